Context: an optimization exercise on an open-source flow, tuned for small area. The choices shown serve that exercise and are no tape-out recipe. The RTL was checked by simulation tests, not by an equivalence proof against the original design. Runs are listed by start time; runs that overlapped did not see each other's results, and the first one shown may already differ from the original design. The series may have gaps, and a smaller design here may also do less where the tests do not look. The flow treats the clock pin as an ideal source, which a real chip does not have. Power and IR drop assume default switching activity.

$ cat config.mk
export PLATFORM = sky130hd
export DESIGN_NAME = serper_unit
export DESIGN_NICKNAME = serper_unit
export VERILOG_FILES = /design/flow/design.v
export SDC_FILE = /design/flow/constraint.sdc
export NUM_CORES = 4
export LEC_CHECK = 0
export CAP_MARGIN = 20
export CORE_MARGIN = 2
export CORE_UTILIZATION = 40
export SLEW_MARGIN = 20
$ cat constraint.sdc
create_clock -name core_clock -period 12.0 [get_ports {clk}]
set_input_delay 2.4000 -clock core_clock [delete_from_list [all_inputs] [get_ports {clk}]]
set_output_delay 2.4000 -clock core_clock [all_outputs]
set_load 0.01 [all_outputs]
$ cat design.v
module serper_unit (
    input  wire        clk,
    input  wire        rst,
    input  wire        in_valid,
    output wire        in_ready,
    input  wire [15:0] in_w,
    input  wire        in_draining,
    input  wire        in_ce,
    input  wire        in_brk,
    input  wire        in_nine,
    input  wire [15:0] in_bit_time,
    input  wire [18:0] in_frame,
    input  wire [31:0] in_now,
    input  wire [31:0] in_done_at,
    input  wire [18:0] in_frozen_rem,
    input  wire [18:0] in_accum,
    output reg         out_valid,
    output reg         out_noop,
    output reg  [19:0] out_baud,
    output reg  [18:0] out_tx_period,
    output reg  [16:0] out_rx_period,
    output reg         out_resc,
    output reg         out_sched,
    output reg  [15:0] out_bit_time,
    output reg  [18:0] out_frame,
    output reg  [31:0] out_time
);
    localparam [21:0] CLOCK_CONSTANT = 22'd3546895;
    localparam [16:0] LINE_CYCLES    = 17'd227;
    localparam        DW             = 35;    
    function [17:0] table_rate(input [3:0] i);
        case (i)
            4'd0:  table_rate = 18'd0;
            4'd1:  table_rate = 18'd110;
            4'd2:  table_rate = 18'd300;
            4'd3:  table_rate = 18'd600;
            4'd4:  table_rate = 18'd1200;
            4'd5:  table_rate = 18'd2400;
            4'd6:  table_rate = 18'd4800;
            4'd7:  table_rate = 18'd9600;
            4'd8:  table_rate = 18'd14400;
            4'd9:  table_rate = 18'd19200;
            4'd10: table_rate = 18'd31400;
            4'd11: table_rate = 18'd38400;
            4'd12: table_rate = 18'd57600;
            4'd13: table_rate = 18'd115200;
            4'd14: table_rate = 18'd128000;
            default: table_rate = 18'd256000;
        endcase
    endfunction
    function [21:0] walk_limit(input [3:0] i);
        case (i)
            4'd0:    walk_limit = 26'd0 * 26'd100 / 26'd97;
            4'd1:    walk_limit = 26'd110 * 26'd100 / 26'd97;
            4'd2:    walk_limit = 26'd300 * 26'd100 / 26'd97;
            4'd3:    walk_limit = 26'd600 * 26'd100 / 26'd97;
            4'd4:    walk_limit = 26'd1200 * 26'd100 / 26'd97;
            4'd5:    walk_limit = 26'd2400 * 26'd100 / 26'd97;
            4'd6:    walk_limit = 26'd4800 * 26'd100 / 26'd97;
            4'd7:    walk_limit = 26'd9600 * 26'd100 / 26'd97;
            4'd8:    walk_limit = 26'd14400 * 26'd100 / 26'd97;
            4'd9:    walk_limit = 26'd19200 * 26'd100 / 26'd97;
            4'd10:   walk_limit = 26'd31400 * 26'd100 / 26'd97;
            4'd11:   walk_limit = 26'd38400 * 26'd100 / 26'd97;
            4'd12:   walk_limit = 26'd57600 * 26'd100 / 26'd97;
            4'd13:   walk_limit = 26'd115200 * 26'd100 / 26'd97;
            4'd14:   walk_limit = 26'd128000 * 26'd100 / 26'd97;
            default: walk_limit = 26'd256000 * 26'd100 / 26'd97;
        endcase
    endfunction
    localparam [2:0] S_IDLE = 3'd0,
                     S_DIV  = 3'd1,
                     S_WALK = 3'd2,
                     S_PER  = 3'd3,
                     S_RMUL = 3'd4,
                     S_RFIN = 3'd5,
                     S_OUT  = 3'd6;
    reg [2:0] state;
    reg [15:0] period;
    reg        period_set;
    reg [19:0] applied_baud;
    reg [18:0] tx_period;
    reg [16:0] rx_period;
    reg [15:0] w_q;
    reg        draining_q, ce_q, brk_q, nine_q;
    reg [15:0] bit_time_q;
    reg [18:0] frame_q;
    reg [31:0] now_q, done_at_q;
    reg [18:0] frozen_q, accum_q;
    reg [DW-1:0] div_quo;       
    reg [16:0]   div_rem;
    reg [15:0]   div_den;
    reg [5:0]    div_cnt;
    reg          div_resc;      
    reg [21:0]   per;
    reg [4:0]    walk_idx;
    wire [15:0] m_plus1 = {1'b0, w_q[14:0]} + 16'd1;
    wire [3:0]  nbits   = w_q[15] ? 4'd11 : 4'd10;
    wire [18:0] new_tx  = m_plus1 * nbits;
    wire [16:0] tx_q4   = new_tx[18:2];
    wire [16:0] new_rx  = (tx_q4 > LINE_CYCLES) ? tx_q4 : LINE_CYCLES;
    wire [3:0]  old_bits  = nine_q ? 4'd11 : 4'd10;
    wire [18:0] new_frame = m_plus1 * old_bits;
    reg  [18:0] rem;
    always @(*) begin
        if (ce_q) begin
            if (brk_q)
                rem = frozen_q;
            else
                rem = (done_at_q > now_q) ? done_at_q - now_q : 32'd0;
        end else begin
            rem = (frame_q > accum_q) ? frame_q - accum_q : 19'd0;
        end
    end
    wire [16:0] div_trial = {div_rem[15:0], div_quo[DW-1]};
    wire        div_fits  = div_trial >= {1'b0, div_den};
    wire [16:0] div_next  = div_fits ? div_trial - {1'b0, div_den} : div_trial;
    wire [DW-1:0] div_quo_next = {div_quo[DW-2:0], div_fits};
    wire [DW-1:0] ceil_q = div_quo + {{(DW-1){1'b0}}, (div_rem != 17'd0)};
    assign in_ready = (state == S_IDLE);
    always @(posedge clk) begin
        if (rst) begin
            state        <= S_IDLE;
            period       <= 16'h0000;
            period_set   <= 1'b0;
            applied_baud <= 20'd0;
            tx_period    <= 19'd10;
            rx_period    <= LINE_CYCLES;
            out_valid    <= 1'b0;
        end else begin
            out_valid <= 1'b0;
            case (state)
                S_IDLE: begin
                    if (in_valid) begin
                        w_q        <= in_w;
                        draining_q <= in_draining;
                        ce_q       <= in_ce;
                        brk_q      <= in_brk;
                        nine_q     <= in_nine;
                        bit_time_q <= in_bit_time;
                        frame_q    <= in_frame;
                        now_q      <= in_now;
                        done_at_q  <= in_done_at;
                        frozen_q   <= in_frozen_rem;
                        accum_q    <= in_accum;
                        out_resc   <= 1'b0;
                        out_sched  <= 1'b0;
                        if (period_set && in_w == period) begin
                            out_noop <= 1'b1;
                            state    <= S_OUT;
                        end else begin
                            out_noop   <= 1'b0;
                            period     <= in_w;
                            period_set <= 1'b1;
                            div_quo    <= {{(DW-22){1'b0}}, CLOCK_CONSTANT};
                            div_rem    <= 17'd0;
                            div_den    <= {1'b0, in_w[14:0]} + 16'd1;
                            div_cnt    <= DW[5:0];
                            div_resc   <= 1'b0;
                            state      <= S_DIV;
                        end
                    end
                end
                S_DIV: begin
                    div_rem <= div_next;
                    div_quo <= div_quo_next;
                    div_cnt <= div_cnt - 6'd1;
                    if (div_cnt == 6'd1) begin
                        per      <= (div_quo_next[21:0] == 22'd0) ? 22'd1 : div_quo_next[21:0];
                        walk_idx <= 5'd0;
                        state    <= div_resc ? S_RFIN : S_WALK;
                    end
                end
                S_WALK: begin
                    if (walk_idx == 5'd16) begin
                        applied_baud <= w_q[15] ? {1'b0, table_rate(4'd1), 1'b0}
                                                : {2'b00, table_rate(4'd1)};
                        state        <= S_PER;
                    end else if (per > walk_limit(walk_idx[3:0])) begin
                        walk_idx <= walk_idx + 5'd1;
                    end else begin
                        applied_baud <= w_q[15] ? {1'b0, table_rate(walk_idx[3:0]), 1'b0}
                                                : {2'b00, table_rate(walk_idx[3:0])};
                        state        <= S_PER;
                    end
                end
                S_PER: begin
                    tx_period <= new_tx;
                    rx_period <= new_rx;
                    if (draining_q && m_plus1 != bit_time_q)
                        state <= S_RMUL;
                    else
                        state <= S_OUT;
                end
                S_RMUL: begin
                    div_quo  <= rem * m_plus1;
                    div_rem  <= 17'd0;
                    div_den  <= bit_time_q;
                    div_cnt  <= DW[5:0];
                    div_resc <= 1'b1;
                    state    <= S_DIV;
                end
                S_RFIN: begin
                    out_resc     <= 1'b1;
                    out_sched    <= ce_q && !brk_q;
                    out_bit_time <= m_plus1;
                    out_frame    <= new_frame;
                    if (ce_q && !brk_q)
                        out_time <= now_q + ceil_q[31:0];
                    else if (ce_q)
                        out_time <= {13'd0, ceil_q[18:0]};
                    else
                        out_time <= {13'd0, new_frame - ceil_q[18:0]};
                    state <= S_OUT;
                end
                S_OUT: begin
                    out_valid     <= 1'b1;
                    out_baud      <= applied_baud;
                    out_tx_period <= tx_period;
                    out_rx_period <= rx_period;
                    state         <= S_IDLE;
                end
                default: state <= S_IDLE;
            endcase
        end
    end
endmodule
$ cat run.sh
#!/bin/bash
# synth_recipe.tcl (not shown) runs the flow's synth.tcl, then flattens the netlist and writes it again
# the make line also repeats each setting of config.mk as NAME=value (left out here)
make -C /OpenROAD-flow-scripts/flow DESIGN_CONFIG=/design/flow/config.mk WORK_HOME=/design/flow/orfs CLKGATE_MAP_FILE= SYNTH_SCRIPT=/design/flow/synth_recipe.tcl finish
==> results of run 1 <==
critical path: cells and delay by family (launching register included):
kind / cells / cell delay, ns
fa+ha+maj: 9 / 4.09
mux: 1 / 0.18
simple gates: 4 / 0.79
buf+inv: 4 / 0.23
compound gates: 14 / 4.07
flops: 1 / 0.36
final timing paths:
check,start,end,slack [ns],depth (start not counted)
max reg2reg,done_at_q[0],div_quo[33],2.03,32
min,tx_period[1],out_tx_period[1],0.43,0
min reg2reg,tx_period[1],out_tx_period[1],0.43,0
max,done_at_q[0],div_quo[33],2.03,32
power by group through the flow:
stage / logic, uW / clock network [uW] / registers, uW
5_1_grt: 10600 / 1960 / 2420
6_report: 9460 / 1860 / 2400
3_5_place_dp: 9460 / 0 / 2430
4_1_cts: 9530 / 1900 / 2390
2_1_floorplan: 6970 / 0 / 2370
3_3_place_gp: 9420 / 0 / 2430
routing by layer:
layer | GRT usage, % | part of all wire (%) | vias up | wire (um)
met4 | 7.26 | 3.2 | 2 | 3530
li1 | - | - | 13400 | -
met5 | 0 | 0.012 | - | 13
met2 | 38.7 | 49 | 851 | 52900
met3 | 3.24 | 5.6 | 188 | 6070
met1 | 29.3 | 42 | 13900 | 46100
synthesized netlist by cell type, types with 71 or more instances:
cell type | n | area (um^2)
ha_1 | 310 | 3880
a21o_1 | 76 | 571
edfxtp_1 | 383 | 11500
xnor2_1 | 148 | 1300
a21oi_1 | 211 | 1060
dfxtp_1 | 111 | 2220
fa_1 | 267 | 5350
and2_1 | 71 | 444
o21ai_0 | 131 | 656
xor2_1 | 91 | 797
clkbuf_1 | 115 | 432
nand2_1 | 403 | 1510
inv_1 | 527 | 1980
nor2_1 | 301 | 1130
through the flow:
| step | power (uW) | utilization, % | setup WS [ns] | cells |
|---|---|---|---|---|
| floorplan | 9340 | - | 1.74 | 3799 |
| finish | 13700 | 47.1 | 2.03 | 5360 |
| detailed placement | 11900 | 44.9 | 2.06 | 5249 |
| global route | 15000 | 47.1 | 1.29 | 5360 |
| CTS | 13800 | 47.1 | 2.04 | 5355 |
| global placement | 11800 | 44.9 | 2.12 | 5249 |
flip-flops by register name, summed over array words and instances (netlist names), 17 cells and up, named ones only:
name,flops
applied_baud,18
frame_q,19
done_at_q,32
out_tx_period,19
frozen_q,19
div_rem,17
tx_period,19
out_time,32
out_baud,18
per,22
out_frame,19
div_quo,35
accum_q,19
rx_period,17
now_q,32
out_rx_period,17
area by class of cell:
cell class	instances	area (um^2)
Clock buffer	75	1560
Multi-Input combinational cell	2635	21300
Antenna cell	3	7.51
Clock inverter	31	447
Timing Repair Buffer	336	3250
Tap cell	1254	1570
Fill cell	8849	49200
Inverter	532	2000
Sequential cell	494	13700
cell families after synthesis:
kind of cell | share of synthesized area (%)
AO/OA/AOI/OAI | 11.8
XOR/XNOR | 5.59
adder cells (fa/ha/maj) | 24.6
buffers and inverters | 6.79
flip-flops | 36.7
multiplexers | 1.32
other | 0.0100
AND/OR/NAND/NOR | 13.2
==> impl_metrics.py, run 1 <==
metrics = {
    "timing": {
        "period_share_pct": 83.1,
        "final_hold_viol_count": 0,
        "drv_slew": 0,
        "finalSetupViolCount": 0,
        "post-route-min-period_ns": 9.97,
        "rsz0062_at_grt": "no",
        "max_slew.worst_pin.slew_ns": 1.10,
        "skew_ns": 0.0309,
        "max_freq_ghz": 0.100,
        "hold_ws_ns": 0.428,
        "relSlewSlack_pct": 26.4,
        "setup_tns_ns": 0,
    },
    "power": {
        "pwr-share-comb_pct": 69.0,
        "switchingPower_uw": 6580,
        "vdd_ir_drop_max_mv": 0.453,
        "p_int_uw": 7140,
        "p_clk_share_pct": 13.5,
        "seq_power_share_pct": 17.5,
        "leakage_uw": 0.0188,
        "switching_share_pct": 48.0,
        "p_per_area_mw_per_mm2": 313,
    },
    "setup_path": {
        "cp.arrival_ns": 10.38,
        "crit_path_end_kind": "register",
        "crit_type": "reg -> reg",
        "crit_path_max_fanout": 13,
        "cpPeakStageDelay_ns": 0.91,
        "cp_common_cell": "fa_1",
        "cp.required_ns": 12.40,
        "crit_path_top_delay_cell": "a22oi_1",
        "startpoint_type": "register",
    },
    "cells_and_area": {
        "syn_to_final_growth_pct": 17.1,
        "drive_gt1_share_pct": 4.97,
        "nNetsFinal": 4792,
        "final_cell_mix": "inv_1 (526), nand2_1 (403), edfxtp_1 (383)",
        "fin_area_mm2": 0.0438,
        "layout_commonest_cell": "inv_1",
    },
    "place": {
        "place.gp.congestion": 0.900,
        "io_buffers": 285,
        "hpwl_mm": 83.7,
        "placed_cell_area_mm2": 0.0418,
    },
    "worst_hold_path": {
        "hold_class": "reg -> reg",
    },
    "logic_synthesis": {
        "synth_area_mm2": 0.0374,
        "synth_edf_count": 383,
        "postSynthAreaPerCell_um2": 9.85,
        "ys_warn_count": 1,
        "synthFlopType": "edfxtp_1",
        "yosysSeqAreaShare_pct": 36.7,
        "postSynthRegisterBits": 494,
        "netlist_instances": 3798,
        "async_reset_ff_share_pct": 0,
        "synth_cell_type_count": 84,
    },
    "global_routing": {
        "grt_util_all_layers_pct": 22.6,
        "grt_pass1_wl_mm": 164,
        "antenna_found_initial": 7,
        "grt_start_max_net_pins": 136,
        "grt_pass1_vias": 27600,
        "overflow": 0,
    },
    "floorplan": {
        "core-area_mm2": 0.0930,
        "dieArea_mm2": 0.0960,
        "rows": 112,
        "die_h_um": 310,
        "die_x_um": 310,
        "ios": 288,
        "start_util_pct": 40.2,
    },
    "clocking": {
        "clockBufferDepth": 3,
        "cts_tree": "done",
        "cts_hold_buf": 0,
        "root_buffer": "clkbuf_16",
        "cts-resized-gates": 0,
        "clk_pin_slew_ns": 0.06,
        "cts_buffers": 56,
        "cts_setup_buffers": 0,
        "clock_sinks": 494,
        "clk_latency_ns": 0.66,
        "h-tree-depth": 2,
    },
    "routing": {
        "dr_total_vias": 28300,
        "routedWlPerCell_um": 20.3,
        "first_iter_violations": 1907,
        "drtAntennaViolNets": 0,
        "via_per_inst": 5.27,
        "first_pass_iters": 7,
        "routed_wl_mm": 109,
        "drc": 0,
    },
    "run": {
        "max_cap_viol_count": 0,
    },
    "outcome": {
        "status": "complete, no violations",
    },
}
==> run 2, diff against run 1 <==
==> design.v (replaced) <==
module serper_unit (
    input  wire        clk,
    input  wire        rst,
    input  wire        in_valid,
    output wire        in_ready,
    input  wire [15:0] in_w,
    input  wire        in_draining,
    input  wire        in_ce,
    input  wire        in_brk,
    input  wire        in_nine,
    input  wire [15:0] in_bit_time,
    input  wire [18:0] in_frame,
    input  wire [31:0] in_now,
    input  wire [31:0] in_done_at,
    input  wire [18:0] in_frozen_rem,
    input  wire [18:0] in_accum,
    output reg         out_valid,
    output wire        out_noop,
    output wire [19:0] out_baud,
    output wire [18:0] out_tx_period,
    output wire [16:0] out_rx_period,
    output wire        out_resc,
    output wire        out_sched,
    output wire [15:0] out_bit_time,
    output wire [18:0] out_frame,
    output wire [31:0] out_time
);
    function [19:0] radd19(input [18:0] x, input [18:0] y, input ci);
        integer k;
        reg c;
        begin
            c = ci;
            for (k = 0; k < 19; k = k + 1) begin
                radd19[k] = x[k] ^ y[k] ^ c;
                c = (x[k] & y[k]) | (x[k] & c) | (y[k] & c);
            end
            radd19[19] = c;
        end
    endfunction
    function [16:0] radd16(input [15:0] x, input [15:0] y, input ci);
        integer k;
        reg c;
        begin
            c = ci;
            for (k = 0; k < 16; k = k + 1) begin
                radd16[k] = x[k] ^ y[k] ^ c;
                c = (x[k] & y[k]) | (x[k] & c) | (y[k] & c);
            end
            radd16[16] = c;
        end
    endfunction
    function gtc15(input [14:0] x, input [14:0] kc);
        integer k;
        reg g;
        begin
            g = 1'b0;
            for (k = 0; k < 15; k = k + 1)
                g = kc[k] ? (x[k] & g) : (x[k] | g);
            gtc15 = g;
        end
    endfunction
    function gtc17(input [16:0] x, input [16:0] kc);
        integer k;
        reg g;
        begin
            g = 1'b0;
            for (k = 0; k < 17; k = k + 1)
                g = kc[k] ? (x[k] & g) : (x[k] | g);
            gtc17 = g;
        end
    endfunction
    function carry19(input [18:0] x, input [18:0] y, input ci);
        integer k;
        reg c;
        begin
            c = ci;
            for (k = 0; k < 19; k = k + 1)
                c = (x[k] & y[k]) | (x[k] & c) | (y[k] & c);
            carry19 = c;
        end
    endfunction
    function carry13(input [12:0] x, input [12:0] y, input ci);
        integer k;
        reg c;
        begin
            c = ci;
            for (k = 0; k < 13; k = k + 1)
                c = (x[k] & y[k]) | (x[k] & c) | (y[k] & c);
            carry13 = c;
        end
    endfunction
    function [6:0] inc7(input [6:0] x);
        integer k;
        reg c;
        begin
            c = 1'b1;
            for (k = 0; k < 7; k = k + 1) begin
                inc7[k] = x[k] ^ c;
                c = x[k] & c;
            end
        end
    endfunction
    reg        busy;
    reg        divp, finp;
    reg [6:0]  t;           
    reg [34:0] a;
    reg [31:0] tm;          
    reg [15:0] d;           
    reg        cy;
    reg [15:0] period;
    reg        pset;
    reg        noop_q, drain_q, nine_q, ce_q, cenb_q;
    wire [14:0] m  = period[14:0];
    wire        nb = period[15];
    wire [15:0] n  = radd16({1'b0, m}, 16'd0, 1'b1);
    wire [3:0] idx =
        gtc15(m, 15'd31112) ? 4'd1  :
        gtc15(m, 15'd11440) ? 4'd2  :
        gtc15(m, 15'd5729)  ? 4'd3  :
        gtc15(m, 15'd2864)  ? 4'd4  :
        gtc15(m, 15'd1432)  ? 4'd5  :
        gtc15(m, 15'd715)   ? 4'd6  :
        gtc15(m, 15'd357)   ? 4'd7  :
        gtc15(m, 15'd237)   ? 4'd8  :
        gtc15(m, 15'd178)   ? 4'd9  :
        gtc15(m, 15'd108)   ? 4'd10 :
        gtc15(m, 15'd88)    ? 4'd11 :
        gtc15(m, 15'd58)    ? 4'd12 :
        gtc15(m, 15'd28)    ? 4'd13 :
        gtc15(m, 15'd25)    ? 4'd14 :
        gtc15(m, 15'd12)    ? 4'd15 : 4'd1;
    reg [17:0] rate;
    always @(*) begin
        case (idx)
            4'd2:  rate = 18'd300;
            4'd3:  rate = 18'd600;
            4'd4:  rate = 18'd1200;
            4'd5:  rate = 18'd2400;
            4'd6:  rate = 18'd4800;
            4'd7:  rate = 18'd9600;
            4'd8:  rate = 18'd14400;
            4'd9:  rate = 18'd19200;
            4'd10: rate = 18'd31400;
            4'd11: rate = 18'd38400;
            4'd12: rate = 18'd57600;
            4'd13: rate = 18'd115200;
            4'd14: rate = 18'd128000;
            4'd15: rate = 18'd256000;
            default: rate = 18'd110;
        endcase
    end
    assign out_baud = nb ? {1'b0, rate, 1'b0} : {2'b00, rate};
    wire [19:0] n10s = radd19({n, 3'b000}, {2'b00, n, 1'b0}, 1'b0);
    wire [18:0] n10 = n10s[18:0];
    wire [19:0] txs = radd19(n10, nb ? {3'b000, n} : 19'd0, 1'b0);
    wire [18:0] tx  = txs[18:0];
    wire [19:0] frs = radd19(n10, nine_q ? {3'b000, n} : 19'd0, 1'b0);
    assign out_tx_period = tx;
    assign out_rx_period = gtc17(tx[18:2], 17'd227) ? tx[18:2] : 17'd227;
    assign out_frame     = frs[18:0];
    assign out_bit_time  = n;
    assign out_noop  = noop_q;
    assign out_resc  = !noop_q && drain_q && (n != d);
    assign out_sched = out_resc && cenb_q;
    assign out_time  = tm;
    assign in_ready = !busy;
    wire accept = in_valid && !busy;
    wire [19:0] ddl  = radd19(in_done_at[18:0], ~in_now[18:0], 1'b1);
    wire        dd_ge = carry13(in_done_at[31:19], ~in_now[31:19], ddl[19]);
    wire        a_le = carry19(in_frame, ~in_accum, 1'b1);
    wire [18:0] rem0 =
        in_ce ? (in_brk ? in_frozen_rem : (dd_ge ? ddl[18:0] : 19'd0))
              : (a_le ? in_accum : in_frame);
    wire mul   = busy && !divp;
    wire fin   = finp;
    wire first = (t == 7'd0) || (t == 7'd39);
    wire [15:0] op1  = first ? 16'd0 : a[34:19];
    wire [15:0] op2  = mul ? ((a[0] && !fin) ? n : 16'd0) : ~d;
    wire [16:0] s    = radd16(op1, op2, !mul);
    wire        fits = s[16];
    wire sa   = cenb_q & tm[0];
    wire sb   = a[0];
    wire sc   = first ? (ce_q & (|a[34:20])) : cy;
    wire ssum = sa ^ sb ^ sc;
    always @(posedge clk) begin
        if (!busy)
            a <= {s[16:0], rem0[18:0]};
        else if (mul)
            a <= {s[16:0], a[18:1]};
        else
            a <= {(fits ? s[14:0] : a[33:19]), a[18:0], fits};
        cy <= (sa & sb) | (sa & sc) | (sb & sc);
        if (!busy)
            tm <= {in_now[24:0], in_now[31:25]};
        else if (fin)
            tm <= {ssum, tm[31:1]};
        else
            tm <= {tm[0], tm[31:1]};
        if (!busy) begin
            d       <= in_bit_time;
            noop_q  <= pset && (in_w == period);
            drain_q <= in_draining;
            nine_q  <= in_nine;
            ce_q    <= in_ce;
            cenb_q  <= in_ce && !in_brk;
        end
        if (accept)
            period <= in_w;
        t <= busy ? inc7(t) : 7'd0;
        if (!busy || t == 7'd38) divp <= 1'b0;
        else if (t == 7'd18)     divp <= 1'b1;
        if (!busy || t == 7'd70) finp <= 1'b0;
        else if (t == 7'd38)     finp <= 1'b1;
        if (rst) begin
            busy      <= 1'b0;
            pset      <= 1'b0;
            out_valid <= 1'b0;
        end else begin
            out_valid <= busy && (t == 7'd70);
            if (accept) begin
                busy <= 1'b1;
                pset <= 1'b1;
            end else if (t == 7'd70)
                busy <= 1'b0;
        end
    end
endmodule
==> impl_metrics.py, run 2 <==
metrics = {
    "routing": {
        "routed_wl_mm": 30.7,
        "top_layer": "met4",
        "via_per_inst": 5.28,
        "wl_met2_mm": 14.1,
        "first_iter_violations": 546,
        "first_pass_iters": 5,
        "dr_total_vias": 8908,
        "met1_length_mm": 13.1,
        "drc": 0,
        "drtAntennaViolNets": 0,
        "routedWlPerCell_um": 18.2,
        "wl_met3_mm": 2.61,
    },
    "setup_path": {
        "r2r_setup_slack_ns": 1.81,
        "crit_path_top_delay_cell": "fa_1",
        "crit_path_max_fanout": 8,
        "cpPeakStageDelay_ns": 0.53,
        "cp.required_ns": 9.60,
        "crit_path_end_kind": "primary output",
        "cp.arrival_ns": 9.31,
        "cp_common_cell": "fa_2",
        "startpoint_type": "register",
        "crit_type": "reg -> out",
    },
    "cells_and_area": {
        "syn_to_final_growth_pct": 39.9,
        "layout_commonest_cell": "clkdlybuf4s50_1",
        "reg_top3": "a (35), tm (32)",
        "largest_reg_flops": 35,
        "diodes": 0,
        "multiInputGateArea_mm2": 0.00635,
        "final.fill_count": 2276,
        "drive_gt1_share_pct": 9.32,
        "nNetsFinal": 1623,
        "regArea_mm2": 0.00272,
        "final_cell_mix": "clkdlybuf4s50_1 (285), inv_1 (128), nand2_1 (104)",
        "regMostFlops": "a",
    },
    "clocking": {
        "clockBufferDepth": 2,
        "root_buffer": "clkbuf_16",
        "cts_tree": "done",
        "h-tree-depth": 4,
        "clk_pin_slew_ns": 0.06,
        "clk_latency_ns": 0.43,
        "cts_buffers": 17,
        "clock_sinks": 117,
        "cts_hold_buf": 0,
    },
    "logic_synthesis": {
        "synth_cell_type_count": 69,
        "synth_area_mm2": 0.00974,
        "async_reset_ff_share_pct": 0,
        "postSynthRegisterBits": 117,
        "yosysSeqAreaShare_pct": 27.8,
        "synthFlopType": "dfxtp_1",
        "netlist_instances": 1082,
        "netlist_top_cells_area": "dfxtp_1 (16%), fa_1 (16%), edfxtp_1 (11%)",
        "synthTopCellsByCount": "inv_1 (128), nand2_1 (104), dfxtp_1 (80)",
        "ys_warn_count": 1,
        "yosysMostFrequentCell": "inv_1",
        "postSynthAreaPerCell_um2": 9.01,
        "synth_top_area_share_pct": 16.4,
        "yosysTopAreaCell": "dfxtp_1",
        "synth_edf_count": 37,
    },
    "floorplan": {
        "rows": 57,
        "die_h_um": 160,
        "die_x_um": 160,
        "start_util_pct": 40.4,
        "dieArea_mm2": 0.0256,
        "ios": 288,
        "core-area_mm2": 0.0241,
    },
    "timing": {
        "finalSetupViolCount": 0,
        "max_slew.worst_pin.slew_ns": 1.10,
        "post-route-min-period_ns": 11.71,
        "max_freq_ghz": 0.0854,
        "skew_ns": 0.0138,
        "period_share_pct": 97.6,
        "relSlewSlack_pct": 26.8,
        "fin_ws_ns": 0.291,
        "final_hold_viol_count": 0,
        "drv_slew": 0,
    },
    "place": {
        "io_buffers": 285,
        "place.gp.congestion": 0.886,
        "hpwl_mm": 24.4,
        "place_ws_ns": -0.0616,
    },
    "global_routing": {
        "grt_pass1_wl_mm": 48.1,
        "grt_pass1_vias": 8965,
        "overflow": 0,
        "antenna_found_initial": 0,
        "grt_util_all_layers_pct": 23.7,
        "grt_start_max_net_pins": 88,
    },
    "outcome": {
        "status": "complete, no violations",
    },
    "power": {
        "finalPower_uw": 1880,
        "vdd_ir_drop_max_mv": 0.0957,
        "leakage_uw": 0.00560,
        "p_per_area_mw_per_mm2": 138,
    },
    "run": {
        "max_cap_viol_count": 0,
    },
    "worst_hold_path": {
        "hold_class": "reg -> reg",
    },
}
-- run 2: cell count changes after synthesis, sizes merged, moves of 45 or more --
cell | previous run | this run
a21o | 76 | 16
a21oi | 212 | 42
and2 | 71 | 26
clkbuf | 115 | 51
edfxtp | 383 | 37
fa | 267 | 77
ha | 310 | 36
inv | 528 | 128
nand2 | 403 | 104
nand3 | 54 | 8
nor2 | 301 | 47
o21ai | 134 | 52
xnor2 | 148 | 31
xor2 | 91 | 5
-- run 2: cells by family after synthesis --
family          count (synthesis)  synth area share [%]
simple gates                  302                  15.1
flops                         117                  27.8
other cells                     1                0.0385
buf+inv                       200                  8.04
fa+ha+maj                     121                  21.3
compound gates                235                  16.9
mux                            70                  7.55
xor+xnor                       36                  3.24
-- run 2: where the power goes --
part | switching, uW | total, uW | internal, uW | leakage, uW
registers | 54.1 | 527 | 473 | 0.00104
clock network | 205 | 494 | 289 | 0.000280
logic | 403 | 863 | 461 | 0.00428
-- run 2: layout make-up --
cell class / instances / area share (%)
clock buffer: 17 / 3.12
clock inverter: 15 / 1.04
inverter: 130 / 3.58
multi-input combinational: 766 / 46.6
sequential: 117 / 19.9
tap: 324 / 2.97
timing repair buffer: 318 / 22.7
-- run 2: final timing paths --
check	endpoint	cells after the start	startpoint
max	out_rx_period[4]	27	period[0]
max reg2reg	a[33]	27	busy
min	t[0]	1	t[0]
min reg2reg	t[0]	1	t[0]
-- run 2: what timing repair did --
action,in CTS,in global routing
gates resized for setup,13,10
setup buffers,3,1
endpoints found under the setup margin,8,8
pin swaps,1,1
gates cloned,0,0
-- run 2: critical path: cells and delay by family, from the launching register on --
family	cells	cell delay, ns
AND/OR/NAND/NOR	3	0.95
buffers and inverters	5	0.83
adder cells (fa/ha/maj)	18	6.53
AO/OA/AOI/OAI	1	0.16
flip-flops	1	0.43
-- run 2: layer usage --
layer	GRT usage, %	vias up
li1	-	4292
met1	30.0	4162
met2	38.9	405
met3	6.52	49
met4	8.60	0
met5	0	-
-- run 2: stage by stage --
stage | util (%) | hold WS, ns | cell area (um^2) | cells | setup TNS, ns
after floorplan | - | 0.402 | 9750 | 1083 | 0
after detailed placement | 53.7 | 0.425 | 12900 | 1650 | -0.348
final | 56.5 | 0.438 | 13600 | 1687 | 0
after global placement | 53.7 | 0.418 | 12900 | 1650 | -0.0300
after CTS | 56.3 | 0.439 | 13600 | 1685 | 0
after global routing | 56.5 | 0.476 | 13600 | 1687 | -0.0595
==> run 3, diff against run 2 <==
==> flow/run.sh (new file) <==
#!/bin/bash
# The standard ORFS layout (standard.sh: standard synthesis, floorplan,
# placement, CTS, routing), with one change: the buffers that global placement
# puts on every input and output port are the smallest buffer cell, buf_1,
# instead of the default clkdlybuf4s50_1. make's full output goes to
# flow_make.log here; each ORFS step keeps its own log under orfs/logs/.
set -euo pipefail
bash standard.sh 'BUFFER_PORTS_ARGS=-buffer_cell sky130_fd_sc_hd__buf_1' finish > flow_make.log 2>&1
==> standard.sh (new file) <==
#!/bin/bash
# synth_recipe.tcl (not shown) runs the flow's synth.tcl, then flattens the netlist and writes it again
# the make line also repeats each setting of config.mk as NAME=value (left out here)
make -C /OpenROAD-flow-scripts/flow DESIGN_CONFIG=/design/flow/config.mk WORK_HOME=/design/flow/orfs CLKGATE_MAP_FILE= SYNTH_SCRIPT=/design/flow/synth_recipe.tcl "${@:-finish}"
removed: run.sh
==> impl_metrics.py, run 3 <==
metrics = {
    "setup_path": {
        "r2r_cells": 26,
        "r2r_end": "a[26]",
        "crit_path_max_fanout": 8,
        "crit_path_end_kind": "primary output",
        "cpPeakStageDelay_ns": 0.56,
        "r2r_setup_slack_ns": 2.26,
        "crit_type": "reg -> out",
        "cp_top_family": "adder cells",
        "cp.required_ns": 9.60,
        "crit_path_top_delay_cell": "or4_1",
        "cp_common_cell": "fa_1",
        "cp.arrival_ns": 9.23,
        "reg2reg_from": "busy",
        "path_buf_inv": 5,
        "startpoint_type": "register",
    },
    "clocking": {
        "clk_latency_ns": 0.41,
        "cts_hold_buf": 0,
        "clockBufferDepth": 2,
        "root_buffer": "clkbuf_16",
        "cts_tree": "done",
        "h-tree-depth": 4,
        "clk_pin_slew_ns": 0.06,
        "cts_buffers": 17,
        "clock_sinks": 117,
    },
    "routing": {
        "dr_total_vias": 8753,
        "via_per_inst": 5.22,
        "met1_length_mm": 12.3,
        "wl_met3_mm": 2.22,
        "first_pass_iters": 5,
        "routedWlPerCell_um": 17.3,
        "drtAntennaViolNets": 0,
        "wl_met2_mm": 13.9,
        "drc": 0,
        "top_layer": "met4",
        "routed_wl_mm": 29.0,
        "first_iter_violations": 508,
    },
    "cells_and_area": {
        "nNetsFinal": 1612,
        "largest_reg_flops": 35,
        "regMostFlops": "a",
        "final_cell_mix": "buf_1 (284), inv_1 (128), nand2_1 (104)",
        "layout_commonest_cell": "buf_1",
        "fin_area_mm2": 0.0118,
        "drive_gt1_share_pct": 8.06,
        "syn_to_final_growth_pct": 20.7,
        "reg_top3": "a (35), tm (32)",
    },
    "floorplan": {
        "dieArea_mm2": 0.0256,
        "start_util_pct": 40.4,
        "rows": 57,
        "ios": 288,
        "core-area_mm2": 0.0241,
        "die_x_um": 160,
        "die_h_um": 160,
    },
    "worst_hold_path": {
        "min_to": "t[0]",
        "worstHoldPathCells": 1,
        "hold_class": "reg -> reg",
        "hp-start": "t[0]",
    },
    "logic_synthesis": {
        "synth_top_area_share_pct": 16.4,
        "synth_area_mm2": 0.00974,
        "ys_warn_count": 1,
        "synth_edf_count": 37,
        "async_reset_ff_share_pct": 0,
        "synth_cell_type_count": 69,
        "synthFlopType": "dfxtp_1",
        "yosysTopAreaCell": "dfxtp_1",
        "yosysSeqAreaShare_pct": 27.8,
        "synthTopCellsByCount": "inv_1 (128), nand2_1 (104), dfxtp_1 (80)",
        "netlist_top_cells_area": "dfxtp_1 (16%), fa_1 (16%), edfxtp_1 (11%)",
        "postSynthAreaPerCell_um2": 9.01,
        "yosysMostFrequentCell": "inv_1",
        "postSynthRegisterBits": 117,
        "netlist_instances": 1082,
    },
    "power": {
        "vdd_ir_drop_max_mv": 0.0865,
        "leakage_uw": 0.00478,
        "p_per_area_mw_per_mm2": 143,
    },
    "timing": {
        "drv_slew": 0,
        "final_hold_viol_count": 0,
        "period_share_pct": 97.0,
        "post-route-min-period_ns": 11.63,
        "rsz0062_at_grt": "no",
        "skew_ns": 0.0191,
        "relSlewSlack_pct": 27.9,
        "finalSetupViolCount": 0,
        "setup_tns_ns": 0,
        "max_freq_ghz": 0.0860,
        "max_slew.worst_pin.slew_ns": 1.08,
    },
    "global_routing": {
        "grt_pass1_wl_mm": 46.9,
        "grt_util_all_layers_pct": 22.9,
        "overflow": 0,
        "grt_pass1_vias": 8826,
        "antenna_found_initial": 2,
        "grt_start_max_net_pins": 113,
    },
    "outcome": {
        "status": "complete, no violations",
    },
    "place": {
        "hpwl_mm": 23.1,
        "place.gp.congestion": 0.882,
        "io_buffers": 285,
        "placed_cell_area_mm2": 0.0111,
    },
    "run": {
        "max_cap_viol_count": 0,
    },
}
run 3: cell counts after synthesis:
Identical to the previous run, type by type.
run 3: cell families after synthesis:
| logic type | count (synthesis) | synth area share (%) |
|---|---|---|
| AND/OR/NAND/NOR | 302 | 15.1 |
| AO/OA/AOI/OAI | 235 | 16.9 |
| buffers and inverters | 200 | 8.04 |
| adder cells (fa/ha/maj) | 121 | 21.3 |
| flip-flops | 117 | 27.8 |
| multiplexers | 70 | 7.55 |
| XOR/XNOR | 36 | 3.24 |
| other | 1 | 0.0385 |
run 3: per-layer routing:
metal,vias up,global-route usage (%)
met5,-,0
li1,4273,-
met2,377,38.9
met4,0,7.00
met3,37,5.61
met1,4066,28.8
run 3: repair_timing:
action / 4_1_cts / 5_1_grt
endpoints found under the setup margin: 8 / 8
pin swaps: 1 / 1
setup buffers: 2 / 0
gates resized for setup: 6 / 11
run 3: how the worst max path moves through the flow:
stage	startpoint	endpoint	slack [ns]	depth (start not counted)
CTS	period[0]	out_rx_period[4]	0.05	26
global route	period[0]	out_rx_period[4]	0.02	27
floorplan	period[0]	out_rx_period[2]	0.37	25
detailed placement	period[0]	out_rx_period[4]	0.17	25
global placement	period[0]	out_rx_period[3]	0.28	25
finish	period[0]	out_rx_period[4]	0.37	27
run 3: worst reg2reg max path, delay by kind of cell (launching register included):
| kind | cells | cell delay, ns |
|---|---|---|
| flip-flops | 1 | 0.43 |
| buffers and inverters | 4 | 0.64 |
| multiplexers | 1 | 0.31 |
| adder cells (fa/ha/maj) | 16 | 7.53 |
| AO/OA/AOI/OAI | 3 | 0.49 |
| AND/OR/NAND/NOR | 2 | 0.25 |
run 3: final cells by class:
cell class / count / area, um^2
fill: 2401 / 12300
multi-input combinational: 766 / 6340
sequential: 117 / 2720
timing repair buffer: 307 / 1240
inverter: 130 / 488
clock buffer: 21 / 483
tap: 324 / 405
clock inverter: 11 / 86.3
antenna: 1 / 2.50
run 3: report_power, final:
group          switching, uW  internal (uW)
Sequential              50.6            473
Clock                    197            292
Combinational            393            280
run 3: metrics by stage:
stage / total power (uW) / cells / hold slack, ns / setup WS [ns] / utilization (%)
final: 1690 / 1677 / 0.441 / 0.365 / 48.8
after global routing: 1810 / 1676 / 0.469 / 0.0210 / 48.8
after CTS: 1700 / 1675 / 0.448 / 0.0498 / 48.6
after detailed placement: 1190 / 1641 / 0.435 / 0.174 / 46.0
after global placement: 1190 / 1641 / 0.418 / 0.285 / 46.0
after floorplan: 971 / 1083 / 0.402 / 0.366 / -
==> run 4, diff against run 3 <==
==> flow/run.sh (replaced) <==
#!/bin/bash
set -euo pipefail
rm -rf scripts_local
cp -r "$FLOW_HOME/scripts" scripts_local
cp flow/abc_map.script scripts_local/abc_speed.script
bash standard.sh \
  "SCRIPTS_DIR=$PWD/scripts_local" \
  'BUFFER_PORTS_ARGS=-buffer_cell sky130_fd_sc_hd__buf_1' \
  'CTS_ARGS=-sink_clustering_enable -repair_clock_nets -dont_use_dummy_load -buf_list sky130_fd_sc_hd__clkbuf_8 -sink_clustering_size 60 -sink_clustering_max_diameter 300' \
  finish > flow_make.log 2>&1
==> flow/abc_map.script (new file) <==
strash
ifraig
scorr
dc2
strash
dch -f
amap
strash
dch -f
amap
topo
stime -c
dnsize -c
==> impl_metrics.py, run 4 <==
metrics = {
    "run": {
        "max_cap_viol_count": 0,
    },
    "cells_and_area": {
        "syn_to_final_growth_pct": 22.1,
        "diodes": 0,
        "multiInputGateArea_mm2": 0.00541,
        "drive_gt1_share_pct": 5.39,
        "fin_util_pct": 49.5,
        "reg_top3": "a (35), tm (32)",
        "layout_commonest_cell": "buf_1",
        "fin_area_mm2": 0.0108,
        "final.fill_count": 2249,
        "regMostFlops": "a",
        "regArea_mm2": 0.00271,
        "finalNonFillerCells": 1617,
        "final_cell_mix": "buf_1 (285), clkinv_1 (195), nor2_1 (116)",
        "nNetsFinal": 1612,
        "largest_reg_flops": 35,
    },
    "power": {
        "vdd_ir_drop_max_mv": 0.0682,
        "p_per_area_mw_per_mm2": 133,
        "finalPower_uw": 1430,
        "leakage_uw": 0.00380,
    },
    "logic_synthesis": {
        "synthFlopType": "dfxtp_1",
        "yosysMostFrequentCell": "clkinv_1",
        "synth_area_mm2": 0.00882,
        "netlist_top_cells_area": "dfxtp_1 (18%), fa_1 (17%), edfxtp_1 (13%)",
        "postSynthAreaPerCell_um2": 8.66,
        "netlist_instances": 1018,
        "async_reset_ff_share_pct": 0,
        "postSynthRegisterBits": 117,
        "ys_warn_count": 1,
        "yosysTopAreaCell": "dfxtp_1",
        "synthTopCellsByCount": "clkinv_1 (199), nor2_1 (117), nand2_1 (90)",
        "synth_top_area_share_pct": 18.2,
        "synth_edf_count": 37,
        "synth_cell_type_count": 49,
        "yosysSeqAreaShare_pct": 30.8,
    },
    "routing": {
        "first_iter_violations": 417,
        "first_pass_iters": 5,
        "drc": 0,
        "dr_total_vias": 8645,
        "routedWlPerCell_um": 16.6,
        "drtAntennaViolNets": 0,
        "via_per_inst": 5.35,
        "routed_wl_mm": 26.8,
    },
    "clocking": {
        "clk_latency_ns": 0.45,
        "clockBufferDepth": 2,
        "clk_pin_slew_ns": 0.07,
        "cts_tree": "done",
        "h-tree-depth": 4,
        "root_buffer": "clkbuf_8",
        "cts_buffers": 17,
        "clock_sinks": 117,
    },
    "setup_path": {
        "cp_top_family": "adder cells",
        "reg2reg_from": "busy",
        "crit_path_max_fanout": 8,
        "cp.arrival_ns": 9.21,
        "crit_path_top_delay_cell": "fa_1",
        "crit_type": "reg -> out",
        "cp.required_ns": 9.60,
        "cpPeakStageDelay_ns": 0.47,
        "path_buf_inv": 4,
        "r2r_setup_slack_ns": 1.32,
        "startpoint_type": "register",
        "crit_path_end_kind": "primary output",
        "cp-startpoint": "period[1]",
        "cp_common_cell": "fa_1",
    },
    "global_routing": {
        "grt_pass1_wl_mm": 43.5,
        "grt_pass1_vias": 8603,
        "grt_util_all_layers_pct": 23.0,
        "grt_start_max_net_pins": 80,
        "antenna_found_initial": 0,
        "overflow": 0,
    },
    "timing": {
        "rsz0062_at_grt": "no",
        "post-route-min-period_ns": 11.61,
        "fin_ws_ns": 0.393,
        "max_slew.worst_pin.slew_ns": 0.880,
        "finalSetupViolCount": 0,
        "max_freq_ghz": 0.0862,
        "drv_slew": 0,
        "relSlewSlack_pct": 41.1,
        "final_hold_viol_count": 0,
        "period_share_pct": 96.7,
        "skew_ns": 0.0266,
    },
    "floorplan": {
        "die_h_um": 152,
        "start_util_pct": 40.5,
        "rows": 54,
        "ios": 288,
        "core-area_mm2": 0.0218,
        "dieArea_mm2": 0.0232,
        "die_x_um": 152,
    },
    "place": {
        "placed_cell_area_mm2": 0.0103,
        "place.gp.congestion": 0.887,
        "place_ws_ns": -0.441,
        "hpwl_mm": 21.0,
        "place_inst": 1589,
        "io_buffers": 285,
    },
    "outcome": {
        "status": "complete, no violations",
    },
    "worst_hold_path": {
        "hp-start": "t[0]",
        "hold_class": "reg -> reg",
    },
}
==> run 4: worst reg2reg max path: cells and delay by family (launching register included) <==
family / cells / cell delay (ns)
fa+ha+maj: 16 / 7.22
buf+inv: 7 / 1.79
simple gates: 3 / 0.65
compound gates: 2 / 0.63
flops: 1 / 0.29
==> run 4: what timing repair did <==
action | in CTS | in global routing
setup buffers | 3 | 7
setup endpoints to repair | 5 | 27
pin swaps | 0 | 3
hold buffers | 0 | 0
gates resized for setup | 1 | 29
gates cloned | 0 | 1
==> run 4: cell families after synthesis <==
family	after synthesis	share of synthesized area, %
and+or+nand+nor	301	15.2
AOI/OAI and AO/OA	276	22.4
buffers and inverters	210	9.03
DFF	117	30.8
adders and majority gates	113	22.6
other	1	0.0425
==> run 4: metal layers <==
metal,track usage (%),vias up,part of all wire (%)
met1,30.1,4061,44
met4,5.56,0,1.3
met5,0,-,0
met3,4.75,26,6.8
met2,39.2,326,48
li1,-,4232,-
==> run 4: final cells by class <==
class	count	share of cell area, %
Clock buffer	17	2.17
Inverter	199	7.03
Multi-Input combinational cell	692	50.3
Sequential cell	117	25.2
Tap cell	280	3.25
Timing Repair Buffer	312	12.1
==> run 4: through the flow <==
step,TNS (ns),hold slack (ns)
detailed placement,-3.60,0.432
finish,0,0.447
global placement,-0.816,0.420
CTS,0,0.449
floorplan,0,0.406
global route,0,0.480
==> run 4: path summary, 6_finish.rpt <==
| check | cells after the start | end |
|---|---|---|
| worst min-delay path | 1 | t[0] |
| worst min register to register | 1 | t[0] |
| worst max register to register | 28 | a[21] |
| worst max-delay path | 27 | out_rx_period[1] |
==> run 4: power by group <==
group / total, uW / internal (uW) / switching (uW)
Clock: 265 / 124 / 141
Sequential: 515 / 472 / 42.9
Combinational: 652 / 262 / 390
==> run 5, diff against run 4 <==
--- a/design.v
+++ b/design.v
@@ -115,38 +115,36 @@
     wire [15:0] n  = radd16({1'b0, m}, 16'd0, 1'b1);
-    wire [3:0] idx =
-        gtc15(m, 15'd31112) ? 4'd1  :
-        gtc15(m, 15'd11440) ? 4'd2  :
-        gtc15(m, 15'd5729)  ? 4'd3  :
-        gtc15(m, 15'd2864)  ? 4'd4  :
-        gtc15(m, 15'd1432)  ? 4'd5  :
-        gtc15(m, 15'd715)   ? 4'd6  :
-        gtc15(m, 15'd357)   ? 4'd7  :
-        gtc15(m, 15'd237)   ? 4'd8  :
-        gtc15(m, 15'd178)   ? 4'd9  :
-        gtc15(m, 15'd108)   ? 4'd10 :
-        gtc15(m, 15'd88)    ? 4'd11 :
-        gtc15(m, 15'd58)    ? 4'd12 :
-        gtc15(m, 15'd28)    ? 4'd13 :
-        gtc15(m, 15'd25)    ? 4'd14 :
-        gtc15(m, 15'd12)    ? 4'd15 : 4'd1;
-    reg [17:0] rate;
-    always @(*) begin
-        case (idx)
-            4'd2:  rate = 18'd300;
-            4'd3:  rate = 18'd600;
-            4'd4:  rate = 18'd1200;
-            4'd5:  rate = 18'd2400;
-            4'd6:  rate = 18'd4800;
-            4'd7:  rate = 18'd9600;
-            4'd8:  rate = 18'd14400;
-            4'd9:  rate = 18'd19200;
-            4'd10: rate = 18'd31400;
-            4'd11: rate = 18'd38400;
-            4'd12: rate = 18'd57600;
-            4'd13: rate = 18'd115200;
-            4'd14: rate = 18'd128000;
-            4'd15: rate = 18'd256000;
-            default: rate = 18'd110;
-        endcase
-    end
+    wire bt0 = gtc15(m, 15'd31112);
+    wire bt1 = gtc15(m, 15'd11440);
+    wire bt2 = gtc15(m, 15'd5729);
+    wire bt3 = gtc15(m, 15'd2864);
+    wire bt4 = gtc15(m, 15'd1432);
+    wire bt5 = gtc15(m, 15'd715);
+    wire bt6 = gtc15(m, 15'd357);
+    wire bt7 = gtc15(m, 15'd237);
+    wire bt8 = gtc15(m, 15'd178);
+    wire bt9 = gtc15(m, 15'd108);
+    wire bt10 = gtc15(m, 15'd88);
+    wire bt11 = gtc15(m, 15'd58);
+    wire bt12 = gtc15(m, 15'd28);
+    wire bt13 = gtc15(m, 15'd25);
+    wire bt14 = gtc15(m, 15'd12);
+    wire [17:0] rate;
+    assign rate[0] = 1'b0;
+    assign rate[1] = bt0 | ~bt14;
+    assign rate[2] = bt0 | (bt1 & ~bt0) | ~bt14;
+    assign rate[3] = bt0 | (bt1 & ~bt0) | (bt2 & ~bt1) | (bt9 & ~bt8) | ~bt14;
+    assign rate[4] = (bt2 & ~bt1) | (bt3 & ~bt2);
+    assign rate[5] = bt0 | (bt1 & ~bt0) | (bt3 & ~bt2) | (bt4 & ~bt3) | (bt9 & ~bt8) | ~bt14;
+    assign rate[6] = bt0 | (bt2 & ~bt1) | (bt4 & ~bt3) | (bt5 & ~bt4) | (bt7 & ~bt6) | ~bt14;
+    assign rate[7] = (bt3 & ~bt2) | (bt5 & ~bt4) | (bt6 & ~bt5) | (bt9 & ~bt8);
+    assign rate[8] = (bt1 & ~bt0) | (bt4 & ~bt3) | (bt6 & ~bt5) | (bt8 & ~bt7) | (bt11 & ~bt10);
+    assign rate[9] = (bt2 & ~bt1) | (bt5 & ~bt4) | (bt8 & ~bt7) | (bt9 & ~bt8) | (bt10 & ~bt9) | (bt12 & ~bt11);
+    assign rate[10] = (bt3 & ~bt2) | (bt6 & ~bt5) | (bt10 & ~bt9) | (bt13 & ~bt12);
+    assign rate[11] = (bt4 & ~bt3) | (bt7 & ~bt6) | (bt8 & ~bt7) | (bt9 & ~bt8) | (bt14 & ~bt13);
+    assign rate[12] = (bt5 & ~bt4) | (bt7 & ~bt6) | (bt9 & ~bt8) | (bt10 & ~bt9) | (bt13 & ~bt12);
+    assign rate[13] = (bt6 & ~bt5) | (bt7 & ~bt6) | (bt9 & ~bt8) | (bt11 & ~bt10) | (bt13 & ~bt12) | (bt14 & ~bt13);
+    assign rate[14] = (bt8 & ~bt7) | (bt9 & ~bt8) | (bt11 & ~bt10) | (bt12 & ~bt11) | (bt13 & ~bt12) | (bt14 & ~bt13);
+    assign rate[15] = (bt10 & ~bt9) | (bt11 & ~bt10) | (bt12 & ~bt11) | (bt13 & ~bt12) | (bt14 & ~bt13);
+    assign rate[16] = (bt12 & ~bt11) | (bt13 & ~bt12) | (bt14 & ~bt13);
+    assign rate[17] = (bt14 & ~bt13);
     assign out_baud = nb ? {1'b0, rate, 1'b0} : {2'b00, rate};
@@ -154,5 +152,5 @@
     wire [18:0] n10 = n10s[18:0];
-    wire [19:0] txs = radd19(n10, nb ? {3'b000, n} : 19'd0, 1'b0);
-    wire [18:0] tx  = txs[18:0];
-    wire [19:0] frs = radd19(n10, nine_q ? {3'b000, n} : 19'd0, 1'b0);
+    wire [19:0] n11s = radd19(n10, {3'b000, n}, 1'b0);
+    wire [18:0] tx  = nb ? n11s[18:0] : n10;
+    wire [18:0] frs = nine_q ? n11s[18:0] : n10;
     assign out_tx_period = tx;
==> impl_metrics.py, run 5 <==
metrics = {
    "global_routing": {
        "grt_pass1_vias": 8345,
        "grt_util_met2_pct": 42.7,
        "grt_util_met1_pct": 30.2,
        "grt_start_max_net_pins": 65,
        "antenna_found_initial": 0,
        "overflow": 0,
        "grt_pass1_wl_mm": 42.7,
        "grt_util_all_layers_pct": 24.6,
        "grtUsageMet3_pct": 6.09,
        "grt.busiest_layer": "met2",
    },
    "outcome": {
        "status": "complete, no violations",
    },
    "logic_synthesis": {
        "synthFlopType": "dfxtp_1",
        "yosysSeqAreaShare_pct": 32.3,
        "synth_top_area_share_pct": 19.1,
        "synth_cell_type_count": 48,
        "netlist_top_cells_area": "dfxtp_1 (19%), fa_1 (15%), edfxtp_1 (13%)",
        "async_reset_ff_share_pct": 0,
        "synth_area_mm2": 0.00839,
        "synthTopCellsByCount": "clkinv_1 (150), nor2_1 (130), a21oi_1 (83)",
        "postSynthRegisterBits": 117,
        "synth_edf_count": 37,
        "postSynthAreaPerCell_um2": 8.49,
        "netlist_instances": 989,
        "yosysTopAreaCell": "dfxtp_1",
        "ys_warn_count": 1,
        "yosysMostFrequentCell": "clkinv_1",
    },
    "place": {
        "io_buffers": 285,
        "place.gp.congestion": 0.916,
        "hpwl_mm": 21.9,
        "placed_cell_area_mm2": 0.00990,
    },
    "cells_and_area": {
        "reg_top3": "a (35), tm (32)",
        "final_cell_mix": "buf_1 (284), clkinv_1 (146), nor2_1 (130)",
        "regArea_mm2": 0.00271,
        "regMostFlops": "a",
        "final.fill_count": 2043,
        "fin_area_mm2": 0.0103,
        "multiInputGateArea_mm2": 0.00519,
        "layout_commonest_cell": "buf_1",
        "drive_gt1_share_pct": 5.54,
        "diodes": 0,
        "nNetsFinal": 1553,
        "largest_reg_flops": 35,
        "syn_to_final_growth_pct": 22.3,
    },
    "routing": {
        "via_per_inst": 5.47,
        "dr_total_vias": 8580,
        "drtAntennaViolNets": 0,
        "drc": 0,
        "first_pass_iters": 5,
        "first_iter_violations": 392,
        "routed_wl_mm": 27.2,
        "routedWlPerCell_um": 17.3,
    },
    "floorplan": {
        "start_util_pct": 41.1,
        "ios": 288,
        "die_h_um": 149,
        "die_x_um": 149,
        "core-area_mm2": 0.0204,
        "dieArea_mm2": 0.0222,
        "rows": 52,
    },
    "power": {
        "seq_power_share_pct": 37.6,
        "switchingPower_uw": 533,
        "pwr-share-comb_pct": 43.4,
        "finalPower_uw": 1370,
        "vdd_ir_drop_max_mv": 0.0619,
        "switching_share_pct": 39.0,
        "p_clk_share_pct": 19.0,
        "leakage_uw": 0.00371,
        "p_int_uw": 835,
        "p_per_area_mw_per_mm2": 133,
    },
    "timing": {
        "max_slew.worst_pin.slew_ns": 0.832,
        "rsz0062_at_grt": "no",
        "post-route-min-period_ns": 11.55,
        "skew_ns": 0.0193,
        "final_hold_viol_count": 0,
        "relSlewSlack_pct": 44.3,
        "finalSetupViolCount": 0,
        "max_freq_ghz": 0.0866,
        "drv_slew": 0,
        "period_share_pct": 96.2,
    },
    "setup_path": {
        "cp.required_ns": 9.60,
        "crit_path_end_kind": "primary output",
        "crit_path_top_delay_cell": "or4_4",
        "cp.arrival_ns": 9.15,
        "path_buf_inv": 5,
        "cpPeakStageDelay_ns": 0.50,
        "cp_common_cell": "fa_2",
        "crit_type": "reg -> out",
        "crit_path_max_fanout": 8,
        "startpoint_type": "register",
        "cp_top_family": "adder cells",
    },
    "clocking": {
        "cts_tree": "done",
        "clockBufferDepth": 2,
        "cts_hold_buf": 0,
        "root_buffer": "clkbuf_8",
        "clk_pin_slew_ns": 0.06,
        "cts_buffers": 17,
        "clk_latency_ns": 0.44,
        "h-tree-depth": 4,
        "clock_sinks": 117,
    },
    "worst_hold_path": {
        "hold_class": "reg -> reg",
    },
    "run": {
        "max_cap_viol_count": 0,
    },
}
[run 5: cell count changes after synthesis, moves of 10 or more]
cell and change:
a31oi_1 +10, o311ai_0 -14, nand2_1 -27, o22a_1 +10, nand3_1 +23, clkinv_1 -49, fa_1 -15, nor2_1 +13
a221o_1 -11, a21oi_1 +31
[run 5: layout make-up]
class	instances	share of cell area [%]
Timing Repair Buffer	303	11.9
Sequential cell	117	26.4
Multi-Input combinational cell	712	50.5
Tap cell	270	3.29
Clock buffer	17	2.28
Inverter	150	5.56
[run 5: path summary, 6_finish.rpt]
check | from | end | cells after the start | slack (ns)
max reg2reg | divp | a[24] | 28 | 1.51
min | t[0] | t[0] | 1 | 0.45
max | period[0] | out_rx_period[6] | 28 | 0.45
min reg2reg | t[0] | t[0] | 1 | 0.45
[run 5: metrics by stage]
step	utilization (%)	instances	hold WS [ns]	TNS [ns]	worst slack, ns
3_3_place_gp	48.5	1552	0.421	-2.59	-0.161
3_5_place_dp	48.5	1552	0.436	-4.26	-0.276
5_1_grt	50.2	1569	0.488	0	0.00290
6_report	50.2	1569	0.448	0	0.455
4_1_cts	49.9	1569	0.452	0	0.00588
2_1_floorplan	-	990	0.406	0	0.121
[run 5: metal layers]
metal	up-vias	part of all wire, %
li1	4169	-
met2	385	48
met1	3977	41
met3	49	8.7
met4	0	2.3
met5	-	0
[run 5: power groups by stage]
stage	Clock (uW)	Sequential [uW]	Combinational, uW
3_5_place_dp	0	522	580
6_report	260	515	593
2_1_floorplan	0	515	391
4_1_cts	267	515	588
3_3_place_gp	0	523	575
5_1_grt	282	521	670
[run 5: timing repair]
item,CTS,global route
gates cloned,0,0
setup endpoints to repair,8,27
setup buffers,0,0
endpoints found under the hold margin,0,0
pin swaps,0,8
resized for setup,14,26
[run 5: worst reg2reg max path: cells and delay by family, from the launching register on]
kind | cells | cell delay [ns]
compound gates | 2 | 0.62
buf+inv | 6 | 1.35
fa+ha+maj | 16 | 7.21
simple gates | 4 | 0.78
flops | 1 | 0.41
[run 5: cells by family after synthesis]
family	count (synthesis)	share of synthesized area [%]
AOI/OAI and AO/OA	296	23.5
and+or+nand+nor	322	17.6
DFF	117	32.3
adders and majority gates	92	19.3
other	1	0.0447
buffers and inverters	161	7.29
==> run 6, diff against run 5 <==
--- a/design.v
+++ b/design.v
@@ -16,3 +16,3 @@
     input  wire [18:0] in_accum,
-    output reg         out_valid,
+    output wire        out_valid,
     output wire        out_noop,
@@ -103,3 +103,3 @@
     reg        busy;
-    reg        divp, finp;
+    reg        divp;
     reg [6:0]  t;           
@@ -163,3 +163,4 @@
     assign out_time  = tm;
-    assign in_ready = !busy;
+    assign in_ready  = !busy;
+    assign out_valid = busy && (t == 7'd96);
     wire accept = in_valid && !busy;
@@ -172,4 +173,4 @@
     wire mul   = busy && !divp;
-    wire fin   = finp;
-    wire first = (t == 7'd0) || (t == 7'd39);
+    wire fin   = busy && t[6] && !t[5];
+    wire first = (t == 7'd25) || (t == 7'd64);
     wire [15:0] op1  = first ? 16'd0 : a[34:19];
@@ -206,13 +207,9 @@
             period <= in_w;
-        t <= busy ? inc7(t) : 7'd0;
-        if (!busy || t == 7'd38) divp <= 1'b0;
-        else if (t == 7'd18)     divp <= 1'b1;
-        if (!busy || t == 7'd70) finp <= 1'b0;
-        else if (t == 7'd38)     finp <= 1'b1;
+        t <= busy ? inc7(t) : 7'd25;
+        if (!busy || t == 7'd63) divp <= 1'b0;
+        else if (t == 7'd43)     divp <= 1'b1;
         if (rst) begin
-            busy      <= 1'b0;
-            pset      <= 1'b0;
-            out_valid <= 1'b0;
+            busy <= 1'b0;
+            pset <= 1'b0;
         end else begin
-            out_valid <= busy && (t == 7'd70);
             if (accept) begin
@@ -220,3 +217,3 @@
                 pset <= 1'b1;
-            end else if (t == 7'd70)
+            end else if (t == 7'd96)
                 busy <= 1'b0;
==> flow/run.sh (replaced) <==
#!/bin/bash
set -euo pipefail
rm -rf scripts_local
cp -r "$FLOW_HOME/scripts" scripts_local
cp flow/abc_map.script scripts_local/abc_speed.script
bash standard.sh \
  "SCRIPTS_DIR=$PWD/scripts_local" \
  'BUFFER_PORTS_ARGS=-buffer_cell sky130_fd_sc_hd__buf_1' \
  "PRE_CTS_TCL=$PWD/flow/preclk.tcl" \
  'CTS_ARGS=-clk_nets clk -dont_use_dummy_load -buf_list sky130_fd_sc_hd__clkbuf_8' \
  finish > flow_make.log 2>&1
==> flow/preclk.tcl (new file) <==
# Run by ORFS just before CTS (PRE_CTS_TCL). Buffers the clock by hand: the
# register clock pins are split by recursive bisection of their placement
# (alternately in x and y) into 2^depth groups, and each group gets one clock
# buffer at its centre. CTS then only builds the short tree from the clk
# port to these buffers.
set depth 3
set cell sky130_fd_sc_hd__clkbuf_8
set block [ord::get_db_block]
set clknet [$block findNet clk]
set master [[ord::get_db] findMaster $cell]
set sinks {}
foreach it [$clknet getITerms] {
  set loc [[$it getInst] getLocation]
  lappend sinks [list [lindex $loc 0] [lindex $loc 1] $it]
}
puts "preclk: [llength $sinks] clock sinks, depth $depth, $cell"
set groups [list $sinks]
for {set d 0} {$d < $depth} {incr d} {
  set next {}
  foreach g $groups {
    set s [lsort -integer -index [expr {$d % 2}] $g]
    set h [expr {([llength $s] + 1) / 2}]
    lappend next [lrange $s 0 [expr {$h - 1}]] [lrange $s $h end]
  }
  set groups $next
}
set k 0
foreach g $groups {
  set sx 0
  set sy 0
  foreach s $g {
    incr sx [lindex $s 0]
    incr sy [lindex $s 1]
  }
  set buf [odb::dbInst_create $block $master "clkbuf_man_$k"]
  $buf setLocation [expr {$sx / [llength $g]}] [expr {$sy / [llength $g]}]
  $buf setPlacementStatus PLACED
  set net [odb::dbNet_create $block "clknet_man_$k"]
  $net setSigType CLOCK
  [$buf findITerm A] connect $clknet
  [$buf findITerm X] connect $net
  foreach s $g {
    set it [lindex $s 2]
    $it disconnect
    $it connect $net
  }
  puts "preclk: clkbuf_man_$k drives [llength $g] clock pins"
  incr k
}
==> impl_metrics.py, run 6 <==
metrics = {
    "setup_path": {
        "cpPeakStageDelay_ns": 0.50,
        "crit_path_top_delay_cell": "or4_1",
        "cp_top_family": "adder cells",
        "cp-startpoint": "period[0]",
        "reg2reg_from": "busy",
        "crit_path_end_kind": "primary output",
        "cp.arrival_ns": 9.19,
        "cp.required_ns": 9.60,
        "cp_common_cell": "fa_2",
        "crit_path_max_fanout": 8,
        "startpoint_type": "register",
        "crit_type": "reg -> out",
        "path_buf_inv": 5,
    },
    "logic_synthesis": {
        "yosysMostFrequentCell": "clkinv_1",
        "yosys.area_share.simple_pct": 17.3,
        "yosysSeqAreaShare_pct": 32.0,
        "netlist_top_cells_area": "dfxtp_1 (19%), fa_1 (15%), edfxtp_1 (13%)",
        "ys_warn_count": 1,
        "async_reset_ff_share_pct": 0,
        "netlist_instances": 984,
        "synthXorXnorAreaFrac_pct": 0,
        "synth_cell_type_count": 51,
        "postSynthAreaPerCell_um2": 8.48,
        "synthTopCellsByCount": "clkinv_1 (154), nor2_1 (105), a21oi_1 (79)",
        "yosysTopAreaCell": "dfxtp_1",
        "synth_comb_area_leader": "compound AO/OA/AOI/OAI gates",
        "muxShareOfSynthArea_pct": 0,
        "synth_top_area_share_pct": 18.7,
        "postSynthRegisterBits": 115,
        "synth-adder-area-share_pct": 19.4,
        "synthFlopType": "dfxtp_1",
        "synth-compound-area-share_pct": 23.8,
        "synth_area_mm2": 0.00834,
        "synth_edf_count": 37,
    },
    "floorplan": {
        "ios": 288,
        "dieArea_mm2": 0.0220,
        "core-area_mm2": 0.0204,
        "rows": 52,
        "die_h_um": 148,
        "die_x_um": 148,
        "start_util_pct": 41.0,
    },
    "power": {
        "switching_share_pct": 39.8,
        "vdd_ir_drop_max_mv": 0.0853,
        "seq_power_share_pct": 38.1,
        "finalPower_uw": 1330,
        "pwr-share-comb_pct": 45.8,
        "p_int_uw": 801,
        "switchingPower_uw": 529,
        "p_clk_share_pct": 16.0,
        "leakage_uw": 0.00366,
        "p_per_area_mw_per_mm2": 130,
    },
    "timing": {
        "fin_ws_ns": 0.409,
        "post-route-min-period_ns": 11.59,
        "rsz0062_at_grt": "no",
        "drv_slew": 0,
        "finalSetupViolCount": 0,
        "final_hold_viol_count": 0,
        "relSlewSlack_pct": 41.7,
        "max_slew.worst_pin.slew_ns": 0.874,
        "max_freq_ghz": 0.0863,
        "setup_tns_ns": 0,
        "period_share_pct": 96.6,
        "skew_ns": 0.0326,
        "hold_ws_ns": 0.452,
    },
    "place": {
        "place_ws_ns": -0.189,
        "placed_cell_area_mm2": 0.00991,
        "place.gp.congestion": 0.897,
        "hpwl_mm": 21.4,
        "io_buffers": 285,
    },
    "global_routing": {
        "overflow": 0,
        "grt_util_all_layers_pct": 23.6,
        "grt_pass1_wl_mm": 41.7,
        "antenna_found_initial": 0,
        "grt_start_max_net_pins": 81,
        "grt_pass1_vias": 8058,
    },
    "cells_and_area": {
        "syn_to_final_growth_pct": 22.2,
        "final_cell_mix": "buf_1 (283), clkinv_1 (151), nor2_1 (104)",
        "layout_commonest_cell": "buf_1",
        "final.fill_count": 2047,
        "drive_gt1_share_pct": 5.70,
        "regMostFlops": "a",
        "reg_top3": "a (35), tm (32)",
        "largest_reg_flops": 35,
        "fin_area_mm2": 0.0102,
        "multiInputGateArea_mm2": 0.00516,
        "regArea_mm2": 0.00267,
        "nNetsFinal": 1552,
    },
    "clocking": {
        "clk_pin_slew_ns": 0.10,
        "clk_latency_ns": 0.47,
        "cts_tree": "done",
        "cts_buffers": 3,
    },
    "routing": {
        "dr_total_vias": 8448,
        "via_per_inst": 5.38,
        "first_iter_violations": 358,
        "drtAntennaViolNets": 0,
        "routedWlPerCell_um": 17.0,
        "drc": 0,
        "first_pass_iters": 5,
        "routed_wl_mm": 26.6,
    },
    "worst_hold_path": {
        "hp-start": "t[0]",
        "hold_class": "reg -> reg",
    },
    "outcome": {
        "status": "complete, no violations",
    },
    "run": {
        "max_cap_viol_count": 0,
    },
}
[run 6: cell count changes in the layout (fill, tap and decap cells not counted), sizes merged, moves of 6 or more]
cell and delta:
a31oi +8, buf +10, clkbuf -6, nand2 +15, nor2 -25, nor3 +8, o221ai -8
[run 6: power groups by stage]
stage | clock network, uW | registers [uW] | logic, uW
final | 213 | 507 | 609
after global routing | 233 | 514 | 693
after CTS | 221 | 507 | 606
after detailed placement | 0 | 516 | 595
after global placement | 0 | 517 | 590
after floorplan | 0 | 510 | 408
[run 6: layout make-up, clock buffers not listed]
class | count | share of cell area, %
timing repair buffer | 313 | 12.7
buffer | 8 | 1.08
inverter | 154 | 5.69
multi-input combinational | 705 | 50.6
sequential | 115 | 26.2
antenna | 1 | 0.0245
tap | 270 | 3.31
[run 6: worst paths after layout]
path                           end  slack, ns  depth (start not counted)
hold / removal                t[0]       0.45                          1
setup reg to reg             a[32]       1.41                         26
setup / recovery  out_rx_period[6]       0.41                         28
hold reg to reg               t[0]       0.45                          1
[run 6: worst register-to-register path: cells and delay by family, from the launching register on]
kind            cells  cell delay, ns
compound gates      2            0.68
fa+ha+maj          16            7.28
buf+inv             4            0.93
flops               1            0.36
simple gates        4            1.21
[run 6: cells by family (layout without fill, tap and decap cells)]
group	after synthesis	after routing
buffers and inverters	165	478
DFF	115	115
and+or+nand+nor	314	314
AOI/OAI and AO/OA	297	297
other	1	3
adders and majority gates	92	92
[run 6: timing repair]
action	in CTS	in global routing
hold buffers	0	0
gates resized for setup	16	19
pin swaps	1	6
setup endpoints to repair	8	27
setup buffers	2	1
[run 6: layer usage]
metal | track usage (%) | share of wire, % | vias to the layer above
met5 | 0 | 0 | -
met4 | 4.62 | 1.9 | 0
met3 | 3.87 | 7.5 | 34
met2 | 42.1 | 49 | 348
met1 | 30.4 | 42 | 3897
li1 | - | - | 4169
[run 6: through the flow]
stage          utilization, %  cells
3_3_place_gp             48.7   1554
3_5_place_dp             48.7   1554
4_1_cts                  49.8   1567
5_1_grt                  50.1   1568
2_1_floorplan               -    985
6_report                 50.1   1569
==> run 7, diff against run 6 <==
--- a/design.v
+++ b/design.v
@@ -156,3 +156,4 @@
     assign out_tx_period = tx;
-    assign out_rx_period = gtc17(tx[18:2], 17'd227) ? tx[18:2] : 17'd227;
+    wire rx_big = nb ? gtc15(m, 15'd81) : gtc15(m, 15'd90);
+    assign out_rx_period = rx_big ? tx[18:2] : 17'd227;
     assign out_frame     = frs[18:0];
==> flow/abc_map.script (replaced) <==
strash
ifraig
scorr
dc2
strash
&get -n
&deepsyn -T 30
&put
dch -f
amap
topo
stime -c
dnsize -c
--- a/flow/preclk.tcl
+++ b/flow/preclk.tcl
@@ -5,4 +5,4 @@
 # port to these buffers.
-set depth 3
-set cell sky130_fd_sc_hd__clkbuf_8
+set depth 4
+set cell sky130_fd_sc_hd__clkbuf_4
 set block [ord::get_db_block]
==> impl_metrics.py, run 7 <==
metrics = {
    "logic_synthesis": {
        "yosysTopAreaCell": "dfxtp_1",
        "synthFlopType": "dfxtp_1",
        "yosysMostFrequentCell": "clkinv_1",
        "synth_area_mm2": 0.00824,
        "postSynthRegisterBits": 115,
        "ys_warn_count": 1,
        "netlist_top_cells_area": "dfxtp_1 (19%), fa_1 (15%), edfxtp_1 (13%)",
        "postSynthAreaPerCell_um2": 8.44,
        "yosysSeqAreaShare_pct": 32.4,
        "synthTopCellsByCount": "clkinv_1 (184), nor2_1 (118), o21ai_0 (92)",
        "synth_edf_count": 37,
        "netlist_instances": 976,
        "synth_cell_type_count": 46,
        "synth_top_area_share_pct": 18.9,
        "async_reset_ff_share_pct": 0,
    },
    "cells_and_area": {
        "regMostFlops": "a",
        "drive_gt1_share_pct": 3.72,
        "syn_to_final_growth_pct": 20.8,
        "nNetsFinal": 1545,
        "reg_top3": "a (35), tm (32)",
        "multiInputGateArea_mm2": 0.00491,
        "largest_reg_flops": 35,
        "regArea_mm2": 0.00267,
        "layout_commonest_cell": "buf_1",
        "final.fill_count": 2081,
        "final_cell_mix": "buf_1 (285), clkinv_1 (183), nor2_1 (117)",
        "diodes": 0,
    },
    "clocking": {
        "cts_buffers": 3,
        "clk_pin_slew_ns": 0.08,
        "clk_latency_ns": 0.48,
        "cts_tree": "done",
    },
    "timing": {
        "finalSetupViolCount": 0,
        "period_share_pct": 96.0,
        "max_freq_ghz": 0.0868,
        "fin_ws_ns": 0.481,
        "max_slew.worst_pin.slew_ns": 1.06,
        "rsz0062_at_grt": "no",
        "post-route-min-period_ns": 11.52,
        "setup_tns_ns": 0,
        "skew_ns": 0.0152,
        "final_hold_viol_count": 0,
        "relSlewSlack_pct": 28.9,
        "drv_slew": 0,
    },
    "global_routing": {
        "antenna_found_initial": 0,
        "grt_pass1_vias": 7923,
        "grt_start_max_net_pins": 76,
        "overflow": 0,
        "grt_pass1_wl_mm": 39.7,
        "grt_util_all_layers_pct": 22.5,
    },
    "setup_path": {
        "cp.arrival_ns": 11.88,
        "crit_path_top_delay_cell": "fa_1",
        "cp_common_cell": "fa_2",
        "crit_type": "in -> reg",
        "r2r_setup_slack_ns": 2.36,
        "crit_path_end_kind": "register",
        "r2r_cells": 26,
        "cpPeakStageDelay_ns": 0.40,
        "crit_path_max_fanout": 18,
        "startpoint_type": "input pin",
        "cp.required_ns": 12.36,
    },
    "floorplan": {
        "ios": 288,
        "die_x_um": 148,
        "die_h_um": 148,
        "core-area_mm2": 0.0202,
        "start_util_pct": 40.7,
        "rows": 52,
        "dieArea_mm2": 0.0218,
    },
    "worst_hold_path": {
        "hold_class": "reg -> reg",
        "worstHoldPathCells": 1,
    },
    "routing": {
        "via_per_inst": 5.33,
        "drc": 0,
        "drtAntennaViolNets": 0,
        "routedWlPerCell_um": 16.1,
        "dr_total_vias": 8315,
        "first_iter_violations": 353,
        "first_pass_iters": 5,
        "routed_wl_mm": 25.1,
    },
    "run": {
        "max_cap_viol_count": 0,
    },
    "outcome": {
        "status": "complete, no violations",
    },
    "power": {
        "p_per_area_mw_per_mm2": 130,
        "leakage_uw": 0.00352,
        "vdd_ir_drop_max_mv": 0.0634,
    },
    "place": {
        "place.gp.congestion": 0.900,
        "hpwl_mm": 20.0,
        "place_ws_ns": -0.582,
        "io_buffers": 285,
    },
}
==> run 7: power by group <==
group	internal [uW]	switching, uW	leakage (uW)	total [uW]
combinational	232	334	0.00241	566
sequential	466	43.6	0.00102	510
clock	84.7	134	0.0000952	219
==> run 7: worst paths after layout <==
| path | start | to |
|---|---|---|
| setup / recovery | in_now[0] | a[9] |
| hold reg to reg | t[0] | t[0] |
| setup reg to reg | busy | a[20] |
| hold / removal | t[0] | t[0] |
==> run 7: cell type report, clock buffers not listed <==
cell class / instances / area share [%]
plain buffers: 16 / 1.21
flip-flops and latches: 115 / 26.9
inverters: 184 / 6.98
repair buffers: 297 / 11.8
multi-input cells: 676 / 49.4
well taps: 270 / 3.39
==> run 7: critical path: cells and delay by family <==
family	cells	cell delay, ns
AO/OA/AOI/OAI	15	2.10
adder cells (fa/ha/maj)	19	6.51
buffers and inverters	4	0.37
AND/OR/NAND/NOR	5	0.46
==> run 7: repair_timing <==
action                                  CTS  global route
hold buffers                              0             0
endpoints found under the setup margin   15            20
pin swaps                                 0             2
setup buffers                             0             2
gates resized for setup                   2            13
cloned                                    0             0
==> run 7: kinds of logic after synthesis <==
logic type	after synthesis	synth area share, %
DFF	115	32.4
adders and majority gates	92	19.6
other	1	0.0455
AOI/OAI and AO/OA	300	23.7
and+or+nand+nor	282	15.6
buffers and inverters	186	8.56
==> run 7: through the flow <==
stage	area (um^2)	util, %	power, uW	hold WS, ns	cells
CTS	9900	48.9	1310	0.449	1559
finish	9950	49.2	1290	0.446	1561
global route	9950	49.2	1410	0.491	1561
floorplan	8240	-	901	0.404	977
detailed placement	9730	48.1	1080	0.433	1540
global placement	9730	48.1	1080	0.420	1540
==> run 7: per-layer routing <==
layer  GRT usage, %  share of wire, %  vias up
li1               -                 -     4083
met1           28.1                42     3843
met2           38.4                47      338
met3           4.44               7.4       51
met4           8.51               3.3        0
met5              0                 0        -
==> run 8, diff against run 7 <==
--- a/design.v
+++ b/design.v
@@ -111,3 +111,3 @@
     reg        pset;
-    reg        noop_q, drain_q, nine_q, ce_q, cenb_q;
+    reg        noop_q, drain_q, nine_q, ce_q, cenb_q, neg_q;
     wire [14:0] m  = period[14:0];
@@ -171,3 +171,3 @@
     wire [18:0] rem0 =
-        in_ce ? (in_brk ? in_frozen_rem : (dd_ge ? ddl[18:0] : 19'd0))
+        in_ce ? (in_brk ? in_frozen_rem : ddl[18:0])
               : (a_le ? in_accum : in_frame);
@@ -177,3 +177,3 @@
     wire [15:0] op1  = first ? 16'd0 : a[34:19];
-    wire [15:0] op2  = mul ? ((a[0] && !fin) ? n : 16'd0) : ~d;
+    wire [15:0] op2  = mul ? ((a[0] && !fin && !neg_q) ? n : 16'd0) : ~d;
     wire [16:0] s    = radd16(op1, op2, !mul);
@@ -205,2 +205,3 @@
             cenb_q  <= in_ce && !in_brk;
+            neg_q   <= in_ce && !in_brk && !dd_ge;    
         end
==> impl_metrics.py, run 8 <==
metrics = {
    "outcome": {
        "status": "complete, no violations",
    },
    "logic_synthesis": {
        "netlist_instances": 949,
        "postSynthAreaPerCell_um2": 8.59,
        "async_reset_ff_share_pct": 0,
        "synth_top_area_share_pct": 19.1,
        "muxShareOfSynthArea_pct": 0,
        "yosysMostFrequentCell": "nor2_1",
        "synth-compound-area-share_pct": 23.2,
        "netlist_top_cells_area": "dfxtp_1 (19%), fa_1 (15%), edfxtp_1 (14%)",
        "synth_edf_count": 38,
        "synth_cell_type_count": 46,
        "yosysSeqAreaShare_pct": 33.1,
        "synthFlopType": "dfxtp_1",
        "synth_comb_area_leader": "compound AO/OA/AOI/OAI gates",
        "synthXorXnorAreaFrac_pct": 0,
        "synth_area_mm2": 0.00816,
        "postSynthRegisterBits": 116,
        "yosysTopAreaCell": "dfxtp_1",
        "yosys.area_share.simple_pct": 16.8,
        "synth-adder-area-share_pct": 19.8,
        "ys_warn_count": 1,
        "synthTopCellsByCount": "nor2_1 (162), clkinv_1 (148), dfxtp_1 (78), o22ai_1 (78), fa_1 (62)",
    },
    "timing": {
        "fin_ws_ns": 0.444,
        "rsz0062_at_grt": "no",
        "finalSetupViolCount": 0,
        "relSlewSlack_pct": 36.5,
        "post-route-min-period_ns": 11.56,
        "max_slew.worst_pin.slew_ns": 0.947,
        "final_hold_viol_count": 0,
        "drv_slew": 0,
        "period_share_pct": 96.3,
        "setup_tns_ns": 0,
        "skew_ns": 0.0273,
        "max_freq_ghz": 0.0865,
    },
    "global_routing": {
        "grt_util_all_layers_pct": 24.9,
        "grt_pass1_wl_mm": 42.5,
        "overflow": 0,
        "grt_start_max_net_pins": 80,
        "antenna_found_initial": 1,
        "grt_pass1_vias": 8119,
    },
    "cells_and_area": {
        "syn_to_final_growth_pct": 20.3,
        "final_cell_mix": "buf_1 (285), nor2_1 (162), clkinv_1 (147)",
        "drive_gt1_share_pct": 2.46,
        "reg_top3": "a (35), tm (32)",
        "largest_reg_flops": 35,
        "fin_area_mm2": 0.00981,
        "fin_util_pct": 48.8,
        "nNetsFinal": 1515,
        "layout_commonest_cell": "buf_1",
        "regMostFlops": "a",
    },
    "routing": {
        "first_iter_violations": 439,
        "routed_wl_mm": 27.6,
        "first_pass_iters": 8,
        "dr_total_vias": 8314,
        "routedWlPerCell_um": 18.0,
        "drc": 0,
        "drtAntennaViolNets": 0,
        "via_per_inst": 5.43,
    },
    "place": {
        "io_buffers": 285,
        "place_ws_ns": 0.138,
        "place.gp.congestion": 0.953,
        "placed_cell_area_mm2": 0.00964,
        "hpwl_mm": 22.0,
    },
    "clocking": {
        "cts_hold_buf": 0,
        "cts-resized-gates": 0,
        "cts_tree": "done",
        "clk_pin_slew_ns": 0.08,
        "clk_latency_ns": 0.48,
        "cts_setup_buffers": 0,
        "cts_buffers": 3,
    },
    "worst_hold_path": {
        "hp-start": "t[0]",
        "min_to": "t[0]",
        "worstHoldPathCells": 1,
        "hold_class": "reg -> reg",
    },
    "floorplan": {
        "core-area_mm2": 0.0201,
        "start_util_pct": 40.6,
        "dieArea_mm2": 0.0215,
        "ios": 288,
        "die_x_um": 147,
        "rows": 52,
        "die_h_um": 147,
    },
    "power": {
        "leakage_uw": 0.00355,
        "p_int_uw": 788,
        "switchingPower_uw": 524,
        "p_per_area_mw_per_mm2": 134,
        "pwr-share-comb_pct": 43.6,
        "seq_power_share_pct": 39.5,
        "finalPower_uw": 1310,
        "p_clk_share_pct": 16.9,
        "switching_share_pct": 39.9,
        "vdd_ir_drop_max_mv": 0.0673,
    },
    "setup_path": {
        "crit_path_max_fanout": 8,
        "cp.arrival_ns": 9.16,
        "r2r_setup_slack_ns": 2.37,
        "r2r_end": "a[0]",
        "reg2reg_from": "t[6]",
        "crit_path_end_kind": "primary output",
        "crit_type": "reg -> out",
        "startpoint_type": "register",
        "cp.required_ns": 9.60,
        "r2r_cells": 30,
    },
    "run": {
        "max_cap_viol_count": 0,
    },
}
## run 8: worst max path at each step
| stage | depth (start not counted) | slack, ns | to | from |
|---|---|---|---|---|
| after floorplan | 27 | 0.33 | a[0] | busy |
| after global placement | 37 | 0.27 | neg_q | in_now[0] |
| after detailed placement | 37 | 0.14 | neg_q | in_now[0] |
| after CTS | 26 | 0.37 | out_rx_period[16] | period[0] |
| after global routing | 26 | 0.05 | out_rx_period[16] | period[0] |
| final | 26 | 0.44 | out_rx_period[16] | period[0] |
## run 8: power groups by stage
stage          Clock (uW)  Combinational (uW)  Sequential (uW)
3_5_place_dp            0                 569              525
6_report              221                 572              519
4_1_cts               232                 574              518
3_3_place_gp            0                 566              527
2_1_floorplan           0                 380              517
5_1_grt               246                 641              525
## run 8: cell families after synthesis
| group | Yosys count |
|---|---|
| AOI/OAI and AO/OA | 286 |
| adders and majority gates | 92 |
| buffers and inverters | 150 |
| DFF | 116 |
| other | 1 |
| and+or+nand+nor | 304 |
## run 8: worst max-delay path, stage by stage, from the launching register on
cell and delay, ns:
edfxtp_1 0.52, clkinv_1 0.31, ha_1 0.46, ha_1 0.23, a211o_1 0.29, fa_1 0.47, fa_1 0.48, fa_1 0.46
fa_1 0.46, fa_1 0.46, fa_1 0.47, fa_1 0.47, fa_1 0.47, fa_1 0.48, fa_1 0.47, fa_1 0.47
fa_1 0.43, clkinv_1 0.07, fa_1 0.18, clkinv_1 0.07, ha_1 0.20, ha_1 0.20, clkinv_1 0.05, nor2_1 0.04
o21ai_0 0.20, nor2b_1 0.15, buf_1 0.15
## run 8: per-stage QoR
stage	hold slack, ns	std cells
2_1_floorplan	0.404	950
3_3_place_gp	0.421	1512
3_5_place_dp	0.431	1512
4_1_cts	0.451	1531
5_1_grt	0.468	1532
6_report	0.453	1532
## run 8: cell type report, clock buffers not listed
| class | count | area, um^2 |
|---|---|---|
| Tap cell | 270 | 338 |
| Sequential cell | 116 | 2700 |
| Fill cell | 2061 | 10300 |
| Multi-Input combinational cell | 684 | 4910 |
| Inverter | 148 | 557 |
| Antenna cell | 1 | 2.50 |
| Timing Repair Buffer | 294 | 1140 |
| Buffer | 16 | 120 |
## run 8: per-layer routing
| metal | global-route usage [%] | vias to the layer above | wire length (um) |
|---|---|---|---|
| met5 | 0 | - | 0 |
| met4 | 9.76 | 0 | 1040 |
| met3 | 5.75 | 58 | 2340 |
| met2 | 42.6 | 405 | 13000 |
| met1 | 30.5 | 3846 | 11200 |
| li1 | - | 4005 | - |

-- separate check: timing with driven ports --
No port has a modelled driver above. Below, the same layouts with a new extraction and two added sets of constraints. Step 1 (the two cells are an assumption about what drives the block):
set clk [get_ports {clk}]
set_driving_cell -lib_cell sky130_fd_sc_hd__clkbuf_16 $clk
set_driving_cell -lib_cell sky130_fd_sc_hd__buf_2 [delete_from_list [all_inputs] $clk]
Step 2 adds t to the input delays and takes it off the output delays; t is the mean of the earliest and latest rising clock arrival at the registers after step 1. Input paths then give back, and output paths get back, about the clock's delay inside the block. Three values: ideal ports, drivers, drivers and shift; two values: the first two.
run	t (ns)	slack for setup (ns)	worst hold slack (ns)
run 1	0.712	2.027 / 2.027 / 2.027	0.428 / 0.428 / 0.428
run 2	0.466	0.291 / 0.244 / -0.040	0.438 / 0.438 / 0.438
run 3	0.455	0.365 / 0.318 / 0.162	0.441 / 0.441 / 0.441
run 4	0.472	0.393 / 0.351 / 0.245	0.447 / 0.447 / 0.447
run 5	0.468	0.455 / 0.419 / 0.107	0.448 / 0.448 / 0.448
run 6	0.494	0.409 / 0.365 / 0.125	0.452 / 0.452 / 0.452
run 7	0.508	0.481 / 0.497 / -0.011	0.446 / 0.446 / 0.446
run 8	0.511	0.444 / 0.405 / 0.152	0.453 / 0.453 / 0.453
Met with ideal ports but missed after step 2: setup timing in run 2 and run 7. For run 7, which loses most, drivers alone change the setup slack by +0.016 ns; drivers and shift together by -0.492 ns.
